This design comes from an exercise in tuning for small area on the open sky130 flow, not from production work.
Where RTL was checked, it was by simulation tests only, not by an equivalence proof against the original.
Runs are listed by start time; runs that overlapped did not see each other's results, and the first one shown may already differ from the original design.
Not every run is shown, and edits may drop behaviour that the tests do not exercise.
No functional check of the RTL was part of runs 1 to 10 and 17.
The clock cells of runs 9 to 17 come from the design's own scripts or RTL, not from TritonCTS.
The clock input has no modelled driver; a real chip could not lean on it and would need a root buffer or a full tree.
Power figures rest on the tool's default switching activity, not on a simulated workload.

`config.mk`:
```
export PLATFORM = sky130hd
export DESIGN_NAME = mhu
export DESIGN_NICKNAME = mhu
export VERILOG_FILES = /design/flow/design.v
export SDC_FILE = /design/flow/constraint.sdc
export NUM_CORES = 4
export LEC_CHECK = 0
export CAP_MARGIN = 20
export CORE_MARGIN = 2
export CORE_UTILIZATION = 35
export SLEW_MARGIN = 20
```
`constraint.sdc`:
```
create_clock -name core_clock -period 6.0 [get_ports {clk}]
set_input_delay 1.2000 -clock core_clock [delete_from_list [all_inputs] [get_ports {clk}]]
set_output_delay 1.2000 -clock core_clock [all_outputs]
set_load 0.01 [all_outputs]
```
`design.v`:
```
module mhu (
    input  wire        clk,
    input  wire        rst,               
    input  wire        cfg_we,
    input  wire [15:0] cfg_wdata,
    output wire [15:0] cfg_rdata,
    input  wire        in_valid,
    input  wire [7:0]  in_data,
    input  wire        in_last,
    output wire        in_ready,
    output reg         hdr_valid,
    output reg  [2:0]  hdr_type,
    output reg  [12:0] hdr_length,
    output reg         hdr_is_data,
    output reg         aux_valid,
    output reg         aux_is_seq,
    output reg  [15:0] aux_value,
    output reg         aux_known,
    output reg         sse_strobe,
    output reg         body_valid,
    output reg  [7:0]  body_data,
    output reg         smp_valid,
    output reg  [31:0] smp_data,
    output reg         done_valid,
    output reg  [1:0]  done_status,
    output reg         done_is_data,
    output reg  [2:0]  done_type,
    output reg  [12:0] done_length,
    output reg  [15:0] done_item,
    output reg  [15:0] done_seq,
    output reg         done_seq_present,
    output reg         done_sse
);
    localparam [2:0] P_HDR0 = 3'd0,
                     P_HDR1 = 3'd1,
                     P_AUX0 = 3'd2,
                     P_AUX1 = 3'd3,
                     P_BODY = 3'd4;
    localparam [1:0] ST_OK            = 2'd0,
                     ST_INVALID_SHORT = 2'd1,
                     ST_INVALID_CODE  = 2'd2;
    reg [15:0] cfg_bitwidth;    
    reg [15:0] hdr;             
    reg [15:0] aux;             
    reg [15:0] bw;              
    reg [31:0] acc;             
    reg [1:0]  gidx;            
    reg [2:0]  phase;           
    reg        sse;             
    reg        code_ok;         
    reg        seqp;            
    assign cfg_rdata = cfg_bitwidth;
    assign in_ready  = 1'b1;
    wire beat = in_valid & ~rst;
    wire bw_ok = (bw == 16'd8) || (bw == 16'd16) || (bw == 16'd24) || (bw == 16'd32);
    wire [2:0] gbytes = bw[5:3];
    wire [15:0] hdr_new = {in_data, hdr[7:0]};    
    wire [15:0] aux_new = {in_data, aux[7:0]};    
    wire        is_data = hdr[15];                
    wire known_new = (aux_new == 16'h0000) || (aux_new == 16'h0018) ||
                     (aux_new == 16'h0020) || (aux_new == 16'h0044) ||
                     (aux_new == 16'h008A) || (aux_new == 16'h00B8);
    wire [31:0] acc_new    = acc | ({24'd0, in_data} << {gidx, 3'b000});
    wire        group_full = ({1'b0, gidx} + 3'd1) == gbytes;
    always @(posedge clk) begin
        if (rst) begin
            cfg_bitwidth <= 16'd0;
            hdr          <= 16'd0;
            aux          <= 16'd0;
            bw           <= 16'd0;
            acc          <= 32'd0;
            gidx         <= 2'd0;
            phase        <= P_HDR0;
            sse          <= 1'b0;
            code_ok      <= 1'b0;
            seqp         <= 1'b0;
        end else begin
            if (cfg_we)
                cfg_bitwidth <= cfg_wdata;
            if (in_valid) begin
                case (phase)
                    P_HDR0: begin
                        hdr[7:0] <= in_data;
                        bw       <= cfg_bitwidth;
                        acc      <= 32'd0;
                        gidx     <= 2'd0;
                        sse      <= 1'b0;
                        code_ok  <= 1'b0;
                        seqp     <= 1'b0;
                    end
                    P_HDR1: begin
                        hdr[15:8] <= in_data;
                        if (in_data[7] && !bw_ok)
                            sse <= 1'b1;
                    end
                    P_AUX0: begin
                        aux[7:0] <= in_data;
                    end
                    P_AUX1: begin
                        aux[15:8] <= in_data;
                        if (is_data)
                            seqp <= 1'b1;
                        else
                            code_ok <= known_new;
                    end
                    default: begin
                        if (is_data && !sse) begin
                            if (group_full) begin
                                acc  <= 32'd0;
                                gidx <= 2'd0;
                            end else begin
                                acc  <= acc_new;
                                gidx <= gidx + 2'd1;
                            end
                        end
                    end
                endcase
                if (in_last)
                    phase <= P_HDR0;
                else if (phase < P_BODY)
                    phase <= phase + 3'd1;
            end
        end
    end
    always @* begin
        hdr_valid   = beat && (phase == P_HDR1);
        hdr_type    = in_data[7:5];
        hdr_length  = hdr_new[12:0];
        hdr_is_data = in_data[7];
        aux_valid   = beat && (phase == P_AUX1);
        aux_is_seq  = is_data;
        aux_value   = aux_new;
        aux_known   = is_data || known_new;
        sse_strobe  = beat && (phase == P_HDR1) && in_data[7] && !bw_ok;
        body_valid  = beat && (phase == P_BODY) && (is_data || code_ok);
        body_data   = in_data;
        smp_valid   = beat && (phase == P_BODY) && is_data && !sse && group_full;
        smp_data    = acc_new;
        done_valid       = beat && in_last;
        done_status      = ST_OK;
        done_is_data     = 1'b0;
        done_type        = 3'd0;
        done_length      = 13'd0;
        done_item        = 16'd0;
        done_seq         = 16'd0;
        done_seq_present = 1'b0;
        done_sse         = 1'b0;
        case (phase)
            P_HDR0: begin
                done_status = ST_INVALID_SHORT;
            end
            P_HDR1: begin
                if (in_data[7]) begin
                    done_is_data = 1'b1;
                    done_type    = hdr_new[15:13];
                    done_length  = hdr_new[12:0];
                    done_sse     = !bw_ok;
                end else begin
                    done_status  = ST_INVALID_SHORT;
                end
            end
            P_AUX0: begin
                if (is_data) begin
                    done_is_data = 1'b1;
                    done_type    = hdr[15:13];
                    done_length  = hdr[12:0];
                    done_sse     = sse;
                end else begin
                    done_status  = ST_INVALID_SHORT;
                end
            end
            P_AUX1: begin
                if (is_data) begin
                    done_is_data     = 1'b1;
                    done_type        = hdr[15:13];
                    done_length      = hdr[12:0];
                    done_seq         = aux_new;
                    done_seq_present = 1'b1;
                    done_sse         = sse;
                end else if (known_new) begin
                    done_type        = hdr[15:13];
                    done_length      = hdr[12:0];
                    done_item        = aux_new;
                end else begin
                    done_status      = ST_INVALID_CODE;
                end
            end
            default: begin
                if (is_data) begin
                    done_is_data     = 1'b1;
                    done_type        = hdr[15:13];
                    done_length      = hdr[12:0];
                    done_seq         = seqp ? aux : 16'd0;
                    done_seq_present = seqp;
                    done_sse         = sse;
                end else if (code_ok) begin
                    done_type        = hdr[15:13];
                    done_length      = hdr[12:0];
                    done_item        = aux;
                end else begin
                    done_status      = ST_INVALID_CODE;
                end
            end
        endcase
    end
endmodule
```
`run.sh`:
```
#!/bin/bash
# synth_recipe.tcl (not shown) runs the flow's synth.tcl, then flattens the netlist and writes it again
# the make line also repeats each setting of config.mk as NAME=value (left out here)
make -C /OpenROAD-flow-scripts/flow DESIGN_CONFIG=/design/flow/config.mk WORK_HOME=/design/flow/orfs CLKGATE_MAP_FILE= SYNTH_SCRIPT=/design/flow/synth_recipe.tcl finish
```
==> results of run 1 <==
sequential cells by signal (all words and copies together) (netlist names):
| name | flops |
|---|---|
| acc | 32 |
| aux | 16 |
| bw | 16 |
| cfg_bitwidth | 16 |
| hdr | 16 |
| phase | 3 |
| gidx | 2 |
| code_ok | 1 |
| seqp | 1 |
| sse | 1 |
synth_stat cells, types with 4 or more instances:
cell type | n | share of area
a21boi_1 | 15 | 0.021
a21o_1 | 32 | 0.045
a21oi_1 | 52 | 0.049
a22o_1 | 8 | 0.013
a22oi_1 | 40 | 0.057
and2_1 | 20 | 0.024
buf_2 | 10 | 0.0094
buf_4 | 48 | 0.068
clkbuf_1 | 32 | 0.023
dfxtp_1 | 104 | 0.39
ha_1 | 6 | 0.014
inv_1 | 6 | 0.0042
mux2i_1 | 16 | 0.030
nand2_1 | 84 | 0.059
nand2b_1 | 4 | 0.0047
nand3_1 | 33 | 0.031
nor2_1 | 69 | 0.049
nor2b_1 | 6 | 0.0071
nor3_1 | 6 | 0.0057
o21ai_0 | 4 | 0.0038
o21ai_1 | 10 | 0.0094
path summary, 6_finish.rpt:
kind | start | to | slack (ns) | depth (start not counted)
min | bw[7] | bw[7] | 0.46 | 2
min reg2reg | bw[7] | bw[7] | 0.46 | 2
max | in_data[0] | done_length[5] | 1.06 | 6
max reg2reg | phase[2] | code_ok | 3.75 | 5
per-stage QoR:
step,cells,hold WS [ns]
finish,953,0.456
global placement,937,0.445
floorplan,650,0.436
detailed placement,937,0.449
CTS,953,0.457
global route,953,0.473
critical path, delay by kind of cell:
family | cells | cell delay, ns
compound gates | 2 | 0.38
buf+inv | 2 | 1.25
simple gates | 2 | 0.91
cells by family after synthesis:
| family | Yosys count | synth area share |
|---|---|---|
| other | 1 | 0.000706 |
| buffers and inverters | 98 | 0.106 |
| DFF | 104 | 0.392 |
| adders and majority gates | 6 | 0.0141 |
| xor gates and xnor gates | 5 | 0.00824 |
| muxes | 16 | 0.0301 |
| and+or+nand+nor | 245 | 0.220 |
| AOI/OAI and AO/OA | 175 | 0.229 |
power by group through the flow:
stage | registers [mW] | logic [mW] | clock network, mW
floorplan | 0.735 | 0.119 | 0
global placement | 0.736 | 0.202 | 0
detailed placement | 0.737 | 0.204 | 0
CTS | 0.720 | 0.205 | 0.644
global route | 0.722 | 0.220 | 0.674
finish | 0.720 | 0.203 | 0.630
layout make-up:
type	count	area share
clock buffers	10	0.0318
clock inverters	6	0.0129
inverters	7	0.00365
multi-input cells	448	0.371
flip-flops and latches	104	0.289
well taps	188	0.0327
repair buffers	190	0.259
per-layer routing:
metal  vias up  part of all wire  GRT usage  wire length, um
met1      2352              0.43      0.240             6680
met3        17             0.073     0.0490             1150
li1       2421                 -          -                -
met5         -                 0          0                0
met4         0             0.018     0.0601              289
met2       153              0.48      0.329             7570
==> impl_results.md, run 1 <==
* PnR Total Power at 1.55 mW
* FILL cells at 1,450
* First-pass GRT wire length at 25,100 um
* Critical path class: in -> out
* Nets at 795
* Setup Viol. Count Final at 0
* Post-route cell area at 7200 um^2
* Gate power share at 0.131
* Critical Path Sink Type: output port
* Post-synthesis instance total at 650
* Critical path, cell by cell: clkdlybuf4s50_1 > or4_4 > nor2_8 > o211ai_4 > a21boi_1 > clkdlybuf4s50_1
* Max-slew violation count at 0
* Initial antenna violation count at 0
* Post-synthesis register bit count at 104
* Core area at 15,000 um^2
* Post-synth EDFFs at 0
* Initial drt markers at 354
* Final RePlAce weighted congestion at 0.783
* Vias per inst at 5.19
* Post-Place Setup Slack at 1.02 ns
* Vias in the first global route at 4,790
* Syn avg cell area at 8.17 um^2
* Seq/Total Area, Yosys at 0.392
* Post-route ant nets at 0
* Final wirelength at 15,700 um
* RSZ-0062 raised after global routing: false
* DRC violations left at 0
* Crit path largest cell delay at 0.70 ns
* Row Count at 45
* PD cells at 216 nW/um^2
* Height of the die at 127 um
* Detailed-route via count at 4,943
* FFs w/ async S/R, synth at 0
* HP Class: reg -> reg
* Share of cells above drive strength 1 at 0.0601
* Worst IR Drop VDD at 119 uV
* Starting Density at 0.353
* Clock root cell: clkbuf_16
* Total gr overflow at 0
* Crit path DAT at 3.74 ns
* Area after DPL at 6880 um^2
* Final hold vios at 0
* Crit path time final at 4.94 ns
* First-pass DRT Iterations at 5
* WL/cell at 16.5 um
* Multi-input gate area at 2670 um^2
* Clock power frac at 0.405
* Register Area at 2080 um^2
* Yosys warns at 1
* Crit-path most repeated cell: clkdlybuf4s50_1
* Cell Area, Synth at 5310 um^2
* Hold buffer count at cts at 0
* Netlist cell types at 55
* Flop pwr share at 0.464
* Int Pwr at 1.17 mW
* Tightest Pin Transition at 0.906 ns
* Switching Fraction at 0.248
* Main flop type after synthesis: dfxtp_1
* CTS tree: built
* Clock Sinks at 104
* Status: no timing/DRC/antenna violations
* Port-buffer cells at 178
* Area delta synth->final at 35.6%
* Largest net degree at the start of global routing at 60
* Gr usage total at 0.193
* Deepest clock path buffer count at 2
* Fmax at 202 MHz
* Slew headroom at 0.394
* Setup_tns at 0 ns
* Pleak at 2.81 nW
* Clk_skew at 0.00579 ns
* DP HPWL at 10,900 um
* Worst setup margin at 1.06 ns
* Most frequent cells in the layout: 177 x clkdlybuf4s50_1, 104 x dfxtp_1, 84 x nand2_1
* N_diodes at 0
* Post-CTS sizing at 0
* Final core occ at 0.479
* Max-cap violations at 0
* Reg clk slew, reported paths at 0.07 ns
* Most common cell after layout, fill and taps aside: clkdlybuf4s50_1
* H-Tree Depth at 3
* Period Utilization, post-route at 0.824
* Required time of the critical path at 4.80 ns
* Setup Buffers After CTS at 0
* Clock latency (worst-skew pair) at 0.34 ns
* Total die area at 16,200 um^2
* Boundary pin count at 180
* Net Switching at 0.386 mW
* Worst Path Max Fanout at 14
* Crit path max-delay cell type: clkdlybuf4s50_1
* TritonCTS Buffers at 9
* Worst setup SP type: primary input
* Die X at 127 um
==> run 2, diff against run 1 <==
==> design.v (replaced) <==
module mhu (
    input  wire        clk,
    input  wire        rst,               
    input  wire        cfg_we,
    input  wire [15:0] cfg_wdata,
    output wire [15:0] cfg_rdata,
    input  wire        in_valid,
    input  wire [7:0]  in_data,
    input  wire        in_last,
    output wire        in_ready,
    output wire        hdr_valid,
    output wire [2:0]  hdr_type,
    output wire [12:0] hdr_length,
    output wire        hdr_is_data,
    output wire        aux_valid,
    output wire        aux_is_seq,
    output wire [15:0] aux_value,
    output wire        aux_known,
    output wire        sse_strobe,
    output wire        body_valid,
    output wire [7:0]  body_data,
    output wire        smp_valid,
    output wire [31:0] smp_data,
    output wire        done_valid,
    output wire [1:0]  done_status,
    output wire        done_is_data,
    output wire [2:0]  done_type,
    output wire [12:0] done_length,
    output wire [15:0] done_item,
    output wire [15:0] done_seq,
    output wire        done_seq_present,
    output wire        done_sse
);
    reg [15:0] cfg_bitwidth;    
    reg [7:0]  hlo, hhi;        
    reg [7:0]  alo, ahi;        
    reg [7:0]  acc0, acc1, acc2;  
    reg [2:0]  st;
    reg        lg;              
    reg [1:0]  gm;              
    assign cfg_rdata = cfg_bitwidth;
    assign in_ready  = 1'b1;
    wire beat = in_valid & ~rst;
    wire p0   = (st == 3'd0);
    wire p1   = (st == 3'd1);
    wire p2   = (st == 3'd2);
    wire p3   = (st == 3'd3);
    wire pb   = st[2];
    wire [1:0] gidx = st[1:0];
    wire [1:0] gnext = gidx + 2'd1;
    wire full = (gnext == gm);
    wire cfg_legal = (cfg_bitwidth[15:6] == 10'd0) && (cfg_bitwidth[2:0] == 3'd0) &&
                     (cfg_bitwidth[5] ? (cfg_bitwidth[4:3] == 2'd0) : (cfg_bitwidth[4:3] != 2'd0));
    always @(posedge clk) begin
        if (rst)
            cfg_bitwidth <= 16'd0;
        else if (cfg_we)
            cfg_bitwidth <= cfg_wdata;
        if (rst)
            st <= 3'd0;
        else if (in_valid) begin
            if (in_last)
                st <= 3'd0;
            else if (!pb)
                st <= st + 3'd1;
            else
                st <= {1'b1, full ? 2'd0 : gnext};
        end
        if (in_valid) begin
            if (p0) begin
                hlo <= in_data;
                lg  <= cfg_legal;
                gm  <= cfg_bitwidth[4:3];
            end
            if (p1) hhi <= in_data;
            if (p2) alo <= in_data;
            if (p3) ahi <= in_data;
            if (gidx == 2'd0) acc0 <= in_data;
            if (gidx == 2'd1) acc1 <= in_data;
            if (gidx == 2'd2) acc2 <= in_data;
        end
    end
    wire cls   = p1 ? in_data[7] : hhi[7];           
    wire [7:0] vhi = p3 ? in_data : ahi;             
    wire lo_known = (alo == 8'h00) || (alo == 8'h18) || (alo == 8'h20) ||
                    (alo == 8'h44) || (alo == 8'h8A) || (alo == 8'hB8);
    wire known = lo_known && (vhi == 8'd0);
    wire px    = p3 | pb;                            
    assign hdr_valid   = beat & p1;
    assign hdr_type    = in_data[7:5];
    assign hdr_length  = {in_data[4:0], hlo};
    assign hdr_is_data = in_data[7];
    assign aux_valid   = beat & p3;
    assign aux_is_seq  = hhi[7];
    assign aux_value   = {in_data, alo};
    assign aux_known   = hhi[7] | known;
    assign sse_strobe  = beat & p1 & in_data[7] & ~lg;
    assign body_valid  = beat & pb & (hhi[7] | known);
    assign body_data   = in_data;
    assign smp_valid   = beat & pb & hhi[7] & lg & full;
    assign smp_data[7:0]   = (gidx == 2'd0) ? in_data : acc0;
    assign smp_data[15:8]  = (gidx == 2'd1) ? in_data : (gidx[1] ? acc1 : 8'd0);
    assign smp_data[23:16] = (gidx == 2'd2) ? in_data : ((gidx == 2'd3) ? acc2 : 8'd0);
    assign smp_data[31:24] = (gidx == 2'd3) ? in_data : 8'd0;
    wire isctl_ok = ~cls & px & known;
    wire ok       = ~p0 & (cls | (px & known));
    wire [7:0] hcur = p1 ? in_data : hhi;
    assign done_valid       = beat & in_last;
    assign done_status[0]   = p0 | (~cls & (p1 | p2));
    assign done_status[1]   = ~p0 & ~cls & px & ~known;
    assign done_is_data     = ~p0 & cls;
    assign done_type        = ok ? hcur[7:5] : 3'd0;
    assign done_length      = ok ? {hcur[4:0], hlo} : 13'd0;
    assign done_item        = isctl_ok ? {vhi, alo} : 16'd0;
    assign done_seq         = (cls & px) ? {vhi, alo} : 16'd0;
    assign done_seq_present = cls & px;
    assign done_sse         = ~p0 & cls & ~lg;
endmodule
==> impl_results.md, run 2 <==
* Status: no timing/DRC/antenna violations
* Post-CTS sizing at 0
* Post-synthesis instance total at 379
* Min-delay src: cfg_bitwidth[3]
* Final wirelength at 11,700 um
* Area contributors post-synth: edfxtp_1 42%, dfxtp_1 9.0%, buf_4 6.6%, mux2_2 6.1%, o31ai_2 4.4%
* Worst IR Drop VDD at 132 uV
* DRC violations left at 0
* HP Class: reg -> reg
* Slew headroom at 0.388
* Clock Sinks at 78
* Fmax at 203 MHz
* TritonCTS Buffers at 9
* Boundary pin count at 180
* Syn avg cell area at 11.2 um^2
* FFs w/ async S/R, synth at 0
* Reg clk slew, reported paths at 0.06 ns
* RR Startpoint: st[1]
* Yosys top cell area share at 0.419
* Hold Path Stages at 0
* Largest register FFs at 16
* WL/cell at 17.4 um
* Final hold vios at 0
* Port-buffer cells at 169
* Tightest Pin Transition at 0.915 ns
* Main flop type after synthesis: edfxtp_1
* Post-synthesis register bit count at 78
* Setup_tns at 0 ns
* Share of cells above drive strength 1 at 0.143
* Period Utilization, post-route at 0.823
* Initial antenna violation count at 0
* PD cells at 234 nW/um^2
* Cell Area, Synth at 4230 um^2
* Height of the die at 114 um
* Crit path time final at 4.94 ns
* Worst Path Max Fanout at 14
* R2R cell count at 5
* R2R Setup Slk at 3.66 ns
* Most frequent cells in the layout: 169 x clkdlybuf4s50_1, 59 x edfxtp_1, 33 x nand2_1
* Seq/Total Area, Yosys at 0.509
* Core area at 11,900 um^2
* Die X at 114 um
* Clock root cell: clkbuf_16
* RSZ-0062 raised after global routing: false
* Nets at 553
* Total gr overflow at 0
* Final RePlAce weighted congestion at 0.760
* DP HPWL at 8450 um
* Area delta synth->final at 46.9%
* Deepest clock path buffer count at 2
* Yosys warns at 1
* Pleak at 2.22 nW
* Initial drt markers at 193
* Detailed-route via count at 3,363
* Worst setup SP type: primary input
* Setup Viol. Count Final at 0
* Crit path DAT at 3.74 ns
* CTS tree: built
* First-pass DRT Iterations at 4
* Row Count at 40
* Hold buffer count at cts at 0
* Gr usage total at 0.181
* Netlist cell types at 45
* Max-slew violation count at 0
* N_diodes at 0
* Starting Density at 0.355
* Clock latency (worst-skew pair) at 0.33 ns
* Post-synth EDFFs at 59
* H-Tree Depth at 3
* Critical Path Sink Type: output port
* Post-Place Setup Slack at 1.10 ns
* Reg-to-reg endpoint: hhi[7]
* Setup Buffers After CTS at 0
* Max-cap violations at 0
* Critical path class: in -> out
* Most flops, register: cfg_bitwidth
* Total die area at 13,000 um^2
* Most frequent cell after synthesis: edfxtp_1
* Clk_skew at 0.00467 ns
* First-pass GRT wire length at 18,100 um
* Post-route ant nets at 0
* Largest area contributor in the netlist: edfxtp_1
* Vias in the first global route at 3,227
* Largest net degree at the start of global routing at 37
* Required time of the critical path at 4.80 ns
* Vias per inst at 5.00
* Top cells by count, synth: 59 x edfxtp_1, 37 x buf_4, 33 x nand2_1, 29 x nor2_1, 27 x and2_1
* Worst setup margin at 1.06 ns
* Hold Path End: gm[0]
* Most common cell after layout, fill and taps aside: clkdlybuf4s50_1
run 2: changes by cell type after synthesis, moves of 9 or more:
cell and delta:
dfxtp_1 -85, nand2_1 -51, clkbuf_1 -18, o31ai_2 +15, mux2_2 +23, edfxtp_1 +59, nand3_1 -16, a21boi_1 -15
buf_4 -11, a22oi_1 -40, o21ai_1 -9, a21o_1 -31, nor2_1 -40, a21oi_1 -47
run 2: cell families after synthesis:
| kind of cell | count (synthesis) | synth area share |
|---|---|---|
| flops | 78 | 0.509 |
| compound gates | 43 | 0.0885 |
| fa+ha+maj | 4 | 0.0118 |
| mux | 40 | 0.102 |
| xor+xnor | 3 | 0.00622 |
| buf+inv | 64 | 0.0930 |
| other cells | 2 | 0.00178 |
| simple gates | 145 | 0.188 |
run 2: through the flow:
stage          instance area [um^2]  utilization  hold slack (ns)  instances  power [mW]
2_1_floorplan                  4260            -            0.479        387       0.735
3_3_place_gp                   5860        0.492            0.490        656       0.839
3_5_place_dp                   5860        0.492            0.494        656       0.841
4_1_cts                        6210        0.521            0.513        672        1.47
5_1_grt                        6210        0.521            0.540        672        1.51
6_report                       6210        0.521            0.503        672        1.45
run 2: power breakdown:
group          total (mW)  switching, mW  leakage (nW)  internal (mW)
logic               0.202         0.0973          1.33          0.105
clock network       0.624          0.216         0.170          0.408
registers           0.626         0.0150         0.716          0.610
run 2: cell type report:
cell class | count | area, um^2
Inverter | 5 | 18.8
Multi-Input combinational cell | 245 | 1720
Sequential cell | 78 | 2150
Fill cell | 1065 | 5700
Clock inverter | 7 | 121
Clock buffer | 9 | 225
Tap cell | 147 | 184
Timing Repair Buffer | 181 | 1780
run 2: layer usage:
metal / share of wire / vias up / track usage
met5: 0 / - / 0
met4: 0.012 / 0 / 0.0504
met3: 0.068 / 16 / 0.0356
met2: 0.46 / 144 / 0.292
met1: 0.46 / 1601 / 0.249
li1: - / 1602 / -
run 2: worst max-delay path by stage:
| stage | from | endpoint | slack (ns) |
|---|---|---|---|
| 2_1_floorplan | in_data[0] | done_item[4] | 2.28 |
| 3_3_place_gp | in_data[7] | done_seq[12] | 1.13 |
| 3_5_place_dp | in_data[7] | done_seq[15] | 1.10 |
| 4_1_cts | in_data[7] | done_seq[12] | 1.08 |
| 5_1_grt | in_data[7] | done_item[1] | 0.85 |
| 6_report | in_data[7] | done_item[2] | 1.06 |
run 2: critical path, cell delays in order:
cell,delay [ns]
clkdlybuf4s50_1,0.50
buf_4,0.24
mux2i_1,0.39
o21ai_1,0.35
nor4b_1,0.43
clkdlybuf4s50_1,0.61
==> run 3, diff against run 2 <==
==> flow/run.sh (new file) <==
#!/bin/bash
# Standard layout, with every port buffered by the smallest buffer (buf_1).
set -euo pipefail
export BUFFER_PORTS_ARGS="-buffer_cell sky130_fd_sc_hd__buf_1"
bash standard.sh > standard_flow.log 2>&1
==> standard.sh (new file) <==
#!/bin/bash
# synth_recipe.tcl (not shown) runs the flow's synth.tcl, then flattens the netlist and writes it again
# the make line also repeats each setting of config.mk as NAME=value (left out here)
make -C /OpenROAD-flow-scripts/flow DESIGN_CONFIG=/design/flow/config.mk WORK_HOME=/design/flow/orfs CLKGATE_MAP_FILE= SYNTH_SCRIPT=/design/flow/synth_recipe.tcl "${@:-finish}"
--- a/config.mk
+++ b/config.mk
@@ -7,2 +7,3 @@
 export LEC_CHECK = 0
+export ABC_AREA = 1
 export CAP_MARGIN = 20
removed: run.sh
==> impl_results.md, run 3 <==
* Row Count at 39
* Dpl cells at 734
* Clock Sinks at 78
* Seq/Total Area, Yosys at 0.520
* Initial drt markers at 332
* Share of cells above drive strength 1 at 0.0939
* WL/cell at 15.3 um
* PnR Total Power at 1.28 mW
* Detailed-route via count at 3,552
* Most common cell after layout, fill and taps aside: buf_1
* Switching Fraction at 0.265
* Yosys top cell area share at 0.428
* FFs w/ async S/R, synth at 0
* Reg clk slew, reported paths at 0.06 ns
* Yosys warns at 1
* Gr usage total at 0.178
* Flop pwr share at 0.492
* First-pass DRT Iterations at 4
* Crit path largest cell delay at 0.91 ns
* Boundary pin count at 180
* Critical path class: reg -> out
* Min-delay src: cfg_bitwidth[3]
* Final wirelength at 11,400 um
* Worst setup margin at 1.65 ns
* TritonCTS Buffers at 9
* Hold buffer count at cts at 0
* Clock power frac at 0.381
* PD cells at 260 nW/um^2
* Largest area contributor in the netlist: edfxtp_1
* Fmax at 230 MHz
* H-Tree Depth at 3
* Nets at 635
* Setup Viol. Count Final at 0
* Delay-heaviest family, CP: simple AND/OR/NAND/NOR gates
* Worst IR Drop VDD at 161 uV
* Cell Area, Synth at 4140 um^2
* Area contributors post-synth: edfxtp_1 43%, dfxtp_1 9.2%, nor2_1 7.2%, buf_4 6.7%, o21ai_0 5.9%
* Clock root cell: clkbuf_16
* Worst setup SP type: register
* Reg-to-reg endpoint: ahi[5]
* Clk_skew at 0.00527 ns
* Required time of the critical path at 4.80 ns
* Most frequent cell after synthesis: nor2_1
* Post-Place Setup Slack at 1.97 ns
* Area delta synth->final at 19.0%
* Total gr overflow at 0
* R2R cell count at 4
* Clock latency (worst-skew pair) at 0.33 ns
* Worst Path Max Fanout at 25
* Critical Path Sink Type: output port
* Status: no timing/DRC/antenna violations
* Vias per inst at 4.74
* Netlist cell types at 34
* Main flop type after synthesis: edfxtp_1
* Crit path max-delay cell type: ha_1
* HP Class: reg -> reg
* Int Pwr at 0.942 mW
* Die X at 113 um
* Post-synthesis register bit count at 78
* R2R Setup Slk at 3.90 ns
* Non-Filler Instances at 750
* FILL cells at 1,173
* Initial antenna violation count at 0
* Core area at 11,500 um^2
* Slew headroom at 0.328
* Buf+Inv Stages, Crit Path at 1
* First-pass GRT wire length at 17,600 um
* Deepest clock path buffer count at 2
* Top cells by count, synth: 79 x nor2_1, 59 x edfxtp_1, 55 x inv_1, 49 x o21ai_0, 48 x nand2_1
* Most flops, register: cfg_bitwidth
* DP HPWL at 8460 um
* Gate power share at 0.127
* Height of the die at 113 um
* Largest register FFs at 16
* Hold Path End: gm[0]
* Most frequent cells in the layout: 169 x buf_1, 79 x nor2_1, 59 x edfxtp_1
* Post-CTS sizing at 0
* Syn avg cell area at 8.99 um^2
* Total die area at 12,700 um^2
* Post-route ant nets at 0
* Crit path DAT at 3.15 ns
* Post-synth EDFFs at 59
* Setup_tns at 0 ns
* Final RePlAce weighted congestion at 0.903
* CTS tree: built
* Max-cap violations at 0
* Setup Buffers After CTS at 0
* Max-slew violation count at 0
* Pleak at 1.91 nW
* Tightest Pin Transition at 1.01 ns
* Largest net degree at the start of global routing at 29
* Period Utilization, post-route at 0.725
* RSZ-0062 raised after global routing: false
* RR Startpoint: st[1]
* Port-buffer cells at 169
* Vias in the first global route at 3,291
* DRC violations left at 0
* Starting Density at 0.361
* Crit path time final at 4.35 ns
* Final hold vios at 0
* N_diodes at 0
* Post-synthesis instance total at 460
* Critical path, cell by cell: ha_1 > nand2_8 > nand2_2 > nand2_2 > nor2_1 > nand2_1 > nor2_4 > nand3_1 > nor2_1 > buf_1
* Hold Path Stages at 0
* Net Switching at 0.340 mW
* Final core occ at 0.429
-- run 3: cell types whose count changed in the layout (fill, tap and decap cells not counted), sizes merged, moves of 8 or more --
cell           change
buf              +162
nand3             +12
mux2i             -17
o21ai             +40
o31ai             -15
mux2              -23
a21oi             +21
a22o               -8
nor4b              -8
nand2             +33
inv               +51
nor2              +54
and2              -27
clkdlybuf4s50    -169
-- run 3: cells by family (layout without fill, tap and decap cells) --
kind of cell               count (synthesis)  count (layout)  share of synthesized area
xor gates and xnor gates                   3               3                    0.00635
and+or+nand+nor                          187             187                      0.210
other                                      2              10                    0.00182
DFF                                       78              78                      0.520
buffers and inverters                    109             248                      0.143
adders and majority gates                  4               4                     0.0121
AOI/OAI and AO/OA                         77              77                      0.106
-- run 3: final cells by class --
cell class	count	area, um^2	share of cell area
multi-input combinational	281	1420	0.289
clock inverter	5	36.3	0.00737
tap	143	179	0.0363
sequential	78	2150	0.437
clock buffer	11	233	0.0473
timing repair buffer	174	672	0.136
inverter	58	230	0.0468
-- run 3: worst reg2reg max path: cells and delay by family (launching register included) --
| kind | cells | cell delay, ns |
|---|---|---|
| adder cells (fa/ha/maj) | 1 | 0.91 |
| AND/OR/NAND/NOR | 3 | 0.39 |
| flip-flops | 1 | 0.56 |
-- run 3: how the worst max path moves through the flow --
stage / startpoint / end / slack (ns) / cells after the start
global route: st[1] / done_length[2] / 1.30 / 10
CTS: st[1] / done_length[2] / 1.61 / 10
global placement: in_data[2] / done_length[12] / 2.00 / 9
floorplan: in_data[0] / done_length[10] / 2.68 / 8
finish: st[1] / done_item[5] / 1.65 / 10
detailed placement: st[1] / done_length[2] / 1.97 / 10
-- run 3: power groups by stage --
stage | logic [mW] | clock network [mW] | registers, mW
2_1_floorplan | 0.106 | 0 | 0.644
3_3_place_gp | 0.160 | 0 | 0.642
3_5_place_dp | 0.163 | 0 | 0.642
4_1_cts | 0.163 | 0.504 | 0.631
5_1_grt | 0.181 | 0.526 | 0.634
6_report | 0.162 | 0.488 | 0.631
-- run 3: stage by stage --
step | hold WS, ns | area [um^2]
after floorplan | 0.517 | 4170
after global placement | 0.474 | 4650
after detailed placement | 0.473 | 4650
after CTS | 0.493 | 4920
after global routing | 0.530 | 4920
final | 0.489 | 4920
-- run 3: metal layers --
metal	GRT usage	vias to the layer above	wire length, um
met3	0.0541	16	963
met2	0.289	159	5430
met4	0.0593	0	261
met1	0.227	1632	4780
met5	0	-	0
li1	-	1745	-
==> run 4, diff against run 3 <==
--- a/flow/run.sh
+++ b/flow/run.sh
@@ -4,2 +4,3 @@
 export BUFFER_PORTS_ARGS="-buffer_cell sky130_fd_sc_hd__buf_1"
+export REMOVE_ABC_BUFFERS=1
 bash standard.sh > standard_flow.log 2>&1
--- a/config.mk
+++ b/config.mk
@@ -10,3 +10,4 @@
 export CORE_MARGIN = 2
-export CORE_UTILIZATION = 35
+export CORE_UTILIZATION = 55
+export CTS_BUF_LIST = sky130_fd_sc_hd__clkbuf_4 sky130_fd_sc_hd__clkbuf_8
 export SLEW_MARGIN = 20
==> impl_results.md, run 4 <==
* RR Startpoint: st[1]
* FFs w/ async S/R, synth at 0
* PD cells at 253 nW/um^2
* Setup_tns at 0 ns
* Largest area contributor in the netlist: edfxtp_1
* Critical Path Sink Type: output port
* Boundary pin count at 180
* HP Class: reg -> reg
* Initial drt markers at 255
* Clock Sinks at 78
* Final wirelength at 9910 um
* Detailed-route via count at 3,507
* Total die area at 8230 um^2
* Most flops, register: cfg_bitwidth
* Most frequent cells in the layout: 169 x buf_1, 79 x nor2_1, 59 x edfxtp_1
* Top cells by count, synth: 79 x nor2_1, 59 x edfxtp_1, 55 x inv_1, 49 x o21ai_0, 48 x nand2_1
* Required time of the critical path at 4.80 ns
* Post-synth EDFFs at 59
* Slew headroom at 0.292
* Period Utilization, post-route at 0.735
* Clock latency (worst-skew pair) at 0.34 ns
* Yosys warns at 1
* Area delta synth->final at 16.9%
* Buf+Inv Stages, Crit Path at 1
* Dpl cells at 691
* CTS tree: built
* H-Tree Depth at 3
* Clk_skew at 0.0121 ns
* Post-CTS sizing at 0
* FILL cells at 680
* Initial antenna violation count at 0
* Port-buffer cells at 169
* Total gr overflow at 0
* Max-cap violations at 0
* First-pass GRT wire length at 16,100 um
* Crit path largest cell delay at 0.95 ns
* Crit path max-delay cell type: ha_1
* Min-delay src: cfg_bitwidth[4]
* Max-slew violation count at 0
* Cell Area, Synth at 4140 um^2
* Post-synthesis register bit count at 78
* Setup Buffers After CTS at 0
* TritonCTS Buffers at 9
* N_diodes at 0
* Largest register FFs at 16
* Worst setup margin at 1.59 ns
* Area contributors post-synth: edfxtp_1 43%, dfxtp_1 9.2%, nor2_1 7.2%, buf_4 6.7%, o21ai_0 5.9%
* Nets at 636
* Crit-path most repeated cell: nand2_2
* Most frequent cell after synthesis: nor2_1
* Critical path class: reg -> out
* Tightest Pin Transition at 1.06 ns
* Post-route ant nets at 0
* RSZ-0062 raised after global routing: false
* Most common cell after layout, fill and taps aside: buf_1
* First-pass DRT Iterations at 4
* Status: no timing/DRC/antenna violations
* Height of the die at 90.7 um
* Row Count at 31
* Netlist cell types at 34
* Yosys top cell area share at 0.428
* CP Launch Point: st[1]
* Deepest clock path buffer count at 2
* Starting Density at 0.570
* Reg clk slew, reported paths at 0.07 ns
* Worst setup SP type: register
* Core area at 7250 um^2
* Crit path DAT at 3.21 ns
* Worst Path Max Fanout at 25
* PnR Total Power at 1.22 mW
* WL/cell at 14.0 um
* Post-Place Setup Slack at 1.92 ns
* Main flop type after synthesis: edfxtp_1
* Final RePlAce weighted congestion at 0.829
* Share of cells above drive strength 1 at 0.100
* DRC violations left at 0
* Largest net degree at the start of global routing at 29
* Syn avg cell area at 8.99 um^2
* Fmax at 227 MHz
* Worst hold slack at 0.492 ns
* Setup Viol. Count Final at 0
* Pleak at 1.92 nW
* Critical path, cell by cell: ha_1 > nand2_8 > nand2_2 > nand2_2 > nor2_1 > nand2_1 > nor2_4 > nand3_4 > a21oi_1 > buf_1
* Worst IR Drop VDD at 170 uV
* DP HPWL at 7250 um
* Vias per inst at 4.96
* Clock root cell: clkbuf_8
* Hold buffer count at cts at 0
* Delay-heaviest family, CP: simple AND/OR/NAND/NOR gates
* Non-Filler Instances at 707
* Post-synthesis instance total at 460
* Die X at 90.7 um
* Final hold vios at 0
* Gr usage total at 0.247
* Crit path time final at 4.41 ns
* Vias in the first global route at 3,165
* Seq/Total Area, Yosys at 0.520
## run 4: cell types whose count changed in the layout (fill, tap and decap cells not counted), sizes merged
cell      change
clkinv        -1
inv           +1
clkbuf        +1
clkinvlp      -3
buf           +1
bufinv        +2
## run 4: path summary, 6_finish.rpt
kind | end | slack, ns | cells past startpoint
min reg2reg | gm[1] | 0.49 | 0
min | gm[1] | 0.49 | 0
max reg2reg | hlo[1] | 3.46 | 4
max | done_length[2] | 1.59 | 10
## run 4: cell type report
type | count | area [um^2] | area share
tap | 99 | 124 | 0.0256
sequential | 78 | 2150 | 0.445
multi-input combinational | 281 | 1430 | 0.295
clock buffer | 12 | 153 | 0.0316
clock inverter | 4 | 71.3 | 0.0147
inverter | 58 | 230 | 0.0476
timing repair buffer | 175 | 679 | 0.140
## run 4: through the flow
| step | utilization | area, um^2 |
|---|---|---|
| 5_1_grt | 0.667 | 4840 |
| 6_report | 0.667 | 4840 |
| 3_3_place_gp | 0.636 | 4610 |
| 4_1_cts | 0.667 | 4840 |
| 2_1_floorplan | - | 3800 |
| 3_5_place_dp | 0.636 | 4610 |
## run 4: routing by layer
layer	global-route usage	vias to the layer above	share of wire
met5	0	-	0
met4	0.0808	0	0.017
met3	0.0342	16	0.060
met2	0.407	144	0.49
met1	0.336	1598	0.43
li1	-	1749	-
## run 4: report_power, final
part | switching (mW) | internal [mW] | total (mW) | leakage [nW]
Sequential | 0.0154 | 0.615 | 0.630 | 0.718
Clock | 0.181 | 0.255 | 0.435 | 0.118
Combinational | 0.113 | 0.0468 | 0.159 | 1.08
## run 4: kinds of logic after synthesis
group	after synthesis	share of synthesized area
adders and majority gates	4	0.0121
and+or+nand+nor	187	0.210
buffers and inverters	109	0.143
AOI/OAI and AO/OA	77	0.106
other	2	0.00182
xor gates and xnor gates	3	0.00635
DFF	78	0.520
==> run 5, diff against run 4 <==
==> flow/run.sh (replaced) <==
#!/bin/bash
# Standard layout, with every port buffered by the smallest buffer (buf_1),
# ABC buffers removed, and a small clock tree without dummy loads.
set -euo pipefail
export BUFFER_PORTS_ARGS="-buffer_cell sky130_fd_sc_hd__buf_1"
export REMOVE_ABC_BUFFERS=1
export CTS_ARGS="-sink_clustering_enable -repair_clock_nets -dont_use_dummy_load -sink_clustering_size 40 -sink_clustering_max_diameter 150 -buf_list sky130_fd_sc_hd__clkbuf_8"
bash standard.sh > standard_flow.log 2>&1
--- a/config.mk
+++ b/config.mk
@@ -11,3 +11,2 @@
 export CORE_UTILIZATION = 55
-export CTS_BUF_LIST = sky130_fd_sc_hd__clkbuf_4 sky130_fd_sc_hd__clkbuf_8
 export SLEW_MARGIN = 20
==> impl_results.md, run 5 <==
* Status: no timing/DRC/antenna violations
* Hold Path End: gm[1]
* Detailed-route via count at 3,476
* Clk_skew at 0.0214 ns
* DRC violations left at 0
* Die X at 90.7 um
* Critical path class: reg -> out
* Most common cell after layout, fill and taps aside: buf_1
* Reg clk slew, reported paths at 0.06 ns
* DP HPWL at 7250 um
* Largest net degree at the start of global routing at 29
* Fmax at 227 MHz
* Post-synthesis register bit count at 78
* First-pass GRT wire length at 16,100 um
* Most flops, register: cfg_bitwidth
* Yosys warns at 1
* Nets at 636
* Core area at 7250 um^2
* R2R cell count at 4
* Crit path largest cell delay at 0.95 ns
* Crit path DAT at 3.20 ns
* Clock root cell: clkbuf_8
* Hold Path Stages at 0
* Clock Sinks at 78
* Post-route cell area at 4740 um^2
* Share of cells above drive strength 1 at 0.0899
* Required time of the critical path at 4.80 ns
* Initial antenna violation count at 0
* Vias in the first global route at 3,146
* Worst setup SP type: register
* RR Startpoint: st[1]
* Seq/Total Area, Yosys at 0.520
* Post-CTS sizing at 0
* Reg-to-reg endpoint: hlo[5]
* Non-Filler Instances at 700
* Critical Path Sink Type: output port
* Port-buffer cells at 169
* Worst Path Max Fanout at 25
* Syn avg cell area at 8.99 um^2
* Top cells by count, synth: 79 x nor2_1, 59 x edfxtp_1, 55 x inv_1, 49 x o21ai_0, 48 x nand2_1
* Critical path, cell by cell: ha_1 > nand2_8 > nand2_4 > nand2_2 > nor2_2 > nand2_2 > nor2_4 > nand3_4 > a21oi_1 > buf_1
* Max-cap violations at 0
* RSZ-0062 raised after global routing: false
* Cell Area, Synth at 4140 um^2
* Vias per inst at 4.97
* R2R Setup Slk at 3.49 ns
* Row Count at 31
* Crit path time final at 4.40 ns
* Yosys top cell area share at 0.428
* Largest register FFs at 16
* Largest area contributor in the netlist: edfxtp_1
* WL/cell at 14.1 um
* Crit-path most repeated cell: nand2_2
* Most frequent cell after synthesis: nor2_1
* TritonCTS Buffers at 9
* Min-delay src: cfg_bitwidth[4]
* Dpl cells at 691
* Area delta synth->final at 14.5%
* N_diodes at 0
* Height of the die at 90.7 um
* Pleak at 1.86 nW
* Post-route ant nets at 0
* Setup Viol. Count Final at 0
* Netlist cell types at 34
* Final hold vios at 0
* Crit path max-delay cell type: ha_1
* Main flop type after synthesis: edfxtp_1
* Setup_tns at 0 ns
* Final wirelength at 9900 um
* Area after DPL at 4610 um^2
* PD cells at 228 nW/um^2
* Total die area at 8230 um^2
* Gr usage total at 0.246
* FILL cells at 688
* Setup Buffers After CTS at 0
* Area contributors post-synth: edfxtp_1 43%, dfxtp_1 9.2%, nor2_1 7.2%, buf_4 6.7%, o21ai_0 5.9%
* Worst hold slack at 0.489 ns
* HP Class: reg -> reg
* Clock latency (worst-skew pair) at 0.34 ns
* Worst IR Drop VDD at 168 uV
* CTS tree: built
* Post-synth EDFFs at 59
* Max-slew violation count at 0
* Tightest Pin Transition at 1.06 ns
* Initial drt markers at 266
* Post-synthesis instance total at 460
* Most frequent cells in the layout: 169 x buf_1, 79 x nor2_1, 59 x edfxtp_1
* H-Tree Depth at 3
* Final RePlAce weighted congestion at 0.829
* First-pass DRT Iterations at 5
* Slew headroom at 0.293
* Boundary pin count at 180
* Starting Density at 0.570
* Period Utilization, post-route at 0.734
* Hold buffer count at cts at 0
* Final core occ at 0.653
* Total gr overflow at 0
* Deepest clock path buffer count at 2
* FFs w/ async S/R, synth at 0
-- run 5: how the worst max path moves through the flow --
| stage | to | slack [ns] | cells past startpoint | startpoint |
|---|---|---|---|---|
| after floorplan | done_length[0] | 2.53 | 9 | st[1] |
| after global placement | done_length[2] | 2.03 | 10 | st[1] |
| after detailed placement | done_length[2] | 1.92 | 10 | st[1] |
| after CTS | done_length[2] | 1.58 | 10 | st[1] |
| after global routing | done_length[12] | 1.30 | 10 | st[1] |
| final | done_length[2] | 1.60 | 10 | st[1] |
-- run 5: area by class of cell --
| cell class | instances | area (um^2) | share of cell area |
|---|---|---|---|
| clock buffer | 9 | 124 | 0.0262 |
| inverter | 58 | 230 | 0.0486 |
| multi-input combinational | 281 | 1430 | 0.301 |
| sequential | 78 | 2150 | 0.454 |
| tap | 99 | 124 | 0.0262 |
| timing repair buffer | 175 | 679 | 0.143 |
-- run 5: logic make-up after synthesis --
family                   Yosys count  share of synthesized area
AND/OR/NAND/NOR                  187                      0.210
AO/OA/AOI/OAI                     77                      0.106
flip-flops                        78                      0.520
buffers and inverters            109                      0.143
other                              2                    0.00182
adder cells (fa/ha/maj)            4                     0.0121
XOR/XNOR                           3                    0.00635
-- run 5: critical path: cells and delay by family, from the launching register on --
family	cells	cell delay, ns
and+or+nand+nor	7	0.97
adders and majority gates	1	0.95
AOI/OAI and AO/OA	1	0.22
buffers and inverters	1	0.17
DFF	1	0.57
-- run 5: power by group --
part | internal [mW] | switching [mW] | total, mW
Clock | 0.134 | 0.157 | 0.291
Combinational | 0.0468 | 0.113 | 0.160
Sequential | 0.615 | 0.0153 | 0.630
-- run 5: stage by stage --
| step | setup WS [ns] | total power [mW] |
|---|---|---|
| finish | 1.60 | 1.08 |
| global route | 1.30 | 1.13 |
| CTS | 1.58 | 1.09 |
| detailed placement | 1.92 | 0.802 |
| global placement | 2.03 | 0.799 |
| floorplan | 2.53 | 0.724 |
-- run 5: metal layers --
| layer | global-route usage | share of wire |
|---|---|---|
| met1 | 0.336 | 0.44 |
| met2 | 0.407 | 0.49 |
| met3 | 0.0317 | 0.053 |
| met4 | 0.0808 | 0.015 |
| met5 | 0 | 0 |
==> run 6, diff against run 5 <==
==> flow/run.sh (replaced) <==
#!/bin/bash
set -euo pipefail
W=$PWD
R=$W/orfs/results/$FLOW_PLATFORM/mhu/base
RA=$W/orfs_alt/results/$FLOW_PLATFORM/mhu/base
export BUFFER_PORTS_ARGS="-buffer_cell sky130_fd_sc_hd__buf_1"
export REMOVE_ABC_BUFFERS=1
export CTS_ARGS="-sink_clustering_enable -repair_clock_nets -dont_use_dummy_load -sink_clustering_size 40 -sink_clustering_max_diameter 150 -buf_list sky130_fd_sc_hd__clkbuf_8"

# 1. the standard synthesis
bash standard.sh synth > synth_standard.log 2>&1
cp $R/1_2_yosys.v synth_standard.v

# 2. the same synthesis script with another ABC mapping script
sed 's|log_cmd abc {\*}$abc_args|log_cmd abc -script '"$W"'/flow/abc_amap.script {*}[lrange $abc_args 2 end]|' \
    $FLOW_HOME/scripts/synth.tcl > alt_synth_core.tcl
sed "s|source \$::env(SCRIPTS_DIR)/synth.tcl|source $W/alt_synth_core.tcl|" synth_recipe.tcl > alt_synth.tcl
cmd=$(grep '^make ' standard.sh | sed -e "s|WORK_HOME=[^ ]*|WORK_HOME=$W/orfs_alt|" \
      -e "s|SYNTH_SCRIPT=[^ ]*|SYNTH_SCRIPT=$W/alt_synth.tcl|" -e 's|"\${@:-finish}"|synth|')
if grep -q abc_amap alt_synth_core.tcl && grep -q alt_synth_core alt_synth.tcl \
   && eval "$cmd" > synth_alt.log 2>&1 \
   && python3 flow/regs.py synth_standard.v $RA/1_2_yosys.v > regs_check.log 2>&1; then
  cp $RA/1_2_yosys.v $R/1_2_yosys.v
  touch $R/1_2_yosys.v
  echo "using the area-mapped netlist" >> regs_check.log
fi

# 3. the rest of the standard layout
bash standard.sh > layout.log 2>&1
==> flow/abc_amap.script (new file) <==
strash
dch -f
amap
==> flow/regs.py (new file) <==
# Compare the registers (instance name and cell type, drive strength aside) of two netlists.
import re, sys
def regs(path):
    out = set()
    for m in re.finditer(r'^\s*(sky130_fd_sc_hd__(\w+?))_\d+\s+(\S+)\s*\(', open(path).read(), re.M):
        if re.match(r'(e?df|sdf|dl)', m.group(2)):
            out.add((m.group(2), m.group(3)))
    return out
a, b = regs(sys.argv[1]), regs(sys.argv[2])
print(f"{len(a)} registers in the standard netlist, {len(b)} in the other; equal: {a == b}")
sys.exit(0 if a == b and a else 1)
--- a/config.mk
+++ b/config.mk
@@ -7,6 +7,5 @@
 export LEC_CHECK = 0
-export ABC_AREA = 1
 export CAP_MARGIN = 20
 export CORE_MARGIN = 2
-export CORE_UTILIZATION = 55
+export CORE_UTILIZATION = 35
 export SLEW_MARGIN = 20
==> impl_results.md, run 6 <==
* Area delta synth->final at 19.9%
* Pleak at 1.47 nW
* DP HPWL at 7890 um
* Cell Area, Synth at 3690 um^2
* Deepest clock path buffer count at 2
* Setup_tns at 0 ns
* Share of cells above drive strength 1 at 0.0310
* PnR Total Power at 1.08 mW
* Worst Path Max Fanout at 14
* Initial drt markers at 250
* Syn avg cell area at 10.2 um^2
* Crit path time final at 5.36 ns
* Fmax at 187 MHz
* N_diodes at 0
* Most frequent cells in the layout: 169 x buf_1, 63 x nor2_1, 59 x edfxtp_1
* WP depth at 11
* Boundary pin count at 180
* Setup Buffers After CTS at 0
* Port-buffer cells at 169
* Max-slew violation count at 0
* Post-CTS sizing at 0
* RSZ-0062 raised after global routing: false
* Final wirelength at 11,000 um
* Delay-heaviest family, CP: simple AND/OR/NAND/NOR gates
* WL/cell at 16.9 um
* Post-route ant nets at 0
* Critical Path Sink Type: output port
* Clock root cell: clkbuf_8
* Hold buffer count at cts at 0
* Tightest Pin Transition at 1.09 ns
* Detailed-route via count at 3,264
* First-pass GRT wire length at 16,400 um
* Most common cell after layout, fill and taps aside: buf_1
* DRC violations left at 0
* Critical path, cell by cell: ha_1 > clkinv_1 > nor2_2 > clkinv_1 > o22ai_1 > nand4_1 > nor3_1 > a31oi_1 > buf_4 > nor2_1 > buf_1
* Row Count at 37
* Final RePlAce weighted congestion at 0.846
* H-Tree Depth at 3
* Largest net degree at the start of global routing at 29
* Non-Filler Instances at 652
* Buf+Inv Stages, Crit Path at 4
* Crit path DAT at 4.16 ns
* Crit-path most repeated cell: clkinv_1
* Crit path max-delay cell type: dfxtp_1
* Yosys warns at 1
* Largest register FFs at 16
* Height of the die at 107 um
* Required time of the critical path at 4.80 ns
* Slew headroom at 0.273
* Setup Viol. Count Final at 0
* First-pass DRT Iterations at 4
* Worst setup SP type: register
* Die X at 107 um
* R2R cell count at 7
* Final hold vios at 0
* Gr usage total at 0.189
* Initial antenna violation count at 0
* HP Class: reg -> reg
* Total die area at 11,400 um^2
* Post-synthesis instance total at 361
* Status: no timing/DRC/antenna violations
* Clock latency (worst-skew pair) at 0.36 ns
* Most flops, register: cfg_bitwidth
* Total gr overflow at 0
* Hold Path Stages at 0
* Period Utilization, post-route at 0.893
* Clock Sinks at 78
* Crit path largest cell delay at 0.58 ns
* Nets at 551
* Dpl cells at 643
* Vias in the first global route at 2,963
* Worst IR Drop VDD at 78.4 uV
* Starting Density at 0.359
* CTS tree: built
* Core area at 10,300 um^2
* Clk_skew at 0.0269 ns
* Critical path class: reg -> out
* PD cells at 244 nW/um^2
* TritonCTS Buffers at 9
* Vias per inst at 5.01
* Max-cap violations at 0
* Reg clk slew, reported paths at 0.06 ns
* Final core occ at 0.431
[run 6: routing by layer]
layer / global-route usage / share of wire / vias to the layer above
met5: 0 / 0 / -
met4: 0.0686 / 0.013 / 0
met3: 0.0274 / 0.068 / 14
met2: 0.308 / 0.49 / 149
met1: 0.256 / 0.43 / 1557
li1: - / - / 1544
[run 6: area by class of cell]
class,instances,area (um^2)
tap,136,170
multi-input combinational,205,1120
fill,1071,5850
inverter,50,188
timing repair buffer,174,672
clock buffer,9,124
sequential,78,2150
[run 6: final timing paths]
kind / startpoint / end / slack, ns
max: st[1] / done_length[11] / 0.64
min: cfg_bitwidth[4] / gm[1] / 0.52
max reg2reg: st[1] / hhi[7] / 2.78
min reg2reg: cfg_bitwidth[4] / gm[1] / 0.52
[run 6: per-stage QoR]
| step | setup WS, ns | area, um^2 | hold WS (ns) |
|---|---|---|---|
| after floorplan | 1.70 | 3450 | 0.523 |
| after global placement | 1.27 | 4300 | 0.489 |
| after detailed placement | 0.860 | 4300 | 0.480 |
| after CTS | 0.452 | 4420 | 0.518 |
| after global routing | 0.249 | 4430 | 0.526 |
| final | 0.644 | 4430 | 0.520 |
[run 6: worst register-to-register path, cell delays in order, from the launching register on]
cell      delay (ns)
dfxtp_1         0.44
clkinv_1        0.12
ha_1            0.17
clkinv_1        0.36
nor2_1          0.68
clkinv_1        0.50
o22ai_1         0.46
clkinv_1        0.19
[run 6: power by group]
group / internal (mW) / total (mW) / switching, mW
Combinational: 0.0432 / 0.144 / 0.101
Sequential: 0.612 / 0.627 / 0.0148
Clock: 0.134 / 0.308 / 0.174
==> run 7, diff against run 6 <==
--- a/flow/run.sh
+++ b/flow/run.sh
@@ -7,3 +7,3 @@
 export REMOVE_ABC_BUFFERS=1
-export CTS_ARGS="-sink_clustering_enable -repair_clock_nets -dont_use_dummy_load -sink_clustering_size 40 -sink_clustering_max_diameter 150 -buf_list sky130_fd_sc_hd__clkbuf_8"
+export CTS_ARGS="-sink_clustering_enable -repair_clock_nets -dont_use_dummy_load -sink_clustering_size 20 -sink_clustering_max_diameter 60 -buf_list {sky130_fd_sc_hd__clkbuf_4 sky130_fd_sc_hd__clkbuf_8}"
 
--- a/config.mk
+++ b/config.mk
@@ -9,3 +9,3 @@
 export CORE_MARGIN = 2
-export CORE_UTILIZATION = 35
+export CORE_UTILIZATION = 55
 export SLEW_MARGIN = 20
==> impl_results.md, run 7 <==
* Initial antenna violation count at 0
* Worst Path Max Fanout at 13
* Vias in the first global route at 2,820
* FILL cells at 548
* Crit path DAT at 4.16 ns
* Setup_tns at 0 ns
* Setup Viol. Count Final at 0
* Final wirelength at 9850 um
* Core area at 6420 um^2
* Reg clk slew, reported paths at 0.08 ns
* Vias per inst at 5.47
* Non-Filler Instances at 592
* Yosys warns at 1
* Nets at 550
* Critical Path Sink Type: output port
* Post-route ant nets at 0
* Worst hold slack at 0.506 ns
* TritonCTS Buffers at 9
* Post-synthesis instance total at 361
* PnR Total Power at 1.07 mW
* Starting Density at 0.575
* Final hold vios at 0
* Worst setup margin at 0.640 ns
* Buf+Inv Stages, Crit Path at 4
* Clock root cell: clkbuf_8
* Most common cell after layout, fill and taps aside: buf_1
* HP Class: reg -> reg
* Total gr overflow at 0
* Cell Area, Synth at 3690 um^2
* First-pass DRT Iterations at 5
* Required time of the critical path at 4.80 ns
* Slew headroom at 0.309
* R2R cell count at 7
* Max-cap violations at 0
* WP depth at 11
* N_diodes at 0
* Worst setup SP type: register
* RSZ-0062 raised after global routing: false
* Detailed-route via count at 3,236
* Clock latency (worst-skew pair) at 0.35 ns
* Initial drt markers at 182
* H-Tree Depth at 3
* Crit path max-delay cell type: dfxtp_1
* Gr usage total at 0.262
* Area after DPL at 4210 um^2
* Critical path class: reg -> out
* Largest register FFs at 16
* Worst IR Drop VDD at 159 uV
* Hold Path Stages at 0
* DP HPWL at 7180 um
* Crit path largest cell delay at 0.55 ns
* PD cells at 246 nW/um^2
* Deepest clock path buffer count at 2
* Post-Place Setup Slack at 0.833 ns
* Total die area at 7390 um^2
* Most flops, register: cfg_bitwidth
* Final core occ at 0.677
* Row Count at 29
* Fmax at 187 MHz
* Height of the die at 86.0 um
* Status: no timing/DRC/antenna violations
* Period Utilization, post-route at 0.893
* Area delta synth->final at 17.6%
* Die X at 86.0 um
* WL/cell at 16.6 um
* Share of cells above drive strength 1 at 0.0291
* Crit path time final at 5.36 ns
* Delay-heaviest family, CP: simple AND/OR/NAND/NOR gates
* Dpl cells at 583
* Syn avg cell area at 10.2 um^2
* Largest net degree at the start of global routing at 20
* Port-buffer cells at 169
* Boundary pin count at 180
* CTS tree: built
* First-pass GRT wire length at 14,600 um
* DRC violations left at 0
* Hold buffer count at cts at 0
* Tightest Pin Transition at 1.03 ns
* Clock Sinks at 78
* Clk_skew at 0.0189 ns
* Critical path, cell by cell: ha_1 > clkinv_1 > nor2_2 > clkinv_1 > o22ai_1 > nand4_1 > nor3_1 > a31oi_1 > buf_4 > nor2b_1 > buf_1
* Pleak at 1.46 nW
* Post-route cell area at 4350 um^2
* Most frequent cells in the layout: 169 x buf_1, 63 x nor2_1, 59 x edfxtp_1
* Max-slew violation count at 0
* Crit-path most repeated cell: clkinv_1
* Final RePlAce weighted congestion at 0.874
run 7: worst paths after layout:
check	startpoint	end	slack, ns
max	st[1]	done_length[0]	0.64
min	cfg_bitwidth[3]	gm[0]	0.51
max reg2reg	st[1]	hhi[7]	2.84
min reg2reg	cfg_bitwidth[3]	gm[0]	0.51
run 7: layer usage:
layer | global-route usage | share of wire | vias to the layer above
met1 | 0.353 | 0.43 | 1498
met4 | 0.123 | 0.028 | 0
met3 | 0.0472 | 0.080 | 24
met5 | 0 | 0 | -
li1 | - | - | 1549
met2 | 0.414 | 0.47 | 165
run 7: report_power, final:
part	switching [mW]	internal, mW	total, mW
registers	0.0145	0.612	0.627
clock network	0.164	0.134	0.298
logic	0.0993	0.0428	0.142
total	0.278	0.789	1.07
run 7: repair_timing:
action                                  4_1_cts  5_1_grt
endpoints found under the setup margin        0       17
setup buffers                                 0        0
gates resized for setup                       0        1
run 7: cell type report:
class	instances	area [um^2]	share of cell area
clock buffer	9	124	0.0285
inverter	50	188	0.0432
multi-input combinational	205	1120	0.258
sequential	78	2150	0.495
tap	77	96.3	0.0222
timing repair buffer	173	664	0.153
==> run 8, diff against run 7 <==
--- a/flow/run.sh
+++ b/flow/run.sh
@@ -7,3 +7,3 @@
 export REMOVE_ABC_BUFFERS=1
-export CTS_ARGS="-sink_clustering_enable -repair_clock_nets -dont_use_dummy_load -sink_clustering_size 20 -sink_clustering_max_diameter 60 -buf_list {sky130_fd_sc_hd__clkbuf_4 sky130_fd_sc_hd__clkbuf_8}"
+export CTS_ARGS="-sink_clustering_enable -repair_clock_nets -dont_use_dummy_load -sink_clustering_size 80 -sink_clustering_max_diameter 500 -buf_list sky130_fd_sc_hd__clkbuf_16 -root_buf sky130_fd_sc_hd__clkbuf_16"
 
==> impl_results.md, run 8 <==
* Largest net degree at the start of global routing at 20
* Initial drt markers at 169
* First-pass GRT wire length at 14,600 um
* Worst setup SP type: register
* Worst Path Max Fanout at 13
* Hold buffer count at cts at 0
* Clk_skew at 0.0142 ns
* Clock latency (worst-skew pair) at 0.33 ns
* Yosys warns at 1
* Initial antenna violation count at 0
* Pleak at 1.51 nW
* Post-route cell area at 4450 um^2
* HP Class: reg -> reg
* Total die area at 7390 um^2
* Setup_tns at 0 ns
* Slew headroom at 0.294
* First-pass DRT Iterations at 5
* Most common cell after layout, fill and taps aside: buf_1
* Critical Path Sink Type: output port
* Area after DPL at 4210 um^2
* Crit path DAT at 4.15 ns
* RSZ-0062 raised after global routing: false
* TritonCTS Buffers at 9
* Setup Viol. Count Final at 0
* Period Utilization, post-route at 0.892
* Max-slew violation count at 0
* Tightest Pin Transition at 1.06 ns
* Starting Density at 0.575
* Worst IR Drop VDD at 190 uV
* H-Tree Depth at 3
* Clock Sinks at 78
* DP HPWL at 7180 um
* Nets at 550
* Die X at 86.0 um
* Detailed-route via count at 3,215
* Critical path class: reg -> out
* Vias per inst at 5.43
* Height of the die at 86.0 um
* Reg clk slew, reported paths at 0.06 ns
* Most frequent cells in the layout: 169 x buf_1, 63 x nor2_1, 59 x edfxtp_1
* Status: no timing/DRC/antenna violations
* Deepest clock path buffer count at 2
* Most flops, register: cfg_bitwidth
* Core area at 6420 um^2
* Gr usage total at 0.264
* Clock root cell: clkbuf_16
* Cell Area, Synth at 3690 um^2
* Row Count at 29
* Crit path time final at 5.35 ns
* Syn avg cell area at 10.2 um^2
* Final hold vios at 0
* Area delta synth->final at 20.4%
* Post-route ant nets at 0
* Post-synthesis instance total at 361
* Vias in the first global route at 2,818
* Share of cells above drive strength 1 at 0.0291
* Fmax at 187 MHz
* Total gr overflow at 0
* WL/cell at 16.6 um
* Final wirelength at 9850 um
* Final core occ at 0.692
* PD cells at 273 nW/um^2
* N_diodes at 0
* Max-cap violations at 0
* Largest register FFs at 16
* Port-buffer cells at 169
* Required time of the critical path at 4.80 ns
* DRC violations left at 0
* CTS tree: built
* Final RePlAce weighted congestion at 0.874
* Boundary pin count at 180
-- run 8: worst paths after layout --
path,startpoint,end,slack (ns),cells past startpoint
worst min register to register,cfg_bitwidth[3],gm[0],0.51,0
worst min-delay path,cfg_bitwidth[3],gm[0],0.51,0
worst max-delay path,st[1],done_length[0],0.65,11
worst max register to register,st[1],hhi[7],2.84,7
-- run 8: critical path, cell delays in order (launching register included) --
cell and delay, ns:
dfxtp_1 0.55, ha_1 0.45, clkinv_1 0.34, nor2_2 0.40, clkinv_1 0.33, o22ai_1 0.36
nand4_1 0.16, nor3_1 0.49, a31oi_1 0.21, buf_4 0.23, nor2b_1 0.12, buf_1 0.18
-- run 8: per-layer routing --
metal  global-route usage  routed length, um  vias to the layer above
met5                    0                  0                        -
met4               0.0967                148                        0
met3               0.0683                771                       11
met2                0.413               4740                      155
met1                0.356               4190                     1504
li1                     -                  -                     1545
-- run 8: what timing repair did --
item | 4_1_cts | 5_1_grt
setup buffers | 0 | 0
setup endpoints to repair | 0 | 13
resized for setup | 0 | 1
hold endpoints to repair | 0 | 0
-- run 8: final cells by class --
type	instances	area, um^2
inverter	50	188
sequential	78	2150
multi-input combinational	205	1120
fill	527	1980
clock buffer	9	225
timing repair buffer	173	664
tap	77	96.3
-- run 8: power by group --
group | internal (mW) | leakage, nW | switching (mW)
Sequential | 0.614 | 0.715 | 0.0146
Clock | 0.263 | 0.111 | 0.179
Combinational | 0.0428 | 0.683 | 0.0993
-- run 8: per-stage QoR --
stage	hold WS (ns)	total power [mW]	cells	worst slack, ns
floorplan	0.523	0.707	333	1.70
global placement	0.476	0.778	583	1.20
detailed placement	0.483	0.780	583	0.833
CTS	0.505	1.22	592	0.452
global route	0.524	1.27	592	0.175
finish	0.505	1.21	592	0.648
==> run 9, diff against run 8 <==
--- a/design.v
+++ b/design.v
@@ -43,10 +43,14 @@
     wire beat = in_valid & ~rst;
-    wire p0   = (st == 3'd0);
-    wire p1   = (st == 3'd1);
-    wire p2   = (st == 3'd2);
-    wire p3   = (st == 3'd3);
     wire pb   = st[2];
-    wire [1:0] gidx = st[1:0];
-    wire [1:0] gnext = gidx + 2'd1;
-    wire full = (gnext == gm);
+    wire [1:0] c = st[1:0];
+    wire c0   = (c == 2'b00);
+    wire c1   = (c == 2'b01);
+    wire c2   = (c == 2'b11);
+    wire c3   = (c == 2'b10);
+    wire p0   = ~pb & c0;
+    wire p1   = ~pb & c1;
+    wire p2   = ~pb & c2;
+    wire p3   = ~pb & c3;
+    wire [1:0] cnext = {c[0], ~c[1]};
+    wire full = (cnext == gm);
     wire cfg_legal = (cfg_bitwidth[15:6] == 10'd0) && (cfg_bitwidth[2:0] == 3'd0) &&
@@ -63,6 +67,4 @@
                 st <= 3'd0;
-            else if (!pb)
-                st <= st + 3'd1;
             else
-                st <= {1'b1, full ? 2'd0 : gnext};
+                st <= {pb | c3, (pb & full) ? 2'b00 : cnext};
         end
@@ -72,3 +74,3 @@
                 lg  <= cfg_legal;
-                gm  <= cfg_bitwidth[4:3];
+                gm  <= {cfg_bitwidth[4], cfg_bitwidth[4] ^ cfg_bitwidth[3]};
             end
@@ -77,5 +79,5 @@
             if (p3) ahi <= in_data;
-            if (gidx == 2'd0) acc0 <= in_data;
-            if (gidx == 2'd1) acc1 <= in_data;
-            if (gidx == 2'd2) acc2 <= in_data;
+            if (c0) acc0 <= in_data;
+            if (c1) acc1 <= in_data;
+            if (c2) acc2 <= in_data;
         end
@@ -100,6 +102,6 @@
     assign smp_valid   = beat & pb & hhi[7] & lg & full;
-    assign smp_data[7:0]   = (gidx == 2'd0) ? in_data : acc0;
-    assign smp_data[15:8]  = (gidx == 2'd1) ? in_data : (gidx[1] ? acc1 : 8'd0);
-    assign smp_data[23:16] = (gidx == 2'd2) ? in_data : ((gidx == 2'd3) ? acc2 : 8'd0);
-    assign smp_data[31:24] = (gidx == 2'd3) ? in_data : 8'd0;
+    assign smp_data[7:0]   = c0 ? in_data : acc0;
+    assign smp_data[15:8]  = c1 ? in_data : (c[1] ? acc1 : 8'd0);
+    assign smp_data[23:16] = c2 ? in_data : (c3 ? acc2 : 8'd0);
+    assign smp_data[31:24] = c3 ? in_data : 8'd0;
     wire isctl_ok = ~cls & px & known;
--- a/flow/run.sh
+++ b/flow/run.sh
@@ -7,3 +7,6 @@
 export REMOVE_ABC_BUFFERS=1
-export CTS_ARGS="-sink_clustering_enable -repair_clock_nets -dont_use_dummy_load -sink_clustering_size 80 -sink_clustering_max_diameter 500 -buf_list sky130_fd_sc_hd__clkbuf_16 -root_buf sky130_fd_sc_hd__clkbuf_16"
+export PRE_CTS_TCL=$W/flow/manual_cts.tcl
+export MCTS_N=8
+export MCTS_ROOT=sky130_fd_sc_hd__clkbuf_8
+export MCTS_CELL=sky130_fd_sc_hd__clkbuf_4
 
==> flow/manual_cts.tcl (new file) <==
# Clock tree built by hand, run as the CTS step's PRE hook: the register clock
# pins are split by recursive bisection of their positions into MCTS_N groups,
# each driven by one MCTS_CELL clock buffer placed at the group's centre. The
# leaf buffers are driven by the clock port, or by one MCTS_ROOT buffer when it
# is set. clock_tree_synthesis then has nothing left to do.
set n $::env(MCTS_N)
set cell $::env(MCTS_CELL)
set root ""
if { [info exists ::env(MCTS_ROOT)] } { set root $::env(MCTS_ROOT) }
set block [ord::get_db_block]
set db [ord::get_db]
set clk_net [$block findNet clk]

proc bisect { sinks parts } {
  if { $parts <= 1 || [llength $sinks] < 2 } { return [list $sinks] }
  set xs [lsort -integer [lmap s $sinks { lindex $s 0 }]]
  set ys [lsort -integer [lmap s $sinks { lindex $s 1 }]]
  set axis [expr { ([lindex $xs end] - [lindex $xs 0]) >= ([lindex $ys end] - [lindex $ys 0]) ? 0 : 1 }]
  set sorted [lsort -integer -index $axis $sinks]
  set left [expr { $parts / 2 }]
  set cut [expr { ([llength $sorted] * $left) / $parts }]
  return [concat [bisect [lrange $sorted 0 [expr { $cut - 1 }]] $left] \
                 [bisect [lrange $sorted $cut end] [expr { $parts - $left }]]]
}

set sinks {}
foreach it [$clk_net getITerms] {
  set box [[$it getInst] getBBox]
  lappend sinks [list [expr { ([$box xMin] + [$box xMax]) / 2 }] \
                      [expr { ([$box yMin] + [$box yMax]) / 2 }] $it]
}
puts "manual CTS: [llength $sinks] sinks in $n groups of $cell, root '$root'"

set drive_net $clk_net
if { $root ne "" } {
  set rbuf [odb::dbInst_create $block [$db findMaster $root] clkbuf_m_root]
  set rnet [odb::dbNet_create $block clknet_m_root]
  $rnet setSigType CLOCK
  [$rbuf findITerm A] connect $clk_net
  [$rbuf findITerm X] connect $rnet
  set drive_net $rnet
}

set g 0
set cx 0
set cy 0
foreach group [bisect $sinks $n] {
  set buf [odb::dbInst_create $block [$db findMaster $cell] clkbuf_m_$g]
  set net [odb::dbNet_create $block clknet_m_$g]
  $net setSigType CLOCK
  set sx 0
  set sy 0
  foreach s $group {
    set it [lindex $s 2]
    $it disconnect
    $it connect $net
    incr sx [lindex $s 0]
    incr sy [lindex $s 1]
  }
  [$buf findITerm A] connect $drive_net
  [$buf findITerm X] connect $net
  set k [llength $group]
  set x [expr { $sx / $k }]
  set y [expr { $sy / $k }]
  $buf setLocation $x $y
  $buf setPlacementStatus PLACED
  incr cx $x
  incr cy $y
  puts "manual CTS: group $g drives $k sinks around ($x, $y)"
  incr g
}
if { $root ne "" } {
  $rbuf setLocation [expr { $cx / $g }] [expr { $cy / $g }]
  $rbuf setPlacementStatus PLACED
}
global_connect

proc clock_tree_synthesis { args } {
  puts "clock_tree_synthesis skipped: the clock tree was built by hand"
}
==> impl_results.md, run 9 <==
* Status: no timing/DRC/antenna violations
* Initial antenna violation count at 0
* Clk_skew at 0.0142 ns
* Post-CTS sizing at 0
* Period Utilization, post-route at 0.844
* Starting Density at 0.569
* WL/cell at 15.2 um
* Dpl cells at 589
* Row Count at 29
* Area delta synth->final at 17.7%
* Clock latency (worst-skew pair) at 0.36 ns
* Final RePlAce weighted congestion at 0.962
* Crit path time final at 5.06 ns
* First-pass DRT Iterations at 5
* Setup Viol. Count Final at 0
* Tightest Pin Transition at 1.07 ns
* Most frequent cells in the layout: 169 x buf_1, 65 x nor2_1, 59 x edfxtp_1
* Largest register FFs at 16
* Buf+Inv Stages, Crit Path at 5
* N_diodes at 0
* Detailed-route via count at 3,126
* Crit path largest cell delay at 0.60 ns
* Setup Buffers After CTS at 0
* Hold buffer count at cts at 0
* Total gr overflow at 0
* Gr usage total at 0.240
* Syn avg cell area at 10.0 um^2
* Nets at 553
* Non-Filler Instances at 598
* Cell Area, Synth at 3630 um^2
* Crit path DAT at 3.86 ns
* Max-slew violation count at 0
* Critical Path Sink Type: output port
* Most flops, register: cfg_bitwidth
* Fmax at 197 MHz
* Die X at 85.3 um
* Crit path max-delay cell type: dfxtp_1
* Height of the die at 85.3 um
* Total die area at 7270 um^2
* Delay-heaviest family, CP: simple AND/OR/NAND/NOR gates
* First-pass GRT wire length at 14,000 um
* Port-buffer cells at 169
* Share of cells above drive strength 1 at 0.0403
* Vias per inst at 5.23
* Worst Path Max Fanout at 13
* FILL cells at 525
* PD cells at 232 nW/um^2
* Reg clk slew, reported paths at 0.10 ns
* Pleak at 1.44 nW
* Post-route ant nets at 0
* Critical path class: reg -> out
* Slew headroom at 0.280
* HP Class: reg -> reg
* Post-synthesis instance total at 362
* Initial drt markers at 118
* Final hold vios at 0
* Setup_tns at 0 ns
* Worst IR Drop VDD at 201 uV
* Critical path, cell by cell: clkinv_1 > nor2_1 > clkinv_1 > nor2_1 > buf_4 > clkinv_1 > o22ai_1 > nand4_1 > nor3_1 > nand3_1 > nor2_1 > buf_1
* Core area at 6390 um^2
* RSZ-0062 raised after global routing: false
* Most common cell after layout, fill and taps aside: buf_1
* Worst setup SP type: register
* Vias in the first global route at 2,745
* DP HPWL at 6690 um
* Largest net degree at the start of global routing at 20
* Final wirelength at 9110 um
* Required time of the critical path at 4.80 ns
* DRC violations left at 0
* Max-cap violations at 0
* Yosys warns at 1
* Boundary pin count at 180
## run 9: cell types whose count changed in the layout (fill, tap and decap cells not counted), moves of 6 or more
| cell | previous run | this run |
|---|---|---|
| clkbuf_16 | 9 | 0 |
| o21ai_0 | 11 | 21 |
| nand3_1 | 10 | 2 |
| buf_4 | 4 | 10 |
| clkbuf_4 | 0 | 8 |
| a21oi_1 | 28 | 13 |
| nand2_1 | 12 | 27 |
## run 9: final timing paths
| kind | startpoint | end | slack, ns | depth (start not counted) |
|---|---|---|---|---|
| max | st[1] | done_item[6] | 0.94 | 12 |
| min | cfg_bitwidth[4] | gm[1] | 0.47 | 0 |
| max reg2reg | st[1] | hhi[7] | 3.29 | 6 |
| min reg2reg | cfg_bitwidth[4] | gm[1] | 0.47 | 0 |
## run 9: worst register-to-register path, stage by stage, from the launching register on
cell and delay, ns:
dfxtp_1 0.46, clkinv_1 0.14, nand2_1 0.22, nor2_1 0.57, clkinv_1 0.45, o22ai_1 0.43, clkinv_1 0.18
## run 9: area by class of cell
class	count	area (um^2)	share of cell area
plain buffers	9	73.8	0.0173
inverters	49	184	0.0430
multi-input cells	206	1060	0.248
flip-flops and latches	78	2150	0.503
well taps	77	96.3	0.0225
repair buffers	179	709	0.166
## run 9: power breakdown
| part | total [mW] | switching, mW | internal [mW] |
|---|---|---|---|
| clock | 0.229 | 0.151 | 0.0777 |
| sequential | 0.625 | 0.0138 | 0.611 |
| combinational | 0.140 | 0.0960 | 0.0435 |
| total | 0.994 | 0.261 | 0.733 |
## run 9: per-stage QoR
stage | total power, mW | area [um^2] | hold WS, ns | worst slack (ns) | util
finish | 0.994 | 4280 | 0.469 | 0.937 | 0.670
global route | 1.03 | 4280 | 0.497 | 0.583 | 0.670
CTS | 0.944 | 4270 | 0.463 | 1.28 | 0.669
detailed placement | 0.777 | 4200 | 0.462 | 1.27 | 0.658
global placement | 0.774 | 4200 | 0.457 | 1.38 | 0.658
floorplan | 0.704 | 3390 | 0.486 | 1.49 | -
## run 9: routing by layer
layer  GRT usage  part of all wire  up-vias
met1       0.340              0.41     1437
li1            -                 -     1534
met3      0.0224             0.071       22
met4      0.0505             0.021        0
met2       0.406              0.49      133
met5           0                 0        -
==> run 10, diff against run 9 <==
--- a/flow/run.sh
+++ b/flow/run.sh
@@ -8,5 +8,4 @@
 export PRE_CTS_TCL=$W/flow/manual_cts.tcl
-export MCTS_N=8
-export MCTS_ROOT=sky130_fd_sc_hd__clkbuf_8
-export MCTS_CELL=sky130_fd_sc_hd__clkbuf_4
+export MCTS_N=4
+export MCTS_CELL=sky130_fd_sc_hd__clkbuf_8
 
==> impl_results.md, run 10 <==
* Starting Density at 0.569
* Most frequent cells in the layout: 169 x buf_1, 65 x nor2_1, 59 x edfxtp_1
* Post-CTS sizing at 0
* R2R Setup Slk at 3.31 ns
* Min-delay src: cfg_bitwidth[4]
* DRC violations left at 0
* Initial drt markers at 149
* R2R cell count at 6
* RR Startpoint: st[1]
* Area delta synth->final at 17.2%
* Total die area at 7270 um^2
* PD cells at 223 nW/um^2
* Yosys warns at 1
* Die X at 85.3 um
* Max-cap violations at 0
* Cell Area, Synth at 3630 um^2
* Pleak at 1.42 nW
* Largest net degree at the start of global routing at 21
* Post-route ant nets at 0
* Fmax at 205 MHz
* Syn avg cell area at 10.0 um^2
* Reg-to-reg endpoint: hhi[7]
* Crit path time final at 4.87 ns
* Setup Buffers After CTS at 0
* Post-Place Setup Slack at 1.27 ns
* Crit path largest cell delay at 0.61 ns
* Critical Path Sink Type: output port
* Boundary pin count at 180
* WL/cell at 15.1 um
* Vias in the first global route at 2,697
* Largest register FFs at 16
* Dpl cells at 589
* Setup Viol. Count Final at 0
* Non-Filler Instances at 593
* Crit path max-delay cell type: dfxtp_1
* Initial antenna violation count at 0
* Final RePlAce weighted congestion at 0.962
* HP Class: reg -> reg
* Clk_skew at 0.0160 ns
* Hold Path Stages at 0
* Most common cell after layout, fill and taps aside: buf_1
* Core area at 6390 um^2
* Gr usage total at 0.237
* Clock latency (worst-skew pair) at 0.17 ns
* Most flops, register: cfg_bitwidth
* Crit path DAT at 3.67 ns
* Reg clk slew, reported paths at 0.12 ns
* Worst setup margin at 1.13 ns
* Post-synthesis instance total at 362
* Detailed-route via count at 3,084
* First-pass DRT Iterations at 5
* Worst Path Max Fanout at 13
* Critical path class: reg -> out
* Period Utilization, post-route at 0.811
* Row Count at 29
* Hold Path End: gm[1]
* First-pass GRT wire length at 13,900 um
* Setup_tns at 0 ns
* Worst IR Drop VDD at 145 uV
* Vias per inst at 5.20
* Status: no timing/DRC/antenna violations
* Share of cells above drive strength 1 at 0.0310
* Total gr overflow at 0
* Final hold vios at 0
* Required time of the critical path at 4.80 ns
* Final wirelength at 8970 um
* Height of the die at 85.3 um
* Post-route cell area at 4260 um^2
* Area after DPL at 4200 um^2
* Nets at 548
* Slew headroom at 0.281
* N_diodes at 0
* RSZ-0062 raised after global routing: false
* DP HPWL at 6690 um
* Tightest Pin Transition at 1.07 ns
* Worst setup SP type: register
* Hold buffer count at cts at 0
* Max-slew violation count at 0
* Critical path, cell by cell: clkinv_1 > nor2_1 > clkinv_1 > nor2_1 > buf_4 > clkinv_1 > o22ai_1 > nand4_1 > nor3_1 > nand3_1 > nor2_1 > buf_1
* Port-buffer cells at 169
[run 10: how the worst max path moves through the flow]
stage | from | cells past startpoint | to
3_5_place_dp | st[1] | 9 | done_length[8]
2_1_floorplan | st[1] | 10 | done_length[0]
5_1_grt | st[1] | 12 | done_item[2]
3_3_place_gp | st[1] | 9 | done_length[8]
4_1_cts | st[1] | 9 | done_length[8]
6_report | st[1] | 12 | done_item[6]
[run 10: per-layer routing]
metal | track usage | routed length [um] | vias to the layer above
met5 | 0 | 0 | -
met4 | 0.0375 | 129 | 0
met3 | 0.0146 | 554 | 14
met2 | 0.405 | 4440 | 126
met1 | 0.342 | 3850 | 1425
li1 | - | - | 1519
[run 10: critical path: cells and delay by family, from the launching register on]
kind                   cells  cell delay (ns)
and+or+nand+nor            6             1.50
AOI/OAI and AO/OA          1             0.32
buffers and inverters      5             1.06
DFF                        1             0.61
[run 10: where the power goes]
part,internal [mW],switching [mW]
combinational,0.0435,0.0956
sequential,0.611,0.0138
clock,0.0624,0.125
total,0.717,0.234
[run 10: area by class of cell]
class,instances,area [um^2]
plain buffers,4,55.1
fillers,524,2130
inverters,49,184
multi-input cells,206,1060
flip-flops and latches,78,2150
well taps,77,96.3
repair buffers,179,709
[run 10: stage by stage]
stage / util / power [mW] / hold slack, ns
2_1_floorplan: - / 0.704 / 0.486
3_3_place_gp: 0.658 / 0.774 / 0.457
3_5_place_dp: 0.658 / 0.777 / 0.462
4_1_cts: 0.666 / 0.917 / 0.463
5_1_grt: 0.667 / 0.989 / 0.488
6_report: 0.667 / 0.952 / 0.468
==> run 11, diff against run 10 <==
--- a/design.v
+++ b/design.v
@@ -70,15 +70,13 @@
         end
-        if (in_valid) begin
-            if (p0) begin
-                hlo <= in_data;
-                lg  <= cfg_legal;
-                gm  <= {cfg_bitwidth[4], cfg_bitwidth[4] ^ cfg_bitwidth[3]};
-            end
-            if (p1) hhi <= in_data;
-            if (p2) alo <= in_data;
-            if (p3) ahi <= in_data;
-            if (c0) acc0 <= in_data;
-            if (c1) acc1 <= in_data;
-            if (c2) acc2 <= in_data;
+        if (p0) begin
+            hlo <= in_data;
+            lg  <= cfg_legal;
+            gm  <= {cfg_bitwidth[4], cfg_bitwidth[4] ^ cfg_bitwidth[3]};
         end
+        if (p1) hhi <= in_data;
+        if (p2) alo <= in_data;
+        if (p3) ahi <= in_data;
+        if (c0) acc0 <= in_data;
+        if (c1) acc1 <= in_data;
+        if (c2) acc2 <= in_data;
     end
==> flow/abc_amap.script (replaced) <==
strash
dc2
dch -f
amap
--- a/config.mk
+++ b/config.mk
@@ -9,3 +9,3 @@
 export CORE_MARGIN = 2
-export CORE_UTILIZATION = 55
+export CORE_UTILIZATION = 70
 export SLEW_MARGIN = 20
==> impl_results.md, run 11 <==
* Pleak at 1.37 nW
* HP Class: reg -> reg
* Area delta synth->final at 16.7%
* Hold buffer count at cts at 0
* Setup_tns at 0 ns
* Required time of the critical path at 4.80 ns
* Die X at 73.3 um
* Port-buffer cells at 169
* Detailed-route via count at 3,150
* Most frequent cells in the layout: 169 x buf_1, 67 x nor2_1, 49 x clkinv_1
* Max-slew violation count at 0
* Largest register FFs at 16
* Area after DPL at 3860 um^2
* Vias per inst at 5.67
* Crit path DAT at 4.24 ns
* Largest net degree at the start of global routing at 21
* PnR Total Power at 1.01 mW
* RSZ-0062 raised after global routing: false
* Setup Viol. Count Final at 0
* Critical Path Sink Type: output port
* Share of cells above drive strength 1 at 0.0219
* Post-synthesis instance total at 352
* Initial antenna violation count at 0
* Starting Density at 0.720
* DP HPWL at 6880 um
* Yosys warns at 1
* Core area at 4660 um^2
* Tightest Pin Transition at 1.02 ns
* WL/cell at 16.7 um
* Met3 usage at 0.0576
* Switching Fraction at 0.278
* Row Count at 25
* Fmax at 184 MHz
* First-pass GRT wire length at 13,800 um
* Gr usage total at 0.329
* Max-cap violations at 0
* Critical path class: reg -> out
* Worst Path Max Fanout at 14
* Boundary pin count at 180
* N_diodes at 0
* Final hold vios at 0
* DRC violations left at 0
* Post-CTS sizing at 0
* PD cells at 258 nW/um^2
* Nets at 534
* Total gr overflow at 0
* Net Switching at 0.281 mW
* Height of the die at 73.3 um
* Cell Area, Synth at 3360 um^2
* Final RePlAce weighted congestion at 0.887
* Int Pwr at 0.730 mW
* Initial drt markers at 274
* Clock latency (worst-skew pair) at 0.17 ns
* Clock power frac at 0.188
* GR Layer Usage met2 at 0.550
* Period Utilization, post-route at 0.907
* First-pass DRT Iterations at 4
* Post-route ant nets at 0
* Crit path time final at 5.44 ns
* Setup Buffers After CTS at 0
* Gate power share at 0.186
* Most flops, register: cfg_bitwidth
* Most common cell after layout, fill and taps aside: buf_1
* Worst setup SP type: register
* Met1 usage in global routing at 0.445
* Reg clk slew, reported paths at 0.12 ns
* Status: no timing/DRC/antenna violations
* GRT Max-Usage Layer: met2
* Syn avg cell area at 9.54 um^2
* Total die area at 5370 um^2
* Final wirelength at 9270 um
* Worst IR Drop VDD at 209 uV
* Slew headroom at 0.319
* Post-route cell area at 3920 um^2
* Vias in the first global route at 2,754
* Clk_skew at 0.0117 ns
* Flop pwr share at 0.625
* FILL cells at 296
==> run 11: power by group through the flow <==
stage	clock [mW]	combinational (mW)	sequential [mW]
after global routing	0.208	0.208	0.637
after detailed placement	0	0.184	0.643
after floorplan	0	0.0972	0.644
after CTS	0.139	0.186	0.644
after global placement	0	0.177	0.642
final	0.190	0.188	0.632
==> run 11: layer usage <==
layer | wire length (um) | share of wire
met1 | 3540 | 0.38
met2 | 4750 | 0.51
met3 | 774 | 0.083
met4 | 215 | 0.023
met5 | 0 | 0
==> run 11: per-stage QoR <==
stage	hold WS, ns	util	setup WS (ns)	instances
after floorplan	0.436	-	1.42	324
after CTS	0.476	0.840	0.762	556
after global routing	0.526	0.841	0.114	556
after global placement	0.457	0.828	0.855	552
after detailed placement	0.475	0.828	0.774	552
final	0.496	0.841	0.557	556
==> run 11: worst paths after layout <==
kind	slack, ns	depth (start not counted)	start	to
worst max-delay path	0.56	12	st[1]	done_item[2]
worst min-delay path	0.50	2	acc0[5]	acc0[5]
worst max register to register	2.78	4	st[1]	alo[0]
worst min register to register	0.50	2	acc0[5]	acc0[5]
==> run 11: area by class of cell <==
cell class | instances | area (um^2) | share of cell area
repair buffers | 174 | 672 | 0.171
flip-flops and latches | 78 | 1910 | 0.488
inverters | 49 | 184 | 0.0469
plain buffers | 4 | 55.1 | 0.0140
multi-input cells | 197 | 1030 | 0.262
well taps | 54 | 67.6 | 0.0172
==> run 11: critical path, stage by stage (launching register included) <==
cell,delay (ns)
dfxtp_1,0.65
clkinv_1,0.24
nor2_1,0.18
clkinv_1,0.28
nor2_1,0.55
clkinv_1,0.40
o22ai_1,0.38
o21ai_0,0.14
nor4_1,0.22
nand4_1,0.23
or3_1,0.50
nor2_1,0.13
buf_1,0.17
==> run 12, diff against run 11 <==
--- a/config.mk
+++ b/config.mk
@@ -9,3 +9,3 @@
 export CORE_MARGIN = 2
-export CORE_UTILIZATION = 70
+export CORE_UTILIZATION = 55
 export SLEW_MARGIN = 20
==> impl_results.md, run 12 <==
* Most flops, register: cfg_bitwidth
* First-pass DRT Iterations at 4
* Critical Path Sink Type: output port
* Fmax at 183 MHz
* Worst hold slack at 0.480 ns
* Final hold vios at 0
* Largest net degree at the start of global routing at 21
* Crit path time final at 5.46 ns
* Crit path DAT at 4.26 ns
* First-pass GRT wire length at 12,100 um
* Most common cell after layout, fill and taps aside: buf_1
* Crit path max-delay cell type: dfxtp_1
* RSZ-0062 raised after global routing: false
* Clk_skew at 0.0132 ns
* PD cells at 255 nW/um^2
* Most frequent cells in the layout: 169 x buf_1, 67 x nor2_1, 49 x clkinv_1
* Initial antenna violation count at 0
* Post-synthesis instance total at 352
* DRC violations left at 0
* Max-slew violation count at 0
* Critical path class: reg -> out
* RR Startpoint: st[0]
* Core area at 5920 um^2
* Clock latency (worst-skew pair) at 0.17 ns
* HP Class: reg -> reg
* Gr usage total at 0.228
* Vias in the first global route at 2,438
* Final wirelength at 8450 um
* Period Utilization, post-route at 0.910
* Nets at 531
* Detailed-route via count at 2,936
* Required time of the critical path at 4.80 ns
* Tightest Pin Transition at 0.905 ns
* Area delta synth->final at 16.8%
* Starting Density at 0.567
* Hold Path Stages at 2
* Vias per inst at 5.11
* Max-cap violations at 0
* Total gr overflow at 0
* Hold Path End: cfg_bitwidth[3]
* Setup Viol. Count Final at 0
* Boundary pin count at 180
* Post-route ant nets at 0
* WL/cell at 14.7 um
* Largest register FFs at 16
* Worst Path Max Fanout at 14
* Slew headroom at 0.394
* Reg clk slew, reported paths at 0.12 ns
* Min-delay src: cfg_bitwidth[3]
* Port-buffer cells at 169
* Reg-to-reg endpoint: hhi[7]
* Final RePlAce weighted congestion at 0.865
* Share of cells above drive strength 1 at 0.0160
* Crit path largest cell delay at 0.64 ns
* DP HPWL at 6230 um
* Syn avg cell area at 9.54 um^2
* Worst IR Drop VDD at 173 uV
* Die X at 82.1 um
* Setup_tns at 0 ns
* Yosys warns at 1
* Critical path, cell by cell: clkinv_1 > nor2_1 > clkinv_1 > nor2_1 > clkinv_1 > o22ai_1 > o21ai_0 > nor4_1 > nand4_1 > or3_1 > nor2_1 > buf_1
* Pleak at 1.36 nW
* R2R cell count at 7
* Initial drt markers at 168
* Status: no timing/DRC/antenna violations
* Total die area at 6740 um^2
* Cell Area, Synth at 3360 um^2
* Setup Buffers After CTS at 0
* Worst setup SP type: register
* Row Count at 28
* Height of the die at 82.1 um
* N_diodes at 0
* R2R Setup Slk at 2.68 ns
## run 12: repair_timing
item                                    4_1_cts  5_1_grt
hold buffers                                  0        0
endpoints found under the setup margin        0       15
resized for setup                             0        1
## run 12: metrics by stage
stage | instance area [um^2] | std cells | setup slack [ns] | util | total power [mW]
4_1_cts | 3920 | 574 | 0.592 | 0.662 | 0.960
5_1_grt | 3920 | 574 | 0.0355 | 0.663 | 1.05
2_1_floorplan | 3120 | 324 | 1.42 | - | 0.741
6_report | 3920 | 574 | 0.538 | 0.663 | 0.999
3_5_place_dp | 3860 | 570 | 0.606 | 0.653 | 0.820
3_3_place_gp | 3860 | 570 | 0.795 | 0.653 | 0.817
## run 12: worst max path at each step
stage          slack (ns)  start             end  cells past startpoint
2_1_floorplan        1.42  st[1]    done_item[1]                     11
3_3_place_gp         0.79  st[1]    done_item[6]                     12
3_5_place_dp         0.61  st[0]  done_length[9]                     10
4_1_cts              0.59  st[0]  done_length[9]                     10
5_1_grt              0.04  st[1]    done_item[7]                     12
6_report             0.54  st[1]    done_item[7]                     12
## run 12: where the power goes
part,internal (mW),switching (mW),leakage [nW]
combinational,0.0570,0.121,0.633
clock,0.0625,0.128,0.0288
sequential,0.609,0.0212,0.693
## run 12: cell type report
| class | instances | area, um^2 |
|---|---|---|
| Tap cell | 75 | 93.8 |
| Multi-Input combinational cell | 197 | 1030 |
| Inverter | 49 | 184 |
| Buffer | 4 | 55.1 |
| Sequential cell | 78 | 1910 |
| Fill cell | 551 | 2000 |
| Timing Repair Buffer | 171 | 649 |
## run 12: worst max-delay path, delay by kind of cell (launching register included)
family	cells	cell delay (ns)
AOI/OAI and AO/OA	2	0.52
buffers and inverters	4	1.09
and+or+nand+nor	6	1.83
DFF	1	0.64
## run 12: layer usage
metal  up-vias  track usage  part of all wire
met4         0       0.0267            0.0098
li1       1457            -                 -
met2       103        0.376              0.48
met5         -            0                 0
met3         6       0.0141             0.055
met1      1370        0.345              0.45
==> run 13, diff against run 12 <==
--- a/design.v
+++ b/design.v
@@ -34,5 +34,5 @@
     reg [15:0] cfg_bitwidth;    
-    reg [7:0]  hlo, hhi;        
-    reg [7:0]  alo, ahi;        
-    reg [7:0]  acc0, acc1, acc2;  
+    reg [7:0]  hlo, hhi_n;      
+    reg [7:0]  alo, ahi_n;      
+    reg [7:0]  acc0_n, acc1_n, acc2_n;  
     reg [2:0]  st;
@@ -55,2 +55,8 @@
     wire full = (cnext == gm);
+    wire [7:0] in_n = ~in_data;
+    wire [7:0] m0_n = c0 ? in_n : acc0_n;    
+    wire [7:0] m1_n = c1 ? in_n : acc1_n;    
+    wire [7:0] m2_n = c2 ? in_n : acc2_n;    
+    wire [7:0] hcur_n = p1 ? in_n : hhi_n;   
+    wire [7:0] vhi_n  = p3 ? in_n : ahi_n;   
     wire cfg_legal = (cfg_bitwidth[15:6] == 10'd0) && (cfg_bitwidth[2:0] == 3'd0) &&
@@ -75,11 +81,13 @@
         end
-        if (p1) hhi <= in_data;
+        hhi_n  <= hcur_n;
         if (p2) alo <= in_data;
-        if (p3) ahi <= in_data;
-        if (c0) acc0 <= in_data;
-        if (c1) acc1 <= in_data;
-        if (c2) acc2 <= in_data;
+        ahi_n  <= vhi_n;
+        acc0_n <= m0_n;
+        acc1_n <= m1_n;
+        acc2_n <= m2_n;
     end
-    wire cls   = p1 ? in_data[7] : hhi[7];           
-    wire [7:0] vhi = p3 ? in_data : ahi;             
+    wire [7:0] hhi  = ~hhi_n;
+    wire [7:0] hcur = ~hcur_n;
+    wire [7:0] vhi  = ~vhi_n;                        
+    wire cls   = hcur[7];                            
     wire lo_known = (alo == 8'h00) || (alo == 8'h18) || (alo == 8'h20) ||
@@ -100,5 +108,5 @@
     assign smp_valid   = beat & pb & hhi[7] & lg & full;
-    assign smp_data[7:0]   = c0 ? in_data : acc0;
-    assign smp_data[15:8]  = c1 ? in_data : (c[1] ? acc1 : 8'd0);
-    assign smp_data[23:16] = c2 ? in_data : (c3 ? acc2 : 8'd0);
+    assign smp_data[7:0]   = ~m0_n;
+    assign smp_data[15:8]  = c0 ? 8'd0 : ~m1_n;
+    assign smp_data[23:16] = c[1] ? ~m2_n : 8'd0;
     assign smp_data[31:24] = c3 ? in_data : 8'd0;
@@ -106,3 +114,2 @@
     wire ok       = ~p0 & (cls | (px & known));
-    wire [7:0] hcur = p1 ? in_data : hhi;
     assign done_valid       = beat & in_last;
==> impl_results.md, run 13 <==
* Slew headroom at 0.360
* Crit path DAT at 3.89 ns
* Port-buffer cells at 169
* Gate power share at 0.187
* Initial antenna violation count at 0
* Delay-heaviest family, CP: simple AND/OR/NAND/NOR gates
* First-pass GRT wire length at 12,100 um
* Worst setup SP type: register
* Starting Density at 0.579
* Dpl cells at 584
* DRC violations left at 0
* Yosys warns at 1
* DP HPWL at 6090 um
* Most common cell after layout, fill and taps aside: buf_1
* HP Class: reg -> reg
* Tightest Pin Transition at 0.957 ns
* Clk_skew at 0.0115 ns
* Final wirelength at 8030 um
* Row Count at 27
* Crit path max-delay cell type: nor2_1
* Int Pwr at 0.730 mW
* Final hold vios at 0
* Initial drt markers at 176
* Worst IR Drop VDD at 201 uV
* Die X at 80.9 um
* Area delta synth->final at 17.4%
* First-pass DRT Iterations at 4
* N_diodes at 0
* RSZ-0062 raised after global routing: false
* Flop pwr share at 0.627
* Setup Viol. Count Final at 0
* Critical path class: reg -> out
* Vias per inst at 5.09
* Core area at 5610 um^2
* Share of cells above drive strength 1 at 0.0155
* Buf+Inv Stages, Crit Path at 4
* Syn avg cell area at 8.83 um^2
* Non-Filler Instances at 588
* Net Switching at 0.274 mW
* Critical path, cell by cell: clkinv_1 > nor2_1 > clkinv_1 > nor2_1 > nor2_1 > a21oi_1 > nand4_1 > nor3_1 > clkinv_1 > or3_1 > nor2_1 > buf_1
* Post-route ant nets at 0
* Fmax at 196 MHz
* Nets at 548
* Crit path largest cell delay at 0.78 ns
* Cell Area, Synth at 3250 um^2
* Setup_tns at 0 ns
* Period Utilization, post-route at 0.848
* Post-synthesis instance total at 368
* Setup Buffers After CTS at 0
* Crit-path most repeated cell: nor2_1
* Required time of the critical path at 4.80 ns
* Pleak at 1.41 nW
* Gr usage total at 0.232
* Hold buffer count at cts at 0
* WL/cell at 13.7 um
* Largest net degree at the start of global routing at 21
* Largest register FFs at 16
* Clock power frac at 0.186
* Status: no timing/DRC/antenna violations
* Reg clk slew, reported paths at 0.11 ns
* Vias in the first global route at 2,500
* Crit path time final at 5.09 ns
* Total die area at 6540 um^2
* Switching Fraction at 0.273
* Most flops, register: cfg_bitwidth
* PD cells at 263 nW/um^2
* Post-CTS sizing at 0
* Height of the die at 80.9 um
* Clock latency (worst-skew pair) at 0.17 ns
* Most frequent cells in the layout: 169 x buf_1, 96 x nor2_1, 59 x dfxtp_1
* Final RePlAce weighted congestion at 0.849
* Max-slew violation count at 0
* Total gr overflow at 0
* Max-cap violations at 0
* Boundary pin count at 180
* Critical Path Sink Type: output port
* Worst Path Max Fanout at 16
* Detailed-route via count at 2,995
==> run 13: stage by stage <==
step	hold WS [ns]	utilization	total power, mW	setup slack [ns]	cell area [um^2]
after floorplan	0.435	-	0.749	1.80	3010
after global placement	0.446	0.670	0.822	1.41	3760
after detailed placement	0.453	0.670	0.829	1.19	3760
after CTS	0.454	0.680	0.970	1.19	3810
after global routing	0.502	0.680	1.05	0.495	3810
final	0.476	0.680	1.00	0.909	3810
==> run 13: worst reg2reg max path, stage by stage, from the launching register on <==
cell,delay [ns]
dfxtp_1,0.45
clkinv_1,0.29
nor2_1,0.23
clkinv_1,0.29
nor2_1,0.78
nor2_1,0.09
a21oi_1,0.24
==> run 13: path summary, 6_finish.rpt <==
path	start	end	slack, ns	cells past startpoint
max	st[1]	done_item[7]	0.91	12
max reg2reg	st[1]	ahi_n[5]	3.55	6
min reg2reg	acc0_n[1]	acc0_n[1]	0.48	2
min	acc0_n[1]	acc0_n[1]	0.48	2
==> run 13: layer usage <==
layer	track usage	up-vias	wire length (um)
li1	-	1482	-
met1	0.310	1361	3400
met2	0.420	144	3970
met3	0.0178	8	571
met4	0.0339	0	93
met5	0	-	0
==> run 13: cell type report <==
type	instances	area, um^2
multi-input cells	220	1100
plain buffers	4	55.1
repair buffers	172	657
well taps	72	90.1
flip-flops and latches	78	1750
fillers	510	1790
inverters	42	158
==> run 13: power groups by stage <==
stage	logic, mW	registers, mW	clock network, mW
floorplan	0.109	0.640	0
global placement	0.183	0.638	0
detailed placement	0.188	0.641	0
CTS	0.189	0.641	0.140
global route	0.214	0.635	0.204
finish	0.188	0.629	0.187
==> run 14, diff against run 13 <==
--- a/config.mk
+++ b/config.mk
@@ -9,3 +9,3 @@
 export CORE_MARGIN = 2
-export CORE_UTILIZATION = 55
+export CORE_UTILIZATION = 45
 export SLEW_MARGIN = 20
==> impl_results.md, run 14 <==
* Initial drt markers at 139
* Nets at 552
* DP HPWL at 6270 um
* HP Class: reg -> reg
* Critical path class: reg -> out
* Detailed-route via count at 2,966
* Delay-heaviest family, CP: simple AND/OR/NAND/NOR gates
* Max-cap violations at 0
* Worst setup SP type: register
* Height of the die at 89.0 um
* Most common cell after layout, fill and taps aside: buf_1
* Post-synthesis instance total at 368
* Worst IR Drop VDD at 194 uV
* Post-Place Setup Slack at 1.25 ns
* Share of cells above drive strength 1 at 0.0231
* Core area at 6910 um^2
* Setup_tns at 0 ns
* Die X at 89.0 um
* Buf+Inv Stages, Crit Path at 4
* First-pass DRT Iterations at 4
* Post-route ant nets at 0
* N_diodes at 0
* Critical path, cell by cell: clkinv_1 > nor2_1 > clkinv_1 > nor2_1 > nor2_1 > a21oi_1 > nand4_1 > nor3_1 > clkinv_1 > or3_1 > nor2_1 > buf_1
* Total die area at 7920 um^2
* Critical Path Sink Type: output port
* Final core occ at 0.561
* Worst Path Max Fanout at 16
* PnR Total Power at 1.01 mW
* Final wirelength at 8190 um
* Boundary pin count at 180
* RSZ-0062 raised after global routing: false
* Vias per inst at 4.81
* Final hold vios at 0
* Syn avg cell area at 8.83 um^2
* PD cells at 260 nW/um^2
* Total gr overflow at 0
* Clock latency (worst-skew pair) at 0.17 ns
* Crit path max-delay cell type: nor2_1
* Required time of the critical path at 4.80 ns
* Post-CTS sizing at 0
* Pleak at 1.43 nW
* Worst hold slack at 0.473 ns
* Crit path time final at 4.99 ns
* WL/cell at 13.3 um
* Fmax at 200 MHz
* Vias in the first global route at 2,342
* Crit-path most repeated cell: nor2_1
* Setup Buffers After CTS at 0
* Row Count at 30
* Worst setup margin at 1.01 ns
* Crit path largest cell delay at 0.76 ns
* Largest register FFs at 16
* Yosys warns at 1
* Status: no timing/DRC/antenna violations
* Cell Area, Synth at 3250 um^2
* Gr usage total at 0.185
* Hold buffer count at cts at 0
* Area delta synth->final at 19.2%
* Clk_skew at 0.00886 ns
* First-pass GRT wire length at 11,600 um
* Reg clk slew, reported paths at 0.11 ns
* Starting Density at 0.470
* Crit path DAT at 3.79 ns
* Setup Viol. Count Final at 0
* Most flops, register: cfg_bitwidth
* Slew headroom at 0.411
* Initial antenna violation count at 0
* Period Utilization, post-route at 0.832
* Tightest Pin Transition at 0.880 ns
* Hold Path Stages at 2
* Largest net degree at the start of global routing at 21
* Max-slew violation count at 0
* DRC violations left at 0
* R2R cell count at 6
* Most frequent cells in the layout: 169 x buf_1, 96 x nor2_1, 59 x dfxtp_1
* Port-buffer cells at 169
* WP depth at 12
* Final RePlAce weighted congestion at 0.847
-- run 14: per-stage QoR --
step                instance area (um^2)  instances
finish                              3870        616
global route                        3870        616
CTS                                 3870        616
detailed placement                  3820        612
global placement                    3820        612
floorplan                           3010        340
-- run 14: path summary, 6_finish.rpt --
kind	startpoint	to	slack, ns
hold / removal	acc0_n[5]	acc0_n[5]	0.47
setup reg to reg	st[1]	ahi_n[0]	3.60
setup / recovery	st[1]	done_item[2]	1.01
hold reg to reg	acc0_n[5]	acc0_n[5]	0.47
-- run 14: power by group --
| group | switching [mW] | total, mW | internal, mW |
|---|---|---|---|
| clock | 0.126 | 0.188 | 0.0624 |
| combinational | 0.127 | 0.192 | 0.0648 |
| sequential | 0.0236 | 0.628 | 0.604 |
-- run 14: metal layers --
layer / up-vias / routed length (um) / share of wire / global-route usage
li1: 1497 / - / - / -
met1: 1330 / 3750 / 0.46 / 0.269
met2: 129 / 3780 / 0.46 / 0.307
met3: 10 / 521 / 0.064 / 0.0194
met4: 0 / 138 / 0.017 / 0.0312
met5: - / 0 / 0 / 0
-- run 14: worst min-delay path, cell delays in order (launching register included) --
cell	delay, ns
dfxtp_1	0.32
o22ai_1	0.08
clkinv_1	0.05
-- run 14: cell type report --
type                       count  area [um^2]
fill                         696         3030
sequential                    78         1750
multi-input combinational    220         1100
timing repair buffer         176          687
inverter                      42          158
tap                           96          120
buffer                         4         55.1
==> run 15, diff against run 14 <==
--- a/flow/run.sh
+++ b/flow/run.sh
@@ -7,2 +7,3 @@
 export REMOVE_ABC_BUFFERS=1
+export SKIP_REPAIR_TIE_FANOUT=1
 export PRE_CTS_TCL=$W/flow/manual_cts.tcl
--- a/config.mk
+++ b/config.mk
@@ -9,3 +9,3 @@
 export CORE_MARGIN = 2
-export CORE_UTILIZATION = 45
+export CORE_UTILIZATION = 55
 export SLEW_MARGIN = 20
==> impl_results.md, run 15 <==
* Final hold vios at 0
* Worst IR Drop VDD at 187 uV
* Setup Viol. Count Final at 0
* Setup Buffers After CTS at 0
* Post-route ant nets at 0
* Worst setup SP type: register
* Final RePlAce weighted congestion at 0.840
* PnR Total Power at 1.01 mW
* Post-route cell area at 3770 um^2
* Height of the die at 80.9 um
* Clk_skew at 0.00967 ns
* DRC violations left at 0
* Die X at 80.9 um
* Final wirelength at 8140 um
* Area delta synth->final at 15.9%
* Max-cap violations at 0
* Crit path time final at 5.02 ns
* Nets at 538
* Reg clk slew, reported paths at 0.11 ns
* Core area at 5610 um^2
* Port-buffer cells at 169
* Period Utilization, post-route at 0.837
* Max-slew violation count at 0
* Detailed-route via count at 2,943
* Slew headroom at 0.329
* Clock latency (worst-skew pair) at 0.17 ns
* Most flops, register: cfg_bitwidth
* Initial drt markers at 169
* First-pass DRT Iterations at 5
* Largest register FFs at 16
* Vias in the first global route at 2,500
* DP HPWL at 6050 um
* Boundary pin count at 180
* Critical Path Sink Type: output port
* Most frequent cells in the layout: 169 x buf_1, 97 x nor2_1, 59 x dfxtp_1
* Worst Path Max Fanout at 16
* Setup_tns at 0 ns
* RSZ-0062 raised after global routing: false
* Gr usage total at 0.231
* Post-CTS sizing at 0
* Largest net degree at the start of global routing at 21
* Cell Area, Synth at 3250 um^2
* Vias per inst at 5.09
* Multi-input gate area at 1070 um^2
* Starting Density at 0.579
* Syn avg cell area at 8.83 um^2
* HP Class: reg -> reg
* Total die area at 6540 um^2
* Area after DPL at 3710 um^2
* Final core occ at 0.672
* Pleak at 1.38 nW
* Yosys warns at 1
* PD cells at 268 nW/um^2
* Required time of the critical path at 4.80 ns
* FILL cells at 518
* Share of cells above drive strength 1 at 0.00988
* N_diodes at 0
* Register Area at 1750 um^2
* Fmax at 199 MHz
* Hold buffer count at cts at 0
* Row Count at 27
* Tightest Pin Transition at 1.00 ns
* Total gr overflow at 0
* Post-synthesis instance total at 368
* Status: no timing/DRC/antenna violations
* Most common cell after layout, fill and taps aside: buf_1
* Crit path DAT at 3.82 ns
* Critical path class: reg -> out
* First-pass GRT wire length at 12,000 um
* Initial antenna violation count at 0
* WL/cell at 14.1 um
run 15: changes by cell type in the layout (fill, tap and decap cells not counted), sizes merged:
cell / previous run / this run
buf: 176 / 170
conb: 10 / 2
run 15: metal layers:
layer  wire length (um)  GRT usage
met3                508     0.0167
met1               3570      0.307
met5                  0          0
met4                123     0.0441
met2               3940      0.416
run 15: worst paths after layout:
kind                        start               to  slack [ns]  cells past startpoint
setup / recovery            st[1]     done_item[5]        0.98                     12
hold / removal    cfg_bitwidth[3]  cfg_bitwidth[3]        0.48                      2
setup reg to reg            st[0]            gm[1]        3.44                      4
hold reg to reg   cfg_bitwidth[3]  cfg_bitwidth[3]        0.48                      2
run 15: stage by stage:
stage | hold slack, ns | setup WS, ns | cells
global placement | 0.446 | 1.39 | 574
global route | 0.495 | 0.580 | 578
floorplan | 0.435 | 1.80 | 332
detailed placement | 0.454 | 1.23 | 574
CTS | 0.455 | 1.22 | 578
finish | 0.480 | 0.976 | 578
run 15: critical path, stage by stage, from the launching register on:
cell and delay (ns):
dfxtp_1 0.44, clkinv_1 0.28, nor2_1 0.21, clkinv_1 0.28
nor2_1 0.75, nor2_1 0.09, a21oi_1 0.24, nand4_1 0.14
nor3_1 0.35, clkinv_1 0.14, or3_1 0.44, nor2_1 0.14
buf_1 0.16
run 15: area by class of cell:
type,count,area share
Tap cell,72,0.0239
Buffer,4,0.0146
Multi-Input combinational cell,212,0.284
Inverter,42,0.0419
Sequential cell,78,0.465
Timing Repair Buffer,170,0.170
run 15: where the power goes:
group | switching [mW] | internal (mW)
registers | 0.0239 | 0.604
logic | 0.127 | 0.0620
clock network | 0.129 | 0.0625
==> run 16, diff against run 15 <==
--- a/config.mk
+++ b/config.mk
@@ -9,3 +9,3 @@
 export CORE_MARGIN = 2
-export CORE_UTILIZATION = 55
+export CORE_UTILIZATION = 62
 export SLEW_MARGIN = 20
==> impl_results.md, run 16 <==
* Setup_tns at 0 ns
* Post-route cell area at 3780 um^2
* Vias in the first global route at 2,766
* Row Count at 26
* Clk_skew at 0.0113 ns
* Max-slew violation count at 0
* PD cells at 266 nW/um^2
* Cell Area, Synth at 3250 um^2
* Most flops, register: cfg_bitwidth
* Delay-heaviest family, CP: simple AND/OR/NAND/NOR gates
* Detailed-route via count at 2,951
* Hold buffer count at cts at 0
* Post-synthesis instance total at 368
* Slew headroom at 0.293
* Hold Path Stages at 2
* Nets at 540
* N_diodes at 0
* Vias per inst at 5.11
* First-pass GRT wire length at 13,200 um
* FILL cells at 412
* Final hold vios at 0
* Critical path, cell by cell: clkinv_1 > nor2_1 > clkinv_1 > nor2_1 > nor2_1 > a21oi_1 > nand4_1 > nor3_1 > clkinv_1 > or3_1 > nor2_1 > buf_1
* RSZ-0062 raised after global routing: false
* Multi-input gate area at 1070 um^2
* R2R cell count at 4
* Critical path class: reg -> out
* Max-cap violations at 0
* WL/cell at 14.0 um
* Share of cells above drive strength 1 at 0.0138
* Initial drt markers at 213
* Initial antenna violation count at 0
* R2R Setup Slk at 3.53 ns
* HP Class: reg -> reg
* Die X at 76.4 um
* Pleak at 1.39 nW
* Crit path largest cell delay at 0.75 ns
* Most common cell after layout, fill and taps aside: buf_1
* Reg-to-reg endpoint: lg
* Most frequent cells in the layout: 169 x buf_1, 97 x nor2_1, 59 x dfxtp_1
* Register Area at 1750 um^2
* Height of the die at 76.4 um
* Starting Density at 0.640
* Total die area at 5840 um^2
* Crit path time final at 5.05 ns
* Post-route ant nets at 0
* Buf+Inv Stages, Crit Path at 4
* Final RePlAce weighted congestion at 0.863
* Worst Path Max Fanout at 16
* Fmax at 198 MHz
* Core area at 5070 um^2
* Status: no timing/DRC/antenna violations
* Boundary pin count at 180
* Non-Filler Instances at 578
* Yosys warns at 1
* Reg clk slew, reported paths at 0.10 ns
* Syn avg cell area at 8.83 um^2
* Min-delay src: acc0_n[3]
* PnR Total Power at 1.00 mW
* Critical Path Sink Type: output port
* Crit-path most repeated cell: nor2_1
* Area delta synth->final at 16.3%
* Total gr overflow at 0
* Worst setup SP type: register
* Largest net degree at the start of global routing at 21
* Port-buffer cells at 169
* Setup Viol. Count Final at 0
* Final wirelength at 8080 um
* Crit path max-delay cell type: nor2_1
* Period Utilization, post-route at 0.841
* Setup Buffers After CTS at 0
* DP HPWL at 6000 um
* Worst IR Drop VDD at 184 uV
* Gr usage total at 0.271
* Required time of the critical path at 4.80 ns
* Post-CTS sizing at 0
* First-pass DRT Iterations at 4
* Crit path DAT at 3.85 ns
* RR Startpoint: st[0]
* Tightest Pin Transition at 1.06 ns
* Clock latency (worst-skew pair) at 0.17 ns
* Area after DPL at 3720 um^2
* Dpl cells at 573
* DRC violations left at 0
* Largest register FFs at 16
* Hold Path End: acc0_n[3]
run 16: how the worst max path moves through the flow:
stage,startpoint,endpoint,depth (start not counted)
after floorplan,st[0],done_length[10],6
after global placement,st[1],done_item[6],12
after detailed placement,st[1],done_item[1],12
after CTS,st[1],done_item[1],12
after global routing,st[1],done_item[1],12
final,st[1],done_item[1],12
run 16: metal layers:
| metal | part of all wire | track usage | wire length, um | vias to the layer above |
|---|---|---|---|---|
| li1 | - | - | - | 1481 |
| met2 | 0.50 | 0.488 | 4070 | 124 |
| met3 | 0.076 | 0.0273 | 610 | 12 |
| met1 | 0.41 | 0.352 | 3300 | 1334 |
| met4 | 0.012 | 0.0673 | 97 | 0 |
| met5 | 0 | 0 | 0 | - |
run 16: report_power, final:
| group | leakage [nW] | switching [mW] | internal [mW] | total (mW) |
|---|---|---|---|---|
| Combinational | 0.679 | 0.127 | 0.0629 | 0.190 |
| Sequential | 0.680 | 0.0249 | 0.604 | 0.629 |
| Clock | 0.0288 | 0.123 | 0.0623 | 0.185 |
| Total | 1.39 | 0.274 | 0.730 | 1.00 |
run 16: layout make-up:
class | instances | area share
inverters | 42 | 0.0417
multi-input cells | 212 | 0.283
flip-flops and latches | 78 | 0.464
well taps | 70 | 0.0232
repair buffers | 172 | 0.174
plain buffers | 4 | 0.0146
run 16: through the flow:
step	util	hold slack, ns	worst slack, ns
floorplan	-	0.435	1.80
global placement	0.732	0.446	1.40
detailed placement	0.732	0.456	1.18
CTS	0.743	0.458	1.19
global route	0.745	0.504	0.545
finish	0.745	0.481	0.952
run 16: worst min-delay path: stages, from the launching register on:
cell and delay [ns]:
dfxtp_1 0.33, o22ai_1 0.08, clkinv_1 0.05
==> run 17, diff against run 16 <==
--- a/design.v
+++ b/design.v
@@ -36,3 +36,3 @@
     reg [7:0]  alo, ahi_n;      
-    reg [7:0]  acc0_n, acc1_n, acc2_n;  
+    reg [7:0]  acc0, acc1_n, acc2_n;  
     reg [2:0]  st;
@@ -56,3 +56,3 @@
     wire [7:0] in_n = ~in_data;
-    wire [7:0] m0_n = c0 ? in_n : acc0_n;    
+    wire [7:0] m0   = c0 ? in_data : acc0;   
     wire [7:0] m1_n = c1 ? in_n : acc1_n;    
@@ -84,3 +84,3 @@
         ahi_n  <= vhi_n;
-        acc0_n <= m0_n;
+        acc0   <= m0;
         acc1_n <= m1_n;
@@ -108,3 +108,3 @@
     assign smp_valid   = beat & pb & hhi[7] & lg & full;
-    assign smp_data[7:0]   = ~m0_n;
+    assign smp_data[7:0]   = m0;
     assign smp_data[15:8]  = c0 ? 8'd0 : ~m1_n;
--- a/config.mk
+++ b/config.mk
@@ -9,3 +9,3 @@
 export CORE_MARGIN = 2
-export CORE_UTILIZATION = 62
+export CORE_UTILIZATION = 55
 export SLEW_MARGIN = 20
==> impl_results.md, run 17 <==
* Final RePlAce weighted congestion at 0.857
* Area delta synth->final at 17.3%
* Register Area at 1750 um^2
* Initial antenna violation count at 0
* Reg clk slew, reported paths at 0.12 ns
* Crit path time final at 5.20 ns
* Clock power frac at 0.187
* Yosys warns at 1
* Met1 usage in global routing at 0.340
* Most common cell after layout, fill and taps aside: buf_1
* Net Switching at 0.277 mW
* Int Pwr at 0.730 mW
* Post-route ant nets at 0
* Switching Fraction at 0.275
* Post-synthesis instance total at 368
* Row Count at 27
* Final core occ at 0.677
* Total gr overflow at 0
* Final hold vios at 0
* Most flops, register: cfg_bitwidth
* Post-route cell area at 3800 um^2
* Post-Place Setup Slack at 1.02 ns
* Area after DPL at 3740 um^2
* Core area at 5610 um^2
* Period Utilization, post-route at 0.866
* Critical path class: reg -> out
* Max-cap violations at 0
* Worst setup margin at 0.804 ns
* Detailed-route via count at 2,962
* Min-delay src: cfg_bitwidth[3]
* Nets at 543
* Clk_skew at 0.00940 ns
* First-pass GRT wire length at 12,500 um
* Worst Path Max Fanout at 16
* Gr usage total at 0.243
* Largest net degree at the start of global routing at 25
* Slew headroom at 0.333
* PnR Total Power at 1.01 mW
* Setup Viol. Count Final at 0
* Reg-to-reg endpoint: ahi_n[6]
* Met3 usage at 0.0247
* Initial drt markers at 192
* Syn avg cell area at 8.80 um^2
* First-pass DRT Iterations at 5
* Worst IR Drop VDD at 178 uV
* Setup Buffers After CTS at 0
* Worst setup SP type: register
* Largest register FFs at 16
* WL/cell at 14.1 um
* Fmax at 192 MHz
* PD cells at 265 nW/um^2
* Flop pwr share at 0.623
* DRC violations left at 0
* Tightest Pin Transition at 0.996 ns
* Post-CTS sizing at 0
* Vias per inst at 5.08
* Max-slew violation count at 0
* Setup_tns at 0 ns
* CP Launch Point: st[1]
* Crit path DAT at 4.00 ns
* RSZ-0062 raised after global routing: false
* Vias in the first global route at 2,505
* Boundary pin count at 180
* Gate power share at 0.189
* Critical Path Sink Type: output port
* N_diodes at 0
* DP HPWL at 6150 um
* Port-buffer cells at 169
* Height of the die at 80.7 um
* GRT Max-Usage Layer: met2
* RR Startpoint: st[1]
* Final wirelength at 8200 um
* Multi-input gate area at 1100 um^2
* Hold buffer count at cts at 0
* Starting Density at 0.577
* Hold Path Stages at 2
* R2R cell count at 6
* Most frequent cells in the layout: 169 x buf_1, 105 x nor2_1, 59 x dfxtp_1
* R2R Setup Slk at 3.44 ns
* Die X at 80.7 um
* Hold Path End: cfg_bitwidth[3]
* Required time of the critical path at 4.80 ns
* Pleak at 1.40 nW
* Cell Area, Synth at 3240 um^2
* Clock latency (worst-skew pair) at 0.17 ns
* Status: no timing/DRC/antenna violations
* HP Class: reg -> reg
* GR Layer Usage met2 at 0.430
* Share of cells above drive strength 1 at 0.0215
* Total die area at 6510 um^2
* FILL cells at 505
==> run 17: metal layers <==
layer,vias to the layer above,wire length [um]
met5,-,0
met1,1345,3530
li1,1486,-
met2,125,4000
met3,6,597
met4,0,70
==> run 17: area by class of cell <==
class                   count  share of cell area
well taps                  72              0.0237
plain buffers               4              0.0145
inverters                  33              0.0326
multi-input cells         221               0.289
flip-flops and latches     78               0.461
repair buffers            175               0.179
==> run 17: worst max-delay path by stage <==
stage | slack (ns) | to
5_1_grt | 0.39 | done_length[6]
2_1_floorplan | 1.87 | done_item[1]
3_3_place_gp | 1.22 | done_length[0]
4_1_cts | 1.00 | done_length[0]
6_report | 0.80 | done_length[6]
3_5_place_dp | 1.02 | done_length[0]
==> run 17: power groups by stage <==
stage                     Sequential [mW]  Clock, mW  Combinational [mW]
final                               0.628      0.189               0.191
after CTS                           0.641      0.140               0.191
after floorplan                     0.640          0               0.106
after global placement              0.638          0               0.186
after detailed placement            0.640          0               0.190
after global routing                0.635      0.210               0.215
==> run 17: critical path, cell delays in order, from the launching register on <==
cell	delay [ns]
dfxtp_1	0.47
clkinv_1	0.29
nor2_1	0.24
clkinv_1	0.33
nor2_1	0.76
nor2_1	0.08
a21oi_1	0.27
nand4_1	0.12
nor3_1	0.36
clkinv_1	0.14
nor2_1	0.12
nor2_1	0.22
nor2b_1	0.25
buf_1	0.17
==> run 17: stage by stage <==
step	instances	hold slack, ns
floorplan	332	0.435
global placement	579	0.449
detailed placement	579	0.459
CTS	583	0.459
global route	583	0.514
finish	583	0.484

## re-timing with driven ports
How much do the figures lean on ideal ports? The routed layouts below were timed once more, with nothing changed but the port constraints.
Step 1 sets driving cells, clkbuf_16 on the clock port and buf_2 on the other inputs (assumed; they add their load-dependent delay and slew).
Step 2 adds t to the input delays and takes it off the output delays; t is the mean of the earliest and latest rising clock arrival at the registers after step 1. Input paths then give back, and output paths get back, about the clock's delay inside the block.
Three values: ideal ports, drivers, drivers and shift; two values: the first two.
run	t, ns	slack for setup (ns)	clock arrival spread, ns
run 1	0.383	1.058 / 1.036 / 1.036	0.006 / 0.006
run 2	0.358	1.064 / 1.028 / 1.028	0.005 / 0.005
run 3	0.366	1.648 / 1.613 / 1.979	0.006 / 0.006
run 4	0.368	1.587 / 1.555 / 1.923	0.015 / 0.015
run 5	0.357	1.597 / 1.565 / 1.922	0.023 / 0.023
run 6	0.381	0.644 / 0.613 / 0.994	0.029 / 0.028
run 7	0.369	0.640 / 0.607 / 0.977	0.019 / 0.019
run 8	0.357	0.648 / 0.610 / 0.967	0.015 / 0.015
run 9	0.383	0.937 / 0.907 / 1.289	0.019 / 0.019
run 10	0.223	1.132 / 1.074 / 1.296	0.016 / 0.017
run 11	0.224	0.557 / 0.500 / 0.724	0.016 / 0.016
run 12	0.224	0.538 / 0.478 / 0.702	0.014 / 0.013
run 13	0.221	0.909 / 0.852 / 1.073	0.012 / 0.012
run 14	0.222	1.006 / 0.949 / 1.171	0.010 / 0.011
run 15	0.225	0.976 / 0.917 / 1.141	0.010 / 0.009
run 16	0.223	0.952 / 0.893 / 1.115	0.011 / 0.011
run 17	0.224	0.804 / 0.744 / 0.968	0.010 / 0.010
After both steps every run listed still meets setup and hold. The setup slack of run 2, which loses most, moves by -0.036 ns with the drivers and by -0.036 ns with both steps.
